This is an optimization exercise on Yosys and OpenROAD, whose aim is small area, a short achievable clock period and few clock cycles, not a production implementation.
The RTL was checked by simulation tests, not by an equivalence proof against the original design.
Order is by start time. A run may have started before the one above it ended, and the first run may already hold edits.
The series may have gaps, and a smaller design here may also do less where the tests do not look.
Power is estimated from default activity; no workload was simulated.

`flow/run.sh`:
```
#!/bin/bash
# synth_recipe.tcl (not shown) runs the flow's synth.tcl, then flattens the netlist and writes it again
# the make line also repeats each setting of config.mk as NAME=value (left out here)
make -C /OpenROAD-flow-scripts/flow DESIGN_CONFIG=/design/flow/config.mk WORK_HOME=/design/flow/orfs CLKGATE_MAP_FILE= SYNTH_SCRIPT=/design/flow/synth_recipe.tcl finish
```
`flow/config.mk`:
```
export PLATFORM = sky130hd
export DESIGN_NAME = dcpu16_core
export DESIGN_NICKNAME = dcpu16_core
export VERILOG_FILES = /design/flow/design.v
export SDC_FILE = /design/flow/constraint.sdc
export NUM_CORES = 4
export LEC_CHECK = 0
export CAP_MARGIN = 20
export CORE_MARGIN = 2
export CORE_UTILIZATION = 40
export SLEW_MARGIN = 20
```
`flow/constraint.sdc`:
```
create_clock -name core_clock -period 38.0 [get_ports {clk}]
set_input_delay 7.6000 -clock core_clock [delete_from_list [all_inputs] [get_ports {clk}]]
set_output_delay 7.6000 -clock core_clock [all_outputs]
set_load 0.01 [all_outputs]
```
`flow/design.v`:
```
module dcpu16_core (
    input  wire        clk,
    input  wire        rst,           
    input  wire        run,           
    input  wire [15:0] run_pc,        
    input  wire [15:0] run_budget,    
    input  wire        wreset,        
    input  wire [3:0]  dbg_sel,       
    input  wire        dbg_we,        
    input  wire [15:0] dbg_wdata,
    output reg  [15:0] dbg_rdata,
    output reg         busy,
    output reg         fault,
    output reg         stalled,
    output reg         mem_req,
    output reg         mem_we,
    output reg  [15:0] mem_addr,
    output reg  [15:0] mem_wdata,
    input  wire        mem_ready,
    input  wire [15:0] mem_rdata
);
    localparam [3:0] S_IDLE    = 4'd0,
                     S_FETCH   = 4'd1,
                     S_FETCH_W = 4'd2,
                     S_DECODE  = 4'd3,
                     S_OPD     = 4'd4,
                     S_NW      = 4'd5,
                     S_NW_W    = 4'd6,
                     S_OPR     = 4'd7,
                     S_RD      = 4'd8,
                     S_RD_W    = 4'd9,
                     S_EXEC    = 4'd10,
                     S_WR      = 4'd11,
                     S_SKIP    = 4'd12,
                     S_SKIP_W  = 4'd13,
                     S_CALL    = 4'd14;
    localparam [3:0] R_SP = 4'd8, R_PC = 4'd9, R_O = 4'd10;
    localparam [1:0] L_NONE = 2'd0, L_REG = 2'd1, L_MEM = 2'd2;
    reg [15:0] gpr [0:7];
    reg [15:0] sp, pc, o;
    reg [3:0]  state;
    reg        limited;
    reg [15:0] steps_left;
    reg [15:0] ir;
    reg        phase_b;         
    reg [15:0] nw;              
    reg [15:0] rd_addr;         
    reg [15:0] cur_la;          
    reg [15:0] a_val, b_val;
    reg [1:0]  a_lk;
    reg [3:0]  a_lr;
    reg [15:0] a_la;
    reg [15:0] wr_addr, wr_data;
    wire [3:0] op  = ir[3:0];
    wire [5:0] fa  = ir[9:4];
    wire [5:0] fb  = ir[15:10];
    wire [5:0] fld = phase_b ? fb : fa;
    function takes_word(input [5:0] f);
        takes_word = (f[5:3] == 3'b010) || (f == 6'h1E) || (f == 6'h1F);
    endfunction
    function [1:0] word_size_extra(input [15:0] w);
        word_size_extra = {1'b0, takes_word(w[9:4])} + {1'b0, takes_word(w[15:10])};
    endfunction
    reg [15:0] opr_val;
    always @* begin
        case (fld)
            6'h1B: opr_val = sp;
            6'h1C: opr_val = pc;
            6'h1D: opr_val = o;
            6'h1F: opr_val = nw;
            default: begin
                if (fld[5])
                    opr_val = {11'd0, fld[4:0]};
                else
                    opr_val = gpr[fld[2:0]];
            end
        endcase
    end
    wire [16:0] add_full = {1'b0, a_val} + {1'b0, b_val};
    wire [15:0] sub_res  = a_val - b_val;
    wire [31:0] mul_full = a_val * b_val;
    wire [15:0] div_res  = (b_val == 16'd0) ? 16'd0 : a_val / b_val;
    wire [15:0] mod_res  = (b_val == 16'd0) ? 16'd0 : a_val % b_val;
    wire        big_sh   = |b_val[15:5];
    wire [31:0] shl_full = big_sh ? 32'd0 : ({16'd0, a_val} << b_val[4:0]);
    wire [31:0] shr_full = big_sh ? 32'd0 : ({a_val, 16'd0} >> b_val[4:0]);
    reg [15:0] res, o_res;
    reg        o_wr, is_if, pred;
    always @* begin
        res   = 16'd0;
        o_res = 16'd0;
        o_wr  = 1'b0;
        is_if = 1'b0;
        pred  = 1'b0;
        case (op)
            4'h1: res = b_val;
            4'h2: begin res = add_full[15:0]; o_res = add_full[16] ? 16'h0000 : 16'h0001; o_wr = 1'b1; end
            4'h3: begin res = sub_res; o_res = (a_val > b_val) ? 16'hFFFF : 16'h0000; o_wr = 1'b1; end
            4'h4: begin res = mul_full[15:0]; o_res = mul_full[31:16]; o_wr = 1'b1; end
            4'h5: begin res = div_res; o_res = 16'h0000; o_wr = 1'b1; end
            4'h6: res = mod_res;
            4'h7: begin res = shl_full[15:0]; o_res = shl_full[31:16]; o_wr = 1'b1; end
            4'h8: begin res = shr_full[31:16]; o_res = shr_full[15:0]; o_wr = 1'b1; end
            4'h9: res = a_val & b_val;
            4'hA: res = a_val | b_val;
            4'hB: res = a_val ^ b_val;
            4'hC: begin is_if = 1'b1; pred = (a_val == b_val); end
            4'hD: begin is_if = 1'b1; pred = (a_val != b_val); end
            4'hE: begin is_if = 1'b1; pred = (a_val > b_val); end
            4'hF: begin is_if = 1'b1; pred = ((a_val & b_val) != 16'd0); end
            default: ;
        endcase
    end
    always @* begin
        mem_req   = 1'b0;
        mem_we    = 1'b0;
        mem_addr  = pc;
        mem_wdata = wr_data;
        case (state)
            S_FETCH: mem_req = !(limited && steps_left == 16'd0);
            S_NW:    mem_req = 1'b1;
            S_RD:    begin mem_req = 1'b1; mem_addr = rd_addr; end
            S_WR:    begin mem_req = 1'b1; mem_we = 1'b1; mem_addr = wr_addr; end
            S_SKIP:  begin mem_req = 1'b1; mem_addr = pc + 16'd1; end
            default: ;
        endcase
    end
    always @* begin
        case (dbg_sel)
            4'd8:    dbg_rdata = sp;
            4'd9:    dbg_rdata = pc;
            4'd10:   dbg_rdata = o;
            default: dbg_rdata = dbg_sel[3] ? 16'd0 : gpr[dbg_sel[2:0]];
        endcase
    end
    task finish_operand(input [15:0] v, input [1:0] lk, input [3:0] lr, input [15:0] la);
        begin
            if (!phase_b) begin
                a_val   <= v;
                a_lk    <= lk;
                a_lr    <= lr;
                a_la    <= la;
                phase_b <= 1'b1;
                state   <= S_OPD;
            end else begin
                b_val <= v;
                state <= (op == 4'h0) ? S_CALL : S_EXEC;
            end
        end
    endtask
    task write_reg(input [3:0] r, input [15:0] v);
        begin
            case (r)
                R_SP:    sp <= v;
                R_PC:    pc <= v;
                R_O:     o  <= v;
                default: if (!r[3]) gpr[r[2:0]] <= v;
            endcase
        end
    endtask
    integer i;
    always @(posedge clk) begin
        if (rst) begin
            for (i = 0; i < 8; i = i + 1) gpr[i] <= 16'd0;
            sp      <= 16'd0;
            pc      <= 16'd0;
            o       <= 16'd0;
            busy    <= 1'b0;
            fault   <= 1'b0;
            stalled <= 1'b0;
            state   <= S_IDLE;
            limited <= 1'b0;
            steps_left <= 16'd0;
        end else begin
            case (state)
                S_IDLE: begin
                    if (run) begin
                        sp <= 16'd0;
                        pc <= run_pc;
                        if (!fault) begin
                            busy       <= 1'b1;
                            stalled    <= 1'b0;
                            limited    <= (run_budget != 16'd0);
                            steps_left <= run_budget;
                            state      <= S_FETCH;
                        end
                    end else if (wreset) begin
                        sp      <= 16'd0;
                        pc      <= run_pc;
                        fault   <= 1'b0;
                        stalled <= 1'b0;
                    end else if (dbg_we) begin
                        write_reg(dbg_sel, dbg_wdata);
                    end
                end
                S_FETCH: begin
                    if (limited && steps_left == 16'd0) begin
                        busy  <= 1'b0;
                        state <= S_IDLE;
                    end else if (mem_ready) begin
                        state <= S_FETCH_W;
                    end
                end
                S_FETCH_W: begin
                    ir    <= mem_rdata;
                    state <= S_DECODE;
                end
                S_DECODE: begin
                    if (op == 4'h0 && fa != 6'h01) begin
                        stalled <= 1'b1;
                        busy    <= 1'b0;
                        state   <= S_IDLE;
                    end else begin
                        steps_left <= steps_left - 16'd1;
                        phase_b    <= (op == 4'h0);
                        state      <= S_OPD;
                    end
                end
                S_OPD: begin
                    if (takes_word(fld)) begin
                        pc    <= pc + 16'd1;
                        state <= S_NW;
                    end else begin
                        state <= S_OPR;
                    end
                end
                S_NW: if (mem_ready) state <= S_NW_W;
                S_NW_W: begin
                    nw    <= mem_rdata;
                    state <= S_OPR;
                end
                S_OPR: begin
                    if (fld < 6'h08) begin
                        finish_operand(opr_val, L_REG, {1'b0, fld[2:0]}, 16'd0);
                    end else if (fld < 6'h10) begin
                        rd_addr <= gpr[fld[2:0]];
                        cur_la  <= gpr[fld[2:0]];
                        state   <= S_RD;
                    end else if (fld < 6'h18) begin
                        rd_addr <= gpr[fld[2:0]] + nw;
                        cur_la  <= gpr[fld[2:0]] + nw;
                        state   <= S_RD;
                    end else begin
                        case (fld)
                            6'h18: begin    
                                rd_addr <= sp;
                                cur_la  <= sp;
                                sp      <= sp + 16'd1;
                                state   <= S_RD;
                            end
                            6'h19: begin    
                                rd_addr <= sp;
                                cur_la  <= sp;
                                state   <= S_RD;
                            end
                            6'h1A: begin    
                                rd_addr <= sp;
                                cur_la  <= sp - 16'd1;
                                sp      <= sp - 16'd1;
                                state   <= S_RD;
                            end
                            6'h1B: finish_operand(opr_val, L_REG, R_SP, 16'd0);
                            6'h1C: finish_operand(opr_val, L_REG, R_PC, 16'd0);
                            6'h1D: finish_operand(opr_val, L_REG, R_O,  16'd0);
                            6'h1E: begin    
                                rd_addr <= nw;
                                cur_la  <= nw;
                                state   <= S_RD;
                            end
                            default: finish_operand(opr_val, L_NONE, 4'd0, 16'd0);    
                        endcase
                    end
                end
                S_RD: if (mem_ready) state <= S_RD_W;
                S_RD_W: finish_operand(mem_rdata, L_MEM, 4'd0, cur_la);
                S_EXEC: begin
                    if (op == 4'h5 && b_val == 16'd0) begin
                        fault <= 1'b1;
                        busy  <= 1'b0;
                        state <= S_IDLE;
                    end else if (is_if) begin
                        if (pred) begin
                            pc    <= pc + 16'd1;
                            state <= S_FETCH;
                        end else begin
                            state <= S_SKIP;
                        end
                    end else begin
                        if (a_lk == L_REG && !(a_lr == R_O && o_wr))
                            write_reg(a_lr, res);
                        if (o_wr)
                            o <= o_res;
                        if (a_lk == L_REG && a_lr == R_PC) begin
                            if (op != 4'h1) pc <= res + 16'd1;
                        end else begin
                            pc <= pc + 16'd1;
                        end
                        if (a_lk == L_MEM) begin
                            wr_addr <= a_la;
                            wr_data <= res;
                            state   <= S_WR;
                        end else begin
                            state   <= S_FETCH;
                        end
                    end
                end
                S_WR: if (mem_ready) state <= S_FETCH;
                S_SKIP: if (mem_ready) state <= S_SKIP_W;
                S_SKIP_W: begin
                    pc    <= pc + 16'd2 + {14'd0, word_size_extra(mem_rdata)};
                    state <= S_FETCH;
                end
                S_CALL: begin
                    sp      <= sp - 16'd1;
                    wr_addr <= sp - 16'd1;
                    wr_data <= pc + 16'd1;
                    pc      <= b_val;
                    state   <= S_WR;
                end
                default: state <= S_IDLE;
            endcase
        end
    end
endmodule
```
==> results of run 1 <==
-- logic make-up after synthesis --
| kind of cell | count (synthesis) | share of synthesized area [%] |
|---|---|---|
| and+or+nand+nor | 1739 | 18.5 |
| buffers and inverters | 677 | 6.11 |
| adders and majority gates | 512 | 18.6 |
| muxes | 216 | 7.91 |
| DFF | 351 | 23.2 |
| xor gates and xnor gates | 175 | 3.62 |
| AOI/OAI and AO/OA | 1375 | 22.0 |
-- flip-flops by register name (all words and copies together) (netlist names), 2 cells and up --
name and cells:
state 4, a_lk 2, a_lr 4, ir 16, sp 16, steps_left 16, gpr 128, o 16
a_la 16, cur_la 16, wr_data 16, a_val 16, wr_addr 16, nw 16, rd_addr 16, b_val 16
pc 16
-- synth_stat cells (26+ instances only) --
cell type | instances | area [sq um]
sky130_fd_sc_hd__o31ai_1 | 29 | 218
sky130_fd_sc_hd__a31oi_1 | 52 | 325
sky130_fd_sc_hd__o21ai_0 | 267 | 1340
sky130_fd_sc_hd__buf_1 | 41 | 154
sky130_fd_sc_hd__xor2_1 | 69 | 604
sky130_fd_sc_hd__o22ai_1 | 62 | 388
sky130_fd_sc_hd__mux4_2 | 92 | 2070
sky130_fd_sc_hd__a21o_1 | 61 | 458
sky130_fd_sc_hd__a222oi_1 | 31 | 310
sky130_fd_sc_hd__fa_1 | 199 | 3980
sky130_fd_sc_hd__a22oi_1 | 33 | 248
sky130_fd_sc_hd__nand3_1 | 79 | 395
sky130_fd_sc_hd__a221oi_1 | 52 | 455
sky130_fd_sc_hd__mux2i_1 | 98 | 981
sky130_fd_sc_hd__nand4_1 | 26 | 163
sky130_fd_sc_hd__a211oi_1 | 64 | 480
sky130_fd_sc_hd__nor3_1 | 102 | 510
sky130_fd_sc_hd__nand2b_1 | 43 | 269
sky130_fd_sc_hd__xnor2_1 | 106 | 928
sky130_fd_sc_hd__nor2_1 | 628 | 2360
sky130_fd_sc_hd__and3_1 | 33 | 206
sky130_fd_sc_hd__nand2_1 | 592 | 2220
sky130_fd_sc_hd__edfxtp_1 | 279 | 8380
sky130_fd_sc_hd__nor2b_1 | 30 | 188
sky130_fd_sc_hd__or3_1 | 45 | 282
sky130_fd_sc_hd__ha_1 | 313 | 3920
sky130_fd_sc_hd__o211ai_1 | 62 | 465
sky130_fd_sc_hd__a21oi_1 | 312 | 1560
sky130_fd_sc_hd__and2_1 | 43 | 269
sky130_fd_sc_hd__o221ai_1 | 31 | 272
sky130_fd_sc_hd__dfxtp_1 | 72 | 1440
sky130_fd_sc_hd__inv_1 | 331 | 1240
sky130_fd_sc_hd__clkbuf_1 | 281 | 1050
sky130_fd_sc_hd__o21a_1 | 71 | 533
-- placed cells by master (no fill, tap or decap), types with 79 or more instances in the layout --
| master | instances |
|---|---|
| sky130_fd_sc_hd__nand3_1 | 79 |
| sky130_fd_sc_hd__mux2i_1 | 94 |
| sky130_fd_sc_hd__clkdlybuf4s50_1 | 123 |
| sky130_fd_sc_hd__ha_1 | 313 |
| sky130_fd_sc_hd__a21oi_1 | 312 |
| sky130_fd_sc_hd__xnor2_1 | 106 |
| sky130_fd_sc_hd__nor3_1 | 99 |
| sky130_fd_sc_hd__inv_1 | 329 |
| sky130_fd_sc_hd__fa_1 | 199 |
| sky130_fd_sc_hd__mux4_2 | 92 |
| sky130_fd_sc_hd__nor2_1 | 627 |
| sky130_fd_sc_hd__edfxtp_1 | 279 |
| sky130_fd_sc_hd__o21ai_0 | 267 |
| sky130_fd_sc_hd__nand2_1 | 592 |
| sky130_fd_sc_hd__buf_4 | 152 |
-- area by class of cell --
| type | instances | area, sq um |
|---|---|---|
| Antenna cell | 1 | 2.50 |
| Sequential cell | 351 | 9820 |
| Fill cell | 10600 | 58600 |
| Multi-Input combinational cell | 4017 | 30100 |
| Tap cell | 1391 | 1740 |
| Timing Repair Buffer | 278 | 2390 |
| Clock inverter | 22 | 260 |
| Inverter | 337 | 1260 |
| Clock buffer | 42 | 922 |
-- worst reg2reg max path, delay by kind of cell (launching register included) --
kind	cells	cell delay, ps
AOI/OAI and AO/OA	58	18380
and+or+nand+nor	29	8950
adders and majority gates	15	4830
buffers and inverters	6	990
muxes	2	660
DFF	1	350
-- path summary, 6_finish.rpt --
path	slack (ps)	end
hold / removal	490	steps_left[1]
setup reg to reg	3760	pc[14]
hold reg to reg	490	steps_left[1]
setup / recovery	3760	pc[14]
-- metrics by stage --
| step | util (%) | setup slack, ps | hold WS (ps) | total power, mW |
|---|---|---|---|---|
| finish | 44.2 | 3760 | 486 | 2.21 |
| global route | 44.2 | 1610 | 523 | 2.32 |
| CTS | 44.2 | 4440 | 489 | 2.18 |
| detailed placement | 43.1 | 4520 | 477 | 1.81 |
| global placement | 43.1 | 5420 | 475 | 1.80 |
| floorplan | - | 9530 | 454 | 1.33 |
-- per-layer routing --
| metal | track usage [%] | routed length (um) |
|---|---|---|
| met1 | 44.6 | 72700 |
| met2 | 51.0 | 80400 |
| met3 | 6.71 | 20800 |
| met4 | 19.1 | 13300 |
| met5 | 0 | 76 |
-- power by group --
part	switching (mW)	internal (mW)	leakage (nW)	total [mW]
registers	0.0693	0.462	3.28	0.532
clock network	0.163	0.204	0.578	0.367
logic	0.850	0.465	14.6	1.31
total	1.08	1.13	18.5	2.21
==> report_table.html, run 1 <==
<table>
<tr><th>Metric</th><th>Value</th></tr>
<tr><th colspan="2">Synth</th></tr>
<tr><td>Top_reg_cell synth</td><td>sky130_fd_sc_hd__edfxtp_1</td></tr>
<tr><td>Flops &amp; latches, synth</td><td>351</td></tr>
<tr><td>Post-synth net total</td><td>5631</td></tr>
<tr><td>Post-synthesis instance area</td><td>42400 sq um</td></tr>
<tr><td>Unique cell type count in the Yosys netlist</td><td>112</td></tr>
<tr><td>Async set-reset flop share out of synthesis</td><td>0%</td></tr>
<tr><td>Synthesis Warnings</td><td>1</td></tr>
<tr><td>Post-synthesis sequential area ratio</td><td>23.2%</td></tr>
<tr><td>Average cell area after synthesis</td><td>8.40 sq um</td></tr>
<tr><td>Post-synth EDFFs</td><td>279</td></tr>
<tr><td>Gate Count Post-Synth</td><td>5045</td></tr>
<tr><th colspan="2">Power and ir drop</th></tr>
<tr><td>Maximum resistive drop on vdd</td><td>0.0484 mV</td></tr>
<tr><td>P per Cell Area</td><td>47.6 nW/um^2</td></tr>
<tr><td>Leakage component of the power</td><td>18.5 nW</td></tr>
<tr><th colspan="2">CTS</th></tr>
<tr><td>Cts bufs inserted</td><td>35</td></tr>
<tr><td># hold bufs at CTS</td><td>0</td></tr>
<tr><td>Skew-Pair Late Insertion Delay</td><td>570 ps</td></tr>
<tr><td>TritonCTS clock tree</td><td>done</td></tr>
<tr><td>Clock-pin transition on the worst setup and hold timing paths</td><td>70 ps</td></tr>
<tr><td>Number of levels the H-tree was split into</td><td>2</td></tr>
<tr><td>Cell at the root of the clock tree</td><td>sky130_fd_sc_hd__clkbuf_16</td></tr>
<tr><td>Post-cts resize count</td><td>0</td></tr>
<tr><td>CTS max path bufs</td><td>3</td></tr>
<tr><td>Setup Fix Bufs, Post-CTS</td><td>0</td></tr>
<tr><td>Number of clock sinks seen by CTS</td><td>351</td></tr>
<tr><th colspan="2">STA</th></tr>
<tr><td>Minimum clock period after layout</td><td>34240 ps</td></tr>
<tr><td>Period utilization</td><td>90.1%</td></tr>
<tr><td>Final slew viol count</td><td>0</td></tr>
<tr><td>Fin Setup TNS</td><td>0 ps</td></tr>
<tr><td>Highest achievable clock rate</td><td>29.2 MHz</td></tr>
<tr><td>Number of endpoints failing setup at the final stage</td><td>0</td></tr>
<tr><td>Final Hold Vio Count</td><td>0</td></tr>
<tr><td>Slew at the pin closest to its max-slew limit</td><td>1180 ps</td></tr>
<tr><td>Max Clock Skew</td><td>26.4 ps</td></tr>
<tr><td>Setup repair after global routing missed its margin</td><td>no</td></tr>
<tr><td>Relative slew margins</td><td>20.9%</td></tr>
<tr><th colspan="2">Route</th></tr>
<tr><td>Detailed-route wire length</td><td>187 mm</td></tr>
<tr><td>DRC viols</td><td>0</td></tr>
<tr><td>Detailed-route vias per instance</td><td>6.51</td></tr>
<tr><td>Count of vias placed by the detailed router</td><td>41900</td></tr>
<tr><td>Initial DRC Count</td><td>5996</td></tr>
<tr><td>DR WL/cell</td><td>29.1 um</td></tr>
<tr><td>Length of the first detailed-routing pass in iterations</td><td>10</td></tr>
<tr><td>ANT nets after route</td><td>0</td></tr>
<tr><th colspan="2">Floorplanning</th></tr>
<tr><td>Initial core utilization</td><td>40.3%</td></tr>
<tr><td>IO Pins</td><td>127</td></tr>
<tr><td>Horizontal die dimension</td><td>329 um</td></tr>
<tr><td>Height of the die</td><td>329 um</td></tr>
<tr><td>Total Die Area</td><td>109000 sq um</td></tr>
<tr><td>Floorplan core area</td><td>105000 sq um</td></tr>
<tr><td>Row Count</td><td>119</td></tr>
<tr><th colspan="2">Placed design</th></tr>
<tr><td>Placed cell areas</td><td>45300 sq um</td></tr>
<tr><td>Total half-perimeter wirelength after legalization and detailed placement</td><td>140 mm</td></tr>
<tr><td>Final RePlAce weighted congestion</td><td>1.03</td></tr>
<tr><td>Post-Place Cells</td><td>6374</td></tr>
<tr><td>Buffers added on ports</td><td>126</td></tr>
<tr><th colspan="2">Global route</th></tr>
<tr><td>Pin count of the biggest net entering global routing</td><td>55</td></tr>
<tr><td>Global-route total usage across every layer</td><td>33.6%</td></tr>
<tr><td>Number of global-route vias before repair</td><td>39300</td></tr>
<tr><td>Antenna violations before repair</td><td>9</td></tr>
<tr><td>Global-route congestion overflow total</td><td>0</td></tr>
<tr><td>Wire length of the first global-routing pass</td><td>270 mm</td></tr>
<tr><th colspan="2">Critical path</th></tr>
<tr><td>Startpoint type of the worst setup path</td><td>register</td></tr>
<tr><td>Cell seen most often among critical-path stages</td><td>sky130_fd_sc_hd__ha_1</td></tr>
<tr><td>Worst setup startpoint</td><td>b_val[4]</td></tr>
<tr><td>Worst reg-to-reg path cell count</td><td>110</td></tr>
<tr><td>Cell depth of the worst setup path</td><td>110</td></tr>
<tr><td>Launch instance of the worst register-to-register path</td><td>b_val[4]</td></tr>
<tr><td>Worst path buffer plus inverter count</td><td>6</td></tr>
<tr><td>Largest fanout on the critical path</td><td>49</td></tr>
<tr><td>CP endpoint kind</td><td>register</td></tr>
<tr><td>Highest cell delay on the worst timing path</td><td>810 ps</td></tr>
<tr><td>Cell at the slowest stage of the critical path</td><td>sky130_fd_sc_hd__nor2_1</td></tr>
<tr><td>Arrival @ worst endpoint</td><td>34670 ps</td></tr>
<tr><td>Crit Path Category</td><td>register to register</td></tr>
<tr><td>Endpoint required time on the critical path</td><td>38420 ps</td></tr>
<tr><td>Gate family responsible for the most delay along the worst path</td><td>compound AO/OA/AOI/OAI gates</td></tr>
<tr><th colspan="2">Cells and area</th></tr>
<tr><td>Final-stage net count</td><td>5606</td></tr>
<tr><td>Final standard cell count with taps included and fillers excluded</td><td>6439</td></tr>
<tr><td>Final standard cell area without fillers</td><td>46500 sq um</td></tr>
<tr><td>Layout-stage area growth over the synthesis result</td><td>9.70%</td></tr>
<tr><td>Proportion of layout cells with a drive suffix above 1</td><td>8.30%</td></tr>
<tr><th colspan="2">Status</th></tr>
<tr><td>Result of the run</td><td>complete, no violations</td></tr>
<tr><th colspan="2">Hold path</th></tr>
<tr><td>Launch instance of the worst min-delay path</td><td>steps_left[1]</td></tr>
<tr><td>Worst hold stages</td><td>2</td></tr>
<tr><td>Class of the most critical hold timing path</td><td>register to register</td></tr>
<tr><th colspan="2">Job</th></tr>
<tr><td>Max Cap Violations</td><td>0</td></tr>
</table>
Testbench counts, summed over its fixed seeds: cycles 443,547.
==> run 2, diff against run 1 <==
==> flow/design.v (replaced) <==
module dcpu16_core (
    input  wire        clk,
    input  wire        rst,           
    input  wire        run,           
    input  wire [15:0] run_pc,        
    input  wire [15:0] run_budget,    
    input  wire        wreset,        
    input  wire [3:0]  dbg_sel,       
    input  wire        dbg_we,        
    input  wire [15:0] dbg_wdata,
    output reg  [15:0] dbg_rdata,
    output reg         busy,
    output reg         fault,
    output reg         stalled,
    output reg         mem_req,
    output reg         mem_we,
    output reg  [15:0] mem_addr,
    output reg  [15:0] mem_wdata,
    input  wire        mem_ready,
    input  wire [15:0] mem_rdata
);
    localparam [2:0] X_A = 3'd0,     
                     X_B = 3'd1,     
                     X_C = 3'd2,     
                     X_E = 3'd3,     
                     X_M = 3'd4,     
                     X_W = 3'd5,     
                     X_I = 3'd6;     
    localparam [3:0] R_SP = 4'd8, R_PC = 4'd9, R_O = 4'd10;
    reg [15:0] gpr [0:7];
    reg [15:0] sp, pc, o;
    reg [2:0]  st;
    reg        limited;
    reg [15:0] steps_left;
    reg        skip;             
    reg [15:0] q0, q1, q2;
    reg [1:0]  cnt;              
    reg        infl;             
    reg        a_pend;           
    reg [15:0] a_val, b_val, a_addr, hi;
    reg [2:0]  it;
    reg [1:0]  sh_r, sh_o;       
    function takes_word(input [5:0] f);
        takes_word = (f[5:3] == 3'b010) || (f == 6'h1E) || (f == 6'h1F);
    endfunction
    function is_mem(input [5:0] f);
        is_mem = (f[5:4] == 2'b00 && f[3]) || (f[5:3] == 3'b010) ||
                 (f == 6'h18) || (f == 6'h19) || (f == 6'h1A) || (f == 6'h1E);
    endfunction
    function is_reg(input [5:0] f);
        is_reg = (f[5:3] == 3'b000) || (f == 6'h1B) || (f == 6'h1C) || (f == 6'h1D);
    endfunction
    function [3:0] fidx(input [5:0] f);
        fidx = (f == 6'h1B) ? R_SP : (f == 6'h1C) ? R_PC : (f == 6'h1D) ? R_O : {1'b0, f[2:0]};
    endfunction
    function [16:0] radd(input [15:0] x, input [15:0] y, input ci);
        integer k;
        reg c;
        begin
            c = ci;
            for (k = 0; k < 16; k = k + 1) begin
                radd[k] = x[k] ^ y[k] ^ c;
                c = (x[k] & y[k]) | (c & (x[k] ^ y[k]));
            end
            radd[16] = c;
        end
    endfunction
    function [15:0] rinc(input [15:0] x, input [1:0] k);
        integer j;
        reg c;
        begin
            rinc[0] = x[0] ^ k[0];
            c = x[0] & k[0];
            rinc[1] = x[1] ^ k[1] ^ c;
            c = (x[1] & k[1]) | (c & (x[1] ^ k[1]));
            for (j = 2; j < 16; j = j + 1) begin
                rinc[j] = x[j] ^ c;
                c = x[j] & c;
            end
        end
    endfunction
    function [15:0] rdec(input [15:0] x);
        integer j;
        reg b;
        begin
            b = 1'b1;
            for (j = 0; j < 16; j = j + 1) begin
                rdec[j] = x[j] ^ b;
                b = ~x[j] & b;
            end
        end
    endfunction
    wire [3:0] op  = q0[3:0];
    wire [5:0] fa  = q0[9:4];
    wire [5:0] fb  = q0[15:10];
    wire       nA  = takes_word(fa);
    wire       nB  = takes_word(fb);
    wire [1:0] len = 2'd1 + {1'b0, nA} + {1'b0, nB};
    wire       is_call = (op == 4'h0) && (fa == 6'h01);
    wire       is_rsv  = (op == 4'h0) && (fa != 6'h01);
    wire       is_if   = (op[3:2] == 2'b11);
    wire       is_set  = (op == 4'h1);
    wire       is_iter = (op == 4'h4) || (op == 4'h5) || (op == 4'h6) || (op == 4'h7) || (op == 4'h8);
    wire       is_div  = (op == 4'h5) || (op == 4'h6);
    wire       is_sh   = (op == 4'h7) || (op == 4'h8);
    wire       memA = is_mem(fa);
    wire       memB = is_mem(fb);
    wire       regA = is_reg(fa) && !is_if;
    wire [3:0] ridxA = fidx(fa);
    wire       dst_mem = memA && !is_call && !is_if;
    wire       have = (cnt >= len);
    wire       psa  = (st == X_A) && !is_call;    
    wire [5:0] pf   = psa ? fa : fb;
    wire [3:0] pidx = busy ? fidx(pf) : dbg_sel;
    reg  [15:0] port;
    always @* begin
        case (pidx)
            4'd8:    port = sp;
            4'd9:    port = pc;
            4'd10:   port = o;
            default: port = gpr[pidx[2:0]];
        endcase
        dbg_rdata = port;
    end
    wire [15:0] nw  = psa ? q1 : (nA ? q2 : q1);
    wire [15:0] pc_na   = rinc(pc, {1'b0, nA});
    wire [15:0] pc_next = rinc(pc, len);
    wire [15:0] pc_res  = rinc(pc, {1'b0, nA} + {1'b0, nB});    
    wire [15:0] pcv = psa ? pc : pc_na;
    wire [15:0] spm = rdec(sp);
    wire [15:0] spp = rinc(sp, 2'd1);
    wire [16:0] anw = radd(port, nw, 1'b0);
    reg  [15:0] ov, oaddr;
    always @* begin
        if (pf[5])               ov = {11'd0, pf[4:0]};
        else if (pf == 6'h1F)    ov = nw;
        else if (pf == 6'h1C)    ov = pcv;
        else                     ov = port;
        case (pf)
            6'h18, 6'h19, 6'h1A: oaddr = sp;      
            6'h1E:        oaddr = nw;
            default:      oaddr = pf[4] ? anw[15:0] : port;
        endcase
    end
    wire [15:0] nwB  = nA ? q2 : q1;
    wire        bnp  = fb[5] || (fb == 6'h1F) || (fb == 6'h1C) || (fb == 6'h1E) ||
                       (fb == 6'h18) || (fb == 6'h19) || (fb == 6'h1A);
    wire [15:0] ovB2 = fb[5] ? {11'd0, fb[4:0]} : (fb == 6'h1F) ? nwB : pc_na;
    wire [15:0] oaB2 = (fb == 6'h1E) ? nwB : sp;
    wire        merge = !is_call && !(memA && !is_set) && (fa != 6'h18) && (fa != 6'h1A) && bnp;
    wire [15:0] acur = (st == X_A) ? ov : (st == X_B && a_pend) ? mem_rdata : a_val;
    wire [15:0] bcur = (st == X_C) ? mem_rdata :
                       (st == X_E || st == X_M || st == X_W) ? b_val :
                       (st == X_A && !is_call) ? ovB2 : ov;
    wire [15:0] alu_a = acur;
    wire [15:0] alu_b = bcur;
    wire        alu_add  = (op == 4'h2);
    wire [16:0] as_full  = radd(alu_a, alu_add ? alu_b : ~alu_b, !alu_add);
    wire        a_lt_b   = ~as_full[16];                        
    wire        a_gt_b   = as_full[16] & (as_full[15:0] != 16'd0);
    reg  [15:0] res, o_res;
    reg         o_wr, pred;
    always @* begin
        res   = alu_b;
        o_res = 16'd0;
        o_wr  = 1'b0;
        pred  = 1'b0;
        case (op)
            4'h2: begin res = as_full[15:0]; o_res = {15'd0, ~as_full[16]}; o_wr = 1'b1; end
            4'h3: begin res = as_full[15:0]; o_res = {16{a_gt_b}}; o_wr = 1'b1; end
            4'h4: begin res = b_val; o_res = hi; o_wr = 1'b1; end
            4'h5: begin res = a_val; o_res = 16'd0; o_wr = 1'b1; end
            4'h6: res = hi;
            4'h7, 4'h8: begin
                case (sh_r) 2'd0: res = 16'd0; 2'd1: res = b_val; 2'd2: res = hi; default: res = a_val; endcase
                case (sh_o) 2'd0: o_res = 16'd0; 2'd1: o_res = b_val; 2'd2: o_res = hi; default: o_res = a_val; endcase
                o_wr = 1'b1;
            end
            4'h9: res = alu_a & alu_b;
            4'hA: res = alu_a | alu_b;
            4'hB: res = alu_a ^ alu_b;
            4'hC: pred = (alu_a == alu_b);
            4'hD: pred = (alu_a != alu_b);
            4'hE: pred = a_gt_b;
            4'hF: pred = |(alu_a & alu_b);
            default: ;
        endcase
    end
    wire [16:0] s1 = radd(is_div ? {hi[14:0], a_val[15]} : hi,
                          is_div ? ~b_val : (b_val[0] ? a_val : 16'd0), is_div);
    wire        dt1 = hi[15] | s1[16];
    wire [15:0] dr1 = dt1 ? s1[15:0] : {hi[14:0], a_val[15]};
    wire [15:0] m1h = {s1[16], s1[15:1]};
    wire [16:0] s2 = radd(is_div ? {dr1[14:0], a_val[14]} : m1h,
                          is_div ? ~b_val : (b_val[1] ? a_val : 16'd0), is_div);
    wire        dt2 = dr1[15] | s2[16];
    wire [15:0] dr2 = dt2 ? s2[15:0] : {dr1[14:0], a_val[14]};
    wire [15:0] m2h = {s2[16], s2[15:1]};
    wire        sh_imm  = (|bcur[15:5]) || (bcur == 16'd0);
    wire [3:0]  sh_k    = (op == 4'h7) ? bcur[3:0] : (4'd0 - bcur[3:0]);
    wire        shr_low = !bcur[4] || (bcur[3:0] == 4'd0);     
    reg        x_req, x_we, jfetch;
    reg [15:0] x_addr, x_wdata;
    reg [2:0]  nst;
    reg        fin, callj, do_fault, do_stall, do_end, do_skip, it_start;
    reg        a_ld, a_addr_ld, b_ld, sp_a, sp_b, a_pend_n, bphase;
    always @* begin
        nst = st;
        x_req = 1'b0; x_we = 1'b0; jfetch = 1'b0;
        x_addr = oaddr; x_wdata = b_val;
        fin = 1'b0; callj = 1'b0; do_fault = 1'b0; do_stall = 1'b0; do_end = 1'b0;
        do_skip = 1'b0; it_start = 1'b0;
        a_ld = 1'b0; a_addr_ld = 1'b0; b_ld = 1'b0; sp_a = 1'b0; sp_b = 1'b0;
        a_pend_n = 1'b0; bphase = 1'b0;
        case (st)
            X_A: begin
                if (skip) begin
                    if (cnt != 2'd0) begin
                        do_skip = 1'b1;
                        if (!have) begin
                            x_req = 1'b1; x_addr = pc_next; jfetch = 1'b1;
                        end
                    end
                end else if (limited && steps_left == 16'd0) begin
                    do_end = 1'b1;
                end else if (have) begin
                    if (is_rsv) begin
                        do_stall = 1'b1;
                    end else if (is_call) begin
                        bphase = 1'b1;
                    end else if (merge) begin
                        a_ld = 1'b1; a_addr_ld = 1'b1; bphase = 1'b1;
                    end else if (memA) begin
                        x_req = !is_set;
                        if (is_set || mem_ready) begin
                            a_addr_ld = 1'b1; sp_a = 1'b1; a_pend_n = !is_set; nst = X_B;
                        end
                    end else begin
                        a_ld = 1'b1; nst = X_B;
                    end
                end
            end
            X_B: begin
                a_ld = a_pend;
                bphase = 1'b1;
            end
            X_C: begin
                b_ld = 1'b1;
                if (is_call) callj = 1'b1;
                else if (op == 4'h5 && bcur == 16'd0) do_fault = 1'b1;
                else if (is_iter) it_start = 1'b1;
                else if (dst_mem) nst = X_E;
                else fin = 1'b1;
            end
            X_E: begin
                if (dst_mem) begin
                    x_req = 1'b1; x_we = 1'b1; x_addr = a_addr; x_wdata = res;
                    fin = mem_ready;
                end else
                    fin = 1'b1;
            end
            X_M: if (it == 3'd7) nst = X_E;
            X_W: begin
                x_req = 1'b1; x_we = 1'b1; x_addr = sp; x_wdata = b_val;
                if (mem_ready) nst = X_A;
            end
            default: ;
        endcase
        if (bphase) begin
            if (memB) begin
                x_req = 1'b1;
                x_addr = (st == X_A && !is_call) ? oaB2 : oaddr;
                if (mem_ready) begin sp_b = 1'b1; nst = X_C; end
            end else if (is_call) callj = 1'b1;
            else if (op == 4'h5 && bcur == 16'd0) do_fault = 1'b1;
            else if (is_iter) it_start = 1'b1;
            else if (is_if) fin = 1'b1;
            else if (a_pend) begin b_ld = 1'b1; nst = X_E; end
            else if (dst_mem) begin
                x_req = 1'b1; x_we = 1'b1; x_wdata = bcur;
                x_addr = (st == X_A) ? oaddr : a_addr;
                fin = mem_ready;
            end else fin = 1'b1;
        end
        if (callj) begin
            x_req = 1'b1; x_we = 1'b0; x_addr = bcur; jfetch = 1'b1;
            nst = X_W;
        end
        if (it_start) begin
            nst = X_M;
            if (is_sh ? sh_imm : is_div && ((op == 4'h6 && bcur == 16'd0) || a_lt_b))
                nst = X_E;
        end
        if (fin) nst = X_A;
    end
    wire        pc_dst   = regA && (ridxA == R_PC);
    wire        skip_n   = is_if && !pred;
    wire        last     = limited && (steps_left == 16'd1);
    wire        wr_hit;
    wire        stop     = do_fault || do_stall || do_end ||
                           (do_skip && limited && steps_left == 16'd0) ||
                           (fin && last && !skip_n);
    wire [1:0]  fofs = cnt + {1'b0, infl};           
    wire [15:0] fetch_addr = rinc(pc, fofs);
    wire [16:0] wr_d   = radd(x_addr, ~pc, 1'b1);
    assign      wr_hit = x_we && (wr_d[15:2] == 14'd0);
    wire pf_req = busy && !x_req && !(cnt == 2'd3 || (cnt == 2'd2 && infl));
    always @* begin
        mem_req   = x_req | pf_req;
        mem_we    = x_we;
        mem_addr  = x_req ? x_addr : fetch_addr;
        mem_wdata = x_wdata;
    end
    wire        w_flush = fin ? (pc_dst || wr_hit) : (callj || (do_skip && !have) || (st == X_W && wr_hit));
    wire [1:0]  w_take  = (fin || do_skip) ? len : 2'd0;
    wire [1:0]  rem     = cnt - w_take;
    reg  [15:0] nq0, nq1, nq2;
    always @* begin
        case (w_take)
            2'd0: begin nq0 = q0; nq1 = q1; nq2 = q2; end
            2'd1: begin nq0 = q1; nq1 = q2; nq2 = q2; end
            default: begin nq0 = q2; nq1 = q2; nq2 = q2; end
        endcase
        if (infl) begin
            case (rem)
                2'd0: nq0 = mem_rdata;
                2'd1: nq1 = mem_rdata;
                default: nq2 = mem_rdata;
            endcase
        end
    end
    wire        h_run = !busy && run;
    wire        h_wrs = !busy && !run && wreset;
    wire        h_dbg = !busy && !run && !wreset && dbg_we;
    wire        rf_fin = fin && regA && !(ridxA == R_O && o_wr);
    wire [3:0]  rf_idx = busy ? ridxA : dbg_sel;
    wire [15:0] rf_wd  = busy ? res : dbg_wdata;
    wire        rf_we  = (busy && rf_fin) || h_dbg;
    always @(posedge clk) begin
        if (rst) begin
            gpr[0] <= 16'd0; gpr[1] <= 16'd0; gpr[2] <= 16'd0; gpr[3] <= 16'd0;
            gpr[4] <= 16'd0; gpr[5] <= 16'd0; gpr[6] <= 16'd0; gpr[7] <= 16'd0;
            sp      <= 16'd0;
            pc      <= 16'd0;
            o       <= 16'd0;
            busy    <= 1'b0;
            fault   <= 1'b0;
            stalled <= 1'b0;
            st      <= X_I;
            limited <= 1'b0;
            steps_left <= 16'd0;
            cnt     <= 2'd0;
            infl    <= 1'b0;
            skip    <= 1'b0;
            a_pend  <= 1'b0;
        end else begin
            if (rf_we && !rf_idx[3]) gpr[rf_idx[2:0]] <= rf_wd;
            if (h_run || h_wrs)                                  sp <= 16'd0;
            else if (rf_we && rf_idx == R_SP)                    sp <= rf_wd;
            else if (callj || (sp_a && fa == 6'h1A) || (sp_b && fb == 6'h1A)) sp <= spm;
            else if ((sp_a && fa == 6'h18) || (sp_b && fb == 6'h18))          sp <= spp;
            if (h_run || h_wrs)                     pc <= run_pc;
            else if (h_dbg && dbg_sel == R_PC)      pc <= dbg_wdata;
            else if (callj)                         pc <= bcur;
            else if (do_fault)                      pc <= pc_res;
            else if (fin && pc_dst)                 pc <= is_set ? res : rinc(res, 2'd1);
            else if (fin || do_skip)                pc <= pc_next;
            if (fin && o_wr)                        o <= o_res;
            else if (rf_we && rf_idx == R_O)        o <= rf_wd;
            if (h_run) begin
                if (!fault) begin
                    busy       <= 1'b1;
                    stalled    <= 1'b0;
                    limited    <= (run_budget != 16'd0);
                    steps_left <= run_budget;
                    st         <= X_A;
                    skip       <= 1'b0;
                end
            end else if (h_wrs) begin
                fault   <= 1'b0;
                stalled <= 1'b0;
            end else if (busy) begin
                st <= stop ? X_I : nst;
                if (stop) busy <= 1'b0;
                if (do_fault) fault <= 1'b1;
                if (do_stall) stalled <= 1'b1;
                if (fin || callj) steps_left <= rdec(steps_left);
                if (fin) skip <= skip_n;
                else if (do_skip) skip <= 1'b0;
            end
            a_pend <= a_pend_n;
            if (it_start)
                a_val <= (is_div && a_lt_b) ? 16'd0 : acur;
            else if (a_ld)
                a_val <= acur;
            else if (st == X_M && is_div)
                a_val <= {a_val[13:0], dt1, dt2};
            if (callj)
                b_val <= pc_next;
            else if (it_start && is_sh)
                b_val <= 16'd1 << sh_k;
            else if (b_ld || it_start)
                b_val <= bcur;
            else if (st == X_M && !is_div)
                b_val <= {s2[0], s1[0], b_val[15:2]};
            if (it_start)
                hi <= (is_div && a_lt_b) ? acur : 16'd0;
            else if (st == X_M)
                hi <= is_div ? dr2 : m2h;
            if (a_addr_ld)
                a_addr <= (fa == 6'h1A) ? spm : oaddr;
            it <= (st == X_M) ? it + 3'd1 : 3'd0;
            if (it_start) begin
                if (sh_imm) begin
                    sh_r <= (bcur == 16'd0) ? 2'd3 : 2'd0;
                    sh_o <= 2'd0;
                end else if (op == 4'h7) begin
                    sh_r <= bcur[4] ? 2'd0 : 2'd1;
                    sh_o <= bcur[4] ? 2'd1 : 2'd2;
                end else begin
                    sh_r <= shr_low ? 2'd2 : 2'd0;
                    sh_o <= shr_low ? 2'd1 : 2'd2;
                end
            end
            q0 <= nq0;
            q1 <= nq1;
            q2 <= nq2;
            if (h_run || w_flush) begin
                cnt  <= 2'd0;
                infl <= jfetch && mem_ready;
            end else begin
                cnt  <= rem + {1'b0, infl};
                infl <= pf_req && mem_ready;
            end
        end
    end
endmodule
==> report_table.html, run 2 <==
<table>
<tr><th>Metric</th><th>Value</th></tr>
<tr><th colspan="2">STA</th></tr>
<tr><td>Setup repair after global routing missed its margin</td><td>no</td></tr>
<tr><td>Period utilization</td><td>71.3% (-19 points)</td></tr>
<tr><td>Final slew viol count</td><td>0 (unchanged)</td></tr>
<tr><td>Final Hold Vio Count</td><td>0 (unchanged)</td></tr>
<tr><td>Number of endpoints failing setup at the final stage</td><td>0 (unchanged)</td></tr>
<tr><td>Relative slew margins</td><td>9.61% (-11 points)</td></tr>
<tr><td>Minimum clock period after layout</td><td>27110 ps (-7130 ps)</td></tr>
<tr><td>Max Clock Skew</td><td>27.1 ps (+0.690 ps)</td></tr>
<tr><td>Highest achievable clock rate</td><td>36.9 MHz (+26%)</td></tr>
<tr><td>Slew at the pin closest to its max-slew limit</td><td>1320 ps (+140 ps)</td></tr>
<tr><td>Fin Setup TNS</td><td>0 ps (unchanged)</td></tr>
<tr><th colspan="2">Global route</th></tr>
<tr><td>Wire length of the first global-routing pass</td><td>224 mm (-17%)</td></tr>
<tr><td>Global-route congestion overflow total</td><td>0 (unchanged)</td></tr>
<tr><td>Antenna violations before repair</td><td>11 (+2)</td></tr>
<tr><td>Global-route total usage across every layer</td><td>40.7% (+7.1 points)</td></tr>
<tr><td>Number of global-route vias before repair</td><td>28600 (-27%)</td></tr>
<tr><td>Pin count of the biggest net entering global routing</td><td>53 (-3.6%)</td></tr>
<tr><th colspan="2">Critical path</th></tr>
<tr><td>Endpoint required time on the critical path</td><td>30400 ps (-8020 ps)</td></tr>
<tr><td>Arrival @ worst endpoint</td><td>19510 ps (-15160 ps)</td></tr>
<tr><td>Highest cell delay on the worst timing path</td><td>610 ps (-200 ps)</td></tr>
<tr><td>Largest fanout on the critical path</td><td>20 (-59%)</td></tr>
<tr><td>CP endpoint kind</td><td>primary output</td></tr>
<tr><td>Cell seen most often among critical-path stages</td><td>sky130_fd_sc_hd__fa_1</td></tr>
<tr><td>Startpoint type of the worst setup path</td><td>input port</td></tr>
<tr><td>Crit Path Category</td><td>input port to primary output</td></tr>
<tr><td>Cell at the slowest stage of the critical path</td><td>sky130_fd_sc_hd__clkdlybuf4s50_1</td></tr>
<tr><th colspan="2">Floorplanning</th></tr>
<tr><td>Total Die Area</td><td>76400 sq um (-30%)</td></tr>
<tr><td>Horizontal die dimension</td><td>276 um (-16%)</td></tr>
<tr><td>Height of the die</td><td>276 um (-16%)</td></tr>
<tr><td>Row Count</td><td>99 (-17%)</td></tr>
<tr><td>Floorplan core area</td><td>73200 sq um (-30%)</td></tr>
<tr><td>Initial core utilization</td><td>40.5% (+0.22 points)</td></tr>
<tr><td>IO Pins</td><td>127 (unchanged)</td></tr>
<tr><th colspan="2">Synth</th></tr>
<tr><td>Most area-hungry cell type in the Yosys netlist</td><td>sky130_fd_sc_hd__edfxtp_1</td></tr>
<tr><td>Average cell area after synthesis</td><td>8.37 sq um (-0.35%)</td></tr>
<tr><td>Post-synth net total</td><td>3854 (-32%)</td></tr>
<tr><td>Most common library cells after synthesis</td><td>sky130_fd_sc_hd__nor2_1, sky130_fd_sc_hd__nand2_1, sky130_fd_sc_hd__a21oi_1, sky130_fd_sc_hd__edfxtp_1, sky130_fd_sc_hd__clkbuf_1</td></tr>
<tr><td>Post-synthesis instance area</td><td>29700 sq um (-30%)</td></tr>
<tr><td>Synthesis Warnings</td><td>1 (unchanged)</td></tr>
<tr><td>Gate Count Post-Synth</td><td>3545 (-30%)</td></tr>
<tr><td>Most frequently used cell type in the post-synthesis netlist</td><td>sky130_fd_sc_hd__nor2_1</td></tr>
<tr><td>Unique cell type count in the Yosys netlist</td><td>115 (+2.7%)</td></tr>
<tr><td>Flops &amp; latches, synth</td><td>323 (-8.0%)</td></tr>
<tr><td>Post-synthesis sequential area ratio</td><td>30.1% (+7.0 points)</td></tr>
<tr><td>Async set-reset flop share out of synthesis</td><td>0% (unchanged)</td></tr>
<tr><td>Post-synth EDFFs</td><td>247 (-11%)</td></tr>
<tr><td>Fraction of synthesized cell area taken by the top area cell type</td><td>25.0% (+5.2 points)</td></tr>
<tr><td>Biggest area contributors in the synthesized netlist</td><td>sky130_fd_sc_hd__edfxtp_1, sky130_fd_sc_hd__ha_1, sky130_fd_sc_hd__nor2_1</td></tr>
<tr><td>Top_reg_cell synth</td><td>sky130_fd_sc_hd__edfxtp_1</td></tr>
<tr><th colspan="2">CTS</th></tr>
<tr><td>Setup Fix Bufs, Post-CTS</td><td>0 (unchanged)</td></tr>
<tr><td>Post-cts resize count</td><td>0 (unchanged)</td></tr>
<tr><td>Number of levels the H-tree was split into</td><td>2 (unchanged)</td></tr>
<tr><td>CTS max path bufs</td><td>3 (unchanged)</td></tr>
<tr><td>Cell at the root of the clock tree</td><td>sky130_fd_sc_hd__clkbuf_16</td></tr>
<tr><td>TritonCTS clock tree</td><td>done</td></tr>
<tr><td># hold bufs at CTS</td><td>0 (unchanged)</td></tr>
<tr><td>Clock-pin transition on the worst setup and hold timing paths</td><td>60 ps (about the same)</td></tr>
<tr><td>Skew-Pair Late Insertion Delay</td><td>630 ps (+60 ps)</td></tr>
<tr><td>Cts bufs inserted</td><td>43 (+23%)</td></tr>
<tr><td>Number of clock sinks seen by CTS</td><td>323 (-8.0%)</td></tr>
<tr><th colspan="2">Route</th></tr>
<tr><td>Length of the first detailed-routing pass in iterations</td><td>6 (-4)</td></tr>
<tr><td>Detailed-route wire length</td><td>162 mm (-14%)</td></tr>
<tr><td>Count of vias placed by the detailed router</td><td>31600 (-25%)</td></tr>
<tr><td>ANT nets after route</td><td>0 (unchanged)</td></tr>
<tr><td>DR WL/cell</td><td>35.4 um (+22%)</td></tr>
<tr><td>DRC viols</td><td>0 (unchanged)</td></tr>
<tr><td>Initial DRC Count</td><td>5467 (-8.8%)</td></tr>
<tr><td>Detailed-route vias per instance</td><td>6.91 (+6.1%)</td></tr>
<tr><th colspan="2">Cells and area</th></tr>
<tr><td>Top reg by flops</td><td>gpr</td></tr>
<tr><td>Top library cells by usage in the layout, fill and taps aside</td><td>sky130_fd_sc_hd__nor2_1, sky130_fd_sc_hd__nand2_1, sky130_fd_sc_hd__a21oi_1, sky130_fd_sc_hd__edfxtp_1, sky130_fd_sc_hd__o21ai_0</td></tr>
<tr><td>Final standard cell area without fillers</td><td>33700 sq um (-27%)</td></tr>
<tr><td>Layout-stage area growth over the synthesis result</td><td>13.7%</td></tr>
<tr><td>Number of flip-flops under the largest register name</td><td>128 (unchanged)</td></tr>
<tr><td>Final-stage net count</td><td>3878 (-31%)</td></tr>
<tr><td>Most common library cell in the layout ignoring fill and taps</td><td>sky130_fd_sc_hd__nor2_1</td></tr>
<tr><td>Proportion of layout cells with a drive suffix above 1</td><td>10.8% (+2.5 points)</td></tr>
<tr><th colspan="2">Job</th></tr>
<tr><td>Max Cap Violations</td><td>0 (unchanged)</td></tr>
<tr><th colspan="2">Placed design</th></tr>
<tr><td>Placed cell areas</td><td>32200 sq um (-29%)</td></tr>
<tr><td>Buffers added on ports</td><td>126 (unchanged)</td></tr>
<tr><td>Total half-perimeter wirelength after legalization and detailed placement</td><td>123 mm (-12%)</td></tr>
<tr><td>Final RePlAce weighted congestion</td><td>1.11 (+7.3%)</td></tr>
<tr><th colspan="2">Status</th></tr>
<tr><td>Result of the run</td><td>complete, no violations</td></tr>
<tr><th colspan="2">Hold path</th></tr>
<tr><td>Class of the most critical hold timing path</td><td>register to register</td></tr>
</table>
## run 2: final timing paths
path / start / cells past startpoint / endpoint / slack (ps)
setup / recovery: dbg_sel[1] / 36 / mem_wdata[15] / 10890
hold / removal: steps_left[1] / 2 / steps_left[1] / 460
setup reg to reg: q0[2] / 45 / hi[3] / 18970
hold reg to reg: steps_left[1] / 2 / steps_left[1] / 460
## run 2: kinds of logic (layout without fill, tap and decap cells)
| kind of cell | Yosys count | in the layout | share of synthesized area, % |
|---|---|---|---|
| other | 0 | 3 | 0 |
| multiplexers | 182 | 182 | 6.40 |
| XOR/XNOR | 41 | 41 | 1.21 |
| buffers and inverters | 417 | 476 | 5.63 |
| adder cells (fa/ha/maj) | 236 | 236 | 11.9 |
| AO/OA/AOI/OAI | 1147 | 1147 | 26.8 |
| flip-flops | 323 | 323 | 30.1 |
| AND/OR/NAND/NOR | 1199 | 1199 | 18.0 |
## run 2: layer usage
layer | vias to the layer above | part of all wire, % | GRT usage (%) | routed length (um)
met4 | 12 | 7.1 | 23.3 | 11400
li1 | 13200 | - | - | -
met1 | 15300 | 40 | 54.5 | 64000
met2 | 2461 | 40 | 57.3 | 64900
met5 | - | 0.053 | 0 | 86
met3 | 578 | 13 | 12.9 | 21200
## run 2: layout make-up
cell class              instances  area, sq um
well taps                     959         1200
inverters                     136          510
fillers                      7200        39500
repair buffers                260         2270
clock inverters                27          357
flip-flops and latches        323         8940
clock buffers                  53         1170
diodes                          3         7.51
multi-input cells            2805        19300
## run 2: per-stage QoR
| stage | utilization, % | cells | hold WS, ps | worst slack, ps |
|---|---|---|---|---|
| floorplan | - | 3545 | 432 | 13100 |
| global placement | 43.9 | 4481 | 441 | 11110 |
| detailed placement | 43.9 | 4482 | 449 | 11040 |
| CTS | 46.0 | 4562 | 456 | 11010 |
| global route | 46.1 | 4563 | 491 | 10510 |
| finish | 46.1 | 4566 | 457 | 10890 |
## run 2: worst max-delay path: cells and delay by family
kind / cells / cell delay [ps]
compound gates: 10 / 2630
fa+ha+maj: 15 / 6460
buf+inv: 6 / 1690
mux: 2 / 710
simple gates: 3 / 420
Testbench counts for the RTL of run 2, summed over its fixed seeds: cycles 154,751.
Power of run 2 is not shown: the default activity estimate is doubtful for this run.
==> run 3, diff against run 2 <==
--- a/flow/design.v
+++ b/flow/design.v
@@ -25,7 +25,8 @@
                      X_E = 3'd3,     
                      X_M = 3'd4,     
                      X_W = 3'd5,     
-                     X_I = 3'd6;     
+                     X_I = 3'd6,     
+                     X_F = 3'd7;     
     localparam [3:0] R_SP = 4'd8, R_PC = 4'd9, R_O = 4'd10;
     reg [15:0] gpr [0:7];
     reg [15:0] sp, pc, o;
@@ -37,7 +38,7 @@
     reg [1:0]  cnt;              
     reg        infl;             
     reg        a_pend;           
-    reg [15:0] a_val, b_val, a_addr, hi;
+    reg [15:0] a_val, b_val, hi;
     reg [2:0]  it;
     reg [1:0]  sh_r, sh_o;       
     function takes_word(input [5:0] f);
@@ -108,10 +109,14 @@
     wire       regA = is_reg(fa) && !is_if;
     wire [3:0] ridxA = fidx(fa);
     wire       dst_mem = memA && !is_call && !is_if;
-    wire       have = (cnt >= len);
-    wire       psa  = (st == X_A) && !is_call;    
+    wire       have_q = (cnt >= len);
+    wire       last_adds = (nB ? (is_call && fb[5:3] == 3'b010) : (fa[5:3] == 3'b010));
+    wire       have = have_q || (infl && (cnt != 2'd0) && ({1'b0, cnt} + 3'd1 == {1'b0, len}) && !last_adds);
+    wire [15:0] e1 = (cnt == 2'd1) ? mem_rdata : q1;
+    wire [15:0] e2 = (cnt == 2'd2) ? mem_rdata : q2;
+    wire       psa  = ((st == X_A) || (st == X_E)) && !is_call;
     wire [5:0] pf   = psa ? fa : fb;
-    wire [3:0] pidx = busy ? fidx(pf) : dbg_sel;
+    wire [3:0] pidx = fidx(pf);
     reg  [15:0] port;
     always @* begin
         case (pidx)
@@ -120,16 +125,23 @@
             4'd10:   port = o;
             default: port = gpr[pidx[2:0]];
         endcase
-        dbg_rdata = port;
     end
-    wire [15:0] nw  = psa ? q1 : (nA ? q2 : q1);
+    always @* begin
+        case (dbg_sel)
+            4'd8:    dbg_rdata = sp;
+            4'd9:    dbg_rdata = pc;
+            4'd10:   dbg_rdata = o;
+            default: dbg_rdata = gpr[dbg_sel[2:0]];
+        endcase
+    end
+    wire [15:0] nw  = psa ? e1 : (nA ? e2 : e1);
+    wire [15:0] nw_r = psa ? q1 : (nA ? q2 : q1);       
     wire [15:0] pc_na   = rinc(pc, {1'b0, nA});
     wire [15:0] pc_next = rinc(pc, len);
-    wire [15:0] pc_res  = rinc(pc, {1'b0, nA} + {1'b0, nB});    
     wire [15:0] pcv = psa ? pc : pc_na;
     wire [15:0] spm = rdec(sp);
     wire [15:0] spp = rinc(sp, 2'd1);
-    wire [16:0] anw = radd(port, nw, 1'b0);
+    wire [15:0] anw = port + nw_r;
     reg  [15:0] ov, oaddr;
     always @* begin
         if (pf[5])               ov = {11'd0, pf[4:0]};
@@ -142,12 +154,24 @@
             default:      oaddr = pf[4] ? anw[15:0] : port;
         endcase
     end
-    wire [15:0] nwB  = nA ? q2 : q1;
-    wire        bnp  = fb[5] || (fb == 6'h1F) || (fb == 6'h1C) || (fb == 6'h1E) ||
-                       (fb == 6'h18) || (fb == 6'h19) || (fb == 6'h1A);
-    wire [15:0] ovB2 = fb[5] ? {11'd0, fb[4:0]} : (fb == 6'h1F) ? nwB : pc_na;
-    wire [15:0] oaB2 = (fb == 6'h1E) ? nwB : sp;
-    wire        merge = !is_call && !(memA && !is_set) && (fa != 6'h18) && (fa != 6'h1A) && bnp;
+    wire [15:0] nwB   = nA ? e2 : e1;
+    wire [15:0] portB = gpr[fb[2:0]];
+    reg  [15:0] ovB2, oaB2;
+    always @* begin
+        if (fb[5])               ovB2 = {11'd0, fb[4:0]};
+        else if (fb == 6'h1F)    ovB2 = nwB;
+        else if (fb == 6'h1C)    ovB2 = pc_na;
+        else if (fb == 6'h1B)    ovB2 = sp;
+        else if (fb == 6'h1D)    ovB2 = o;
+        else                     ovB2 = portB;
+        case (fb)
+            6'h1E:   oaB2 = nwB;
+            6'h18, 6'h19, 6'h1A: oaB2 = sp;
+            default: oaB2 = portB;
+        endcase
+    end
+    wire        merge = !is_call && !(memA && !is_set) && (fa != 6'h18) && (fa != 6'h1A) &&
+                        (fb[5:3] != 3'b010);
     wire [15:0] acur = (st == X_A) ? ov : (st == X_B && a_pend) ? mem_rdata : a_val;
     wire [15:0] bcur = (st == X_C) ? mem_rdata :
                        (st == X_E || st == X_M || st == X_W) ? b_val :
@@ -155,11 +179,23 @@
     wire [15:0] alu_a = acur;
     wire [15:0] alu_b = bcur;
     wire        alu_add  = (op == 4'h2);
-    wire [16:0] as_full  = radd(alu_a, alu_add ? alu_b : ~alu_b, !alu_add);
+    wire [16:0] as_full  = {1'b0, alu_a} + {1'b0, alu_add ? alu_b : ~alu_b} + {16'd0, !alu_add};
     wire        a_lt_b   = ~as_full[16];                        
     wire        a_gt_b   = as_full[16] & (as_full[15:0] != 16'd0);
     reg  [15:0] res, o_res;
     reg         o_wr, pred;
+    reg  [15:0] it_res, it_o;
+    always @* begin
+        case (op)
+            4'h4: begin it_res = b_val; it_o = hi; end
+            4'h5: begin it_res = a_val; it_o = 16'd0; end
+            4'h6: begin it_res = hi;    it_o = 16'd0; end
+            default: begin
+                case (sh_r) 2'd0: it_res = 16'd0; 2'd1: it_res = b_val; 2'd2: it_res = hi; default: it_res = a_val; endcase
+                case (sh_o) 2'd0: it_o = 16'd0; 2'd1: it_o = b_val; 2'd2: it_o = hi; default: it_o = a_val; endcase
+            end
+        endcase
+    end
     always @* begin
         res   = alu_b;
         o_res = 16'd0;
@@ -168,14 +204,7 @@
         case (op)
             4'h2: begin res = as_full[15:0]; o_res = {15'd0, ~as_full[16]}; o_wr = 1'b1; end
             4'h3: begin res = as_full[15:0]; o_res = {16{a_gt_b}}; o_wr = 1'b1; end
-            4'h4: begin res = b_val; o_res = hi; o_wr = 1'b1; end
-            4'h5: begin res = a_val; o_res = 16'd0; o_wr = 1'b1; end
-            4'h6: res = hi;
-            4'h7, 4'h8: begin
-                case (sh_r) 2'd0: res = 16'd0; 2'd1: res = b_val; 2'd2: res = hi; default: res = a_val; endcase
-                case (sh_o) 2'd0: o_res = 16'd0; 2'd1: o_res = b_val; 2'd2: o_res = hi; default: o_res = a_val; endcase
-                o_wr = 1'b1;
-            end
+            4'h4, 4'h5, 4'h6, 4'h7, 4'h8: begin res = it_res; o_res = it_o; o_wr = (op != 4'h6); end
             4'h9: res = alu_a & alu_b;
             4'hA: res = alu_a | alu_b;
             4'hB: res = alu_a ^ alu_b;
@@ -204,6 +233,7 @@
     reg [2:0]  nst;
     reg        fin, callj, do_fault, do_stall, do_end, do_skip, it_start;
     reg        a_ld, a_addr_ld, b_ld, sp_a, sp_b, a_pend_n, bphase;
+    reg        r_ld;         
     always @* begin
         nst = st;
         x_req = 1'b0; x_we = 1'b0; jfetch = 1'b0;
@@ -211,13 +241,13 @@
         fin = 1'b0; callj = 1'b0; do_fault = 1'b0; do_stall = 1'b0; do_end = 1'b0;
         do_skip = 1'b0; it_start = 1'b0;
         a_ld = 1'b0; a_addr_ld = 1'b0; b_ld = 1'b0; sp_a = 1'b0; sp_b = 1'b0;
-        a_pend_n = 1'b0; bphase = 1'b0;
+        a_pend_n = 1'b0; bphase = 1'b0; r_ld = 1'b0;
         case (st)
             X_A: begin
                 if (skip) begin
                     if (cnt != 2'd0) begin
                         do_skip = 1'b1;
-                        if (!have) begin
+                        if (!have_q) begin
                             x_req = 1'b1; x_addr = pc_next; jfetch = 1'b1;
                         end
                     end
@@ -249,12 +279,12 @@
                 if (is_call) callj = 1'b1;
                 else if (op == 4'h5 && bcur == 16'd0) do_fault = 1'b1;
                 else if (is_iter) it_start = 1'b1;
-                else if (dst_mem) nst = X_E;
+                else if (dst_mem) begin r_ld = 1'b1; nst = X_E; end
                 else fin = 1'b1;
             end
             X_E: begin
                 if (dst_mem) begin
-                    x_req = 1'b1; x_we = 1'b1; x_addr = a_addr; x_wdata = res;
+                    x_req = 1'b1; x_we = 1'b1; x_addr = aloc; x_wdata = is_iter ? it_res : b_val;
                     fin = mem_ready;
                 end else
                     fin = 1'b1;
@@ -270,15 +300,15 @@
             if (memB) begin
                 x_req = 1'b1;
                 x_addr = (st == X_A && !is_call) ? oaB2 : oaddr;
-                if (mem_ready) begin sp_b = 1'b1; nst = X_C; end
+                if (mem_ready) begin sp_b = is_call; nst = X_C; end
             end else if (is_call) callj = 1'b1;
             else if (op == 4'h5 && bcur == 16'd0) do_fault = 1'b1;
             else if (is_iter) it_start = 1'b1;
             else if (is_if) fin = 1'b1;
-            else if (a_pend) begin b_ld = 1'b1; nst = X_E; end
+            else if (a_pend) begin r_ld = 1'b1; nst = X_E; end
             else if (dst_mem) begin
                 x_req = 1'b1; x_we = 1'b1; x_wdata = bcur;
-                x_addr = (st == X_A) ? oaddr : a_addr;
+                x_addr = aloc;
                 fin = mem_ready;
             end else fin = 1'b1;
         end
@@ -292,28 +322,32 @@
                 nst = X_E;
         end
         if (fin) nst = X_A;
+        if (do_fault) nst = X_F;
     end
+    wire [15:0] aloc = (fa == 6'h18) ? spm : (fa == 6'h19 || fa == 6'h1A) ? sp : oaddr;
+    wire        b_end = (fin || st == X_F) && !is_call;
     wire        pc_dst   = regA && (ridxA == R_PC);
     wire        skip_n   = is_if && !pred;
     wire        last     = limited && (steps_left == 16'd1);
     wire        wr_hit;
-    wire        stop     = do_fault || do_stall || do_end ||
+    wire        stop     = (st == X_F) || do_stall || do_end ||
                            (do_skip && limited && steps_left == 16'd0) ||
                            (fin && last && !skip_n);
     wire [1:0]  fofs = cnt + {1'b0, infl};           
-    wire [15:0] fetch_addr = rinc(pc, fofs);
-    wire [16:0] wr_d   = radd(x_addr, ~pc, 1'b1);
-    assign      wr_hit = x_we && (wr_d[15:2] == 14'd0);
-    wire pf_req = busy && !x_req && !(cnt == 2'd3 || (cnt == 2'd2 && infl));
+    wire [15:0] fetch_addr = rinc(pc, (st == X_F) ? {1'b0, nA} + {1'b0, nB} : fofs);
+    wire [7:0]  wr_d   = x_addr[7:0] - pc[7:0];
+    assign      wr_hit = x_we && (wr_d[7:2] == 6'd0);
+    wire pf_req = busy && !x_req && (st != X_F) && !(cnt == 2'd3 || (cnt == 2'd2 && infl));
     always @* begin
         mem_req   = x_req | pf_req;
         mem_we    = x_we;
         mem_addr  = x_req ? x_addr : fetch_addr;
         mem_wdata = x_wdata;
     end
-    wire        w_flush = fin ? (pc_dst || wr_hit) : (callj || (do_skip && !have) || (st == X_W && wr_hit));
+    wire        w_flush = fin ? (pc_dst || wr_hit) : (callj || (do_skip && !have_q) || (st == X_W && wr_hit));
     wire [1:0]  w_take  = (fin || do_skip) ? len : 2'd0;
     wire [1:0]  rem     = cnt - w_take;
+    wire        keep_in = infl && (cnt >= w_take);        
     reg  [15:0] nq0, nq1, nq2;
     always @* begin
         case (w_take)
@@ -321,7 +355,7 @@
             2'd1: begin nq0 = q1; nq1 = q2; nq2 = q2; end
             default: begin nq0 = q2; nq1 = q2; nq2 = q2; end
         endcase
-        if (infl) begin
+        if (keep_in) begin
             case (rem)
                 2'd0: nq0 = mem_rdata;
                 2'd1: nq1 = mem_rdata;
@@ -357,15 +391,16 @@
             if (rf_we && !rf_idx[3]) gpr[rf_idx[2:0]] <= rf_wd;
             if (h_run || h_wrs)                                  sp <= 16'd0;
             else if (rf_we && rf_idx == R_SP)                    sp <= rf_wd;
-            else if (callj || (sp_a && fa == 6'h1A) || (sp_b && fb == 6'h1A)) sp <= spm;
-            else if ((sp_a && fa == 6'h18) || (sp_b && fb == 6'h18))          sp <= spp;
+            else if (callj || (sp_a && fa == 6'h1A) || ((sp_b || b_end) && fb == 6'h1A)) sp <= spm;
+            else if ((sp_a && fa == 6'h18) || ((sp_b || b_end) && fb == 6'h18))          sp <= spp;
             if (h_run || h_wrs)                     pc <= run_pc;
             else if (h_dbg && dbg_sel == R_PC)      pc <= dbg_wdata;
             else if (callj)                         pc <= bcur;
-            else if (do_fault)                      pc <= pc_res;
+            else if (st == X_F)                     pc <= fetch_addr;
             else if (fin && pc_dst)                 pc <= is_set ? res : rinc(res, 2'd1);
             else if (fin || do_skip)                pc <= pc_next;
-            if (fin && o_wr)                        o <= o_res;
+            if ((fin && o_wr && (st != X_E || is_iter)) || (r_ld && o_wr))
+                                                    o <= o_res;
             else if (rf_we && rf_idx == R_O)        o <= rf_wd;
             if (h_run) begin
                 if (!fault) begin
@@ -382,7 +417,7 @@
             end else if (busy) begin
                 st <= stop ? X_I : nst;
                 if (stop) busy <= 1'b0;
-                if (do_fault) fault <= 1'b1;
+                if (st == X_F) fault <= 1'b1;
                 if (do_stall) stalled <= 1'b1;
                 if (fin || callj) steps_left <= rdec(steps_left);
                 if (fin) skip <= skip_n;
@@ -397,6 +432,8 @@
                 a_val <= {a_val[13:0], dt1, dt2};
             if (callj)
                 b_val <= pc_next;
+            else if (r_ld)
+                b_val <= res;
             else if (it_start && is_sh)
                 b_val <= 16'd1 << sh_k;
             else if (b_ld || it_start)
@@ -407,8 +444,6 @@
                 hi <= (is_div && a_lt_b) ? acur : 16'd0;
             else if (st == X_M)
                 hi <= is_div ? dr2 : m2h;
-            if (a_addr_ld)
-                a_addr <= (fa == 6'h1A) ? spm : oaddr;
             it <= (st == X_M) ? it + 3'd1 : 3'd0;
             if (it_start) begin
                 if (sh_imm) begin
@@ -429,7 +464,7 @@
                 cnt  <= 2'd0;
                 infl <= jfetch && mem_ready;
             end else begin
-                cnt  <= rem + {1'b0, infl};
+                cnt  <= (cnt < w_take) ? 2'd0 : rem + {1'b0, keep_in};
                 infl <= pf_req && mem_ready;
             end
         end
==> report_table.html, run 3 <==
<table>
<tr><th>Metric</th><th>Value</th></tr>
<tr><th colspan="2">Floorplanning</th></tr>
<tr><td>Initial core utilization</td><td>40.4% (-0.091 points)</td></tr>
<tr><td>Horizontal die dimension</td><td>292 um (+5.8%)</td></tr>
<tr><td>Row Count</td><td>105 (+6.1%)</td></tr>
<tr><td>IO Pins</td><td>127 (unchanged)</td></tr>
<tr><td>Floorplan core area</td><td>82200 sq um (+12%)</td></tr>
<tr><td>Total Die Area</td><td>85400 sq um (+12%)</td></tr>
<tr><td>Height of the die</td><td>292 um (+5.8%)</td></tr>
<tr><th colspan="2">Global route</th></tr>
<tr><td>Wire length of the first global-routing pass</td><td>273 mm (+22%)</td></tr>
<tr><td>Pin count of the biggest net entering global routing</td><td>90 (+70%)</td></tr>
<tr><td>Global-route total usage across every layer</td><td>44.8% (+4.1 points)</td></tr>
<tr><td>Antenna violations before repair</td><td>13 (+2)</td></tr>
<tr><td>Global-route congestion overflow total</td><td>0 (unchanged)</td></tr>
<tr><td>Number of global-route vias before repair</td><td>34500 (+21%)</td></tr>
<tr><th colspan="2">Cells and area</th></tr>
<tr><td>Combined area of the multi-input logic cells</td><td>23200 sq um (+21%)</td></tr>
<tr><td>Filler cell count</td><td>8236 (+14%)</td></tr>
<tr><td>Final-stage net count</td><td>4521 (+17%)</td></tr>
<tr><td>Layout-stage area growth over the synthesis result</td><td>13.2%</td></tr>
<tr><td>Proportion of layout cells with a drive suffix above 1</td><td>11.9% (+1.1 points)</td></tr>
<tr><td>Top reg by flops</td><td>gpr</td></tr>
<tr><td>Final standard cell area without fillers</td><td>37600 sq um (+12%)</td></tr>
<tr><td>Top library cells by usage in the layout, fill and taps aside</td><td>sky130_fd_sc_hd__nand2_1, sky130_fd_sc_hd__nor2_1, sky130_fd_sc_hd__o21ai_0, sky130_fd_sc_hd__a21oi_1, sky130_fd_sc_hd__edfxtp_1</td></tr>
<tr><td>Number of flip-flops under the largest register name</td><td>128 (unchanged)</td></tr>
<tr><td>Sequential cell area in the final layout</td><td>8520 sq um (-4.7%)</td></tr>
<tr><td>Most common library cell in the layout ignoring fill and taps</td><td>sky130_fd_sc_hd__nand2_1</td></tr>
<tr><th colspan="2">CTS</th></tr>
<tr><td>Cts bufs inserted</td><td>40 (-7.0%)</td></tr>
<tr><td>Cell at the root of the clock tree</td><td>sky130_fd_sc_hd__clkbuf_16</td></tr>
<tr><td># hold bufs at CTS</td><td>0 (unchanged)</td></tr>
<tr><td>Setup Fix Bufs, Post-CTS</td><td>0 (unchanged)</td></tr>
<tr><td>Clock-pin transition on the worst setup and hold timing paths</td><td>60 ps (about the same)</td></tr>
<tr><td>TritonCTS clock tree</td><td>done</td></tr>
<tr><td>CTS max path bufs</td><td>3 (unchanged)</td></tr>
<tr><td>Number of levels the H-tree was split into</td><td>2 (unchanged)</td></tr>
<tr><td>Number of clock sinks seen by CTS</td><td>310 (-4.0%)</td></tr>
<tr><td>Post-cts resize count</td><td>0 (unchanged)</td></tr>
<tr><td>Skew-Pair Late Insertion Delay</td><td>640 ps (about the same)</td></tr>
<tr><th colspan="2">Critical path</th></tr>
<tr><td>Crit Path Category</td><td>input port to primary output</td></tr>
<tr><td>Launch instance of the worst register-to-register path</td><td>q0[0]</td></tr>
<tr><td>Arrival @ worst endpoint</td><td>11410 ps (-8100 ps)</td></tr>
<tr><td>Endpoint required time on the critical path</td><td>30400 ps (about the same)</td></tr>
<tr><td>Largest fanout on the critical path</td><td>9 (-55%)</td></tr>
<tr><td>Startpoint type of the worst setup path</td><td>input port</td></tr>
<tr><td>Worst setup startpoint</td><td>mem_rdata[0]</td></tr>
<tr><td>CP endpoint kind</td><td>primary output</td></tr>
<tr><th colspan="2">Route</th></tr>
<tr><td>ANT nets after route</td><td>0 (unchanged)</td></tr>
<tr><td>Detailed-route vias per instance</td><td>7.15 (+3.5%)</td></tr>
<tr><td>Detailed-route wire length</td><td>199 mm (+23%)</td></tr>
<tr><td>Initial DRC Count</td><td>6941 (+27%)</td></tr>
<tr><td>DR WL/cell</td><td>37.3 um (+5.3%)</td></tr>
<tr><td>Length of the first detailed-routing pass in iterations</td><td>9 (+3)</td></tr>
<tr><td>DRC viols</td><td>0 (unchanged)</td></tr>
<tr><td>Count of vias placed by the detailed router</td><td>38200 (+21%)</td></tr>
<tr><th colspan="2">Synth</th></tr>
<tr><td>Fraction of synthesized cell area taken by the top area cell type</td><td>20.9% (-4.1 points)</td></tr>
<tr><td>Most frequently used cell type in the post-synthesis netlist</td><td>sky130_fd_sc_hd__nand2_1</td></tr>
<tr><td>Average cell area after synthesis</td><td>7.95 sq um (-4.9%)</td></tr>
<tr><td>Async set-reset flop share out of synthesis</td><td>0% (unchanged)</td></tr>
<tr><td>Post-synthesis instance area</td><td>33200 sq um (+12%)</td></tr>
<tr><td>Gate Count Post-Synth</td><td>4180 (+18%)</td></tr>
<tr><td>Post-synthesis sequential area ratio</td><td>25.6% (-4.5 points)</td></tr>
<tr><td>Unique cell type count in the Yosys netlist</td><td>110 (-4.3%)</td></tr>
<tr><td>Flops &amp; latches, synth</td><td>310 (-4.0%)</td></tr>
<tr><td>Top_reg_cell synth</td><td>sky130_fd_sc_hd__edfxtp_1</td></tr>
<tr><td>Post-synth EDFFs</td><td>231 (-6.5%)</td></tr>
<tr><td>Most area-hungry cell type in the Yosys netlist</td><td>sky130_fd_sc_hd__edfxtp_1</td></tr>
<tr><td>Biggest area contributors in the synthesized netlist</td><td>sky130_fd_sc_hd__edfxtp_1, sky130_fd_sc_hd__ha_1, sky130_fd_sc_hd__nand2_1</td></tr>
<tr><td>Synthesis Warnings</td><td>1 (unchanged)</td></tr>
<tr><td>Post-synth net total</td><td>4474 (+16%)</td></tr>
<tr><td>Most common library cells after synthesis</td><td>sky130_fd_sc_hd__nand2_1, sky130_fd_sc_hd__nor2_1, sky130_fd_sc_hd__o21ai_0, sky130_fd_sc_hd__a21oi_1, sky130_fd_sc_hd__clkbuf_1</td></tr>
<tr><th colspan="2">STA</th></tr>
<tr><td>Fin Setup TNS</td><td>0 ps (unchanged)</td></tr>
<tr><td>Final slew viol count</td><td>0 (unchanged)</td></tr>
<tr><td>Number of endpoints failing setup at the final stage</td><td>0 (unchanged)</td></tr>
<tr><td>Highest achievable clock rate</td><td>52.6 MHz (+43%)</td></tr>
<tr><td>Period utilization</td><td>50.0% (-21 points)</td></tr>
<tr><td>Final Hold Vio Count</td><td>0 (unchanged)</td></tr>
<tr><td>Worst hold margin</td><td>497 ps (+40.0 ps)</td></tr>
<tr><td>Final critical-path setup slack</td><td>18990 ps (+8100 ps)</td></tr>
<tr><td>Slew at the pin closest to its max-slew limit</td><td>1220 ps (-102 ps)</td></tr>
<tr><td>Relative slew margins</td><td>16.9% (+7.2 points)</td></tr>
<tr><td>Setup repair after global routing missed its margin</td><td>no</td></tr>
<tr><td>Minimum clock period after layout</td><td>19010 ps (-8100 ps)</td></tr>
<tr><td>Max Clock Skew</td><td>60.9 ps (+33.8 ps)</td></tr>
<tr><th colspan="2">Placed design</th></tr>
<tr><td>Placed cell areas</td><td>36300 sq um (+13%)</td></tr>
<tr><td>Worst-case setup slack after placement</td><td>19180 ps (+8150 ps)</td></tr>
<tr><td>Total half-perimeter wirelength after legalization and detailed placement</td><td>151 mm (+23%)</td></tr>
<tr><td>Final RePlAce weighted congestion</td><td>1.11 (+0.36%)</td></tr>
<tr><td>Buffers added on ports</td><td>126 (unchanged)</td></tr>
<tr><th colspan="2">Hold path</th></tr>
<tr><td>Launch instance of the worst min-delay path</td><td>steps_left[2]</td></tr>
<tr><td>Class of the most critical hold timing path</td><td>register to register</td></tr>
<tr><th colspan="2">Status</th></tr>
<tr><td>Result of the run</td><td>complete, no violations</td></tr>
<tr><th colspan="2">Job</th></tr>
<tr><td>Max Cap Violations</td><td>0 (unchanged)</td></tr>
</table>
## run 3: cell count changes in the layout (fill, tap and decap cells not counted), moves of 24 or more
cell / delta
sky130_fd_sc_hd__nand2_1: +142
sky130_fd_sc_hd__o21ai_0: +118
sky130_fd_sc_hd__buf_4: +66
sky130_fd_sc_hd__mux4_2: +64
sky130_fd_sc_hd__fa_1: -41
sky130_fd_sc_hd__o22ai_1: +41
sky130_fd_sc_hd__a221oi_1: +34
sky130_fd_sc_hd__nor2_1: +33
sky130_fd_sc_hd__nor3_1: +30
sky130_fd_sc_hd__a211oi_1: -26
sky130_fd_sc_hd__ha_1: +26
sky130_fd_sc_hd__o21ai_1: +24
## run 3: cell families (layout without fill, tap and decap cells)
| group | Yosys count | count (layout) | share of synthesized area, % |
|---|---|---|---|
| and+or+nand+nor | 1458 | 1458 | 19.2 |
| AOI/OAI and AO/OA | 1430 | 1430 | 28.7 |
| buffers and inverters | 440 | 515 | 5.20 |
| DFF | 310 | 310 | 25.6 |
| muxes | 257 | 257 | 10.4 |
| adders and majority gates | 221 | 221 | 9.12 |
| xor gates and xnor gates | 64 | 64 | 1.74 |
| other | 0 | 11 | 0 |
## run 3: worst max-delay path, stage by stage
cell                              delay, ps
sky130_fd_sc_hd__clkdlybuf4s50_1        670
sky130_fd_sc_hd__o221ai_1               400
sky130_fd_sc_hd__o32a_1                 290
sky130_fd_sc_hd__a21oi_1                470
sky130_fd_sc_hd__or2_1                  230
sky130_fd_sc_hd__a21oi_1                110
sky130_fd_sc_hd__nor2_2                 370
sky130_fd_sc_hd__clkinv_1               410
sky130_fd_sc_hd__o21ai_0                280
sky130_fd_sc_hd__clkdlybuf4s50_1        570
## run 3: cell type report
type                    count  area share (%)
multi-input cells        3430            61.7
repair buffers            326            7.33
clock inverters            22           0.698
inverters                 119            1.19
flip-flops and latches    310            22.6
clock buffers              48            2.79
diodes                     11          0.0731
well taps                1070            3.56
## run 3: path summary, 6_finish.rpt
path,end,depth (start not counted),slack (ps)
hold / removal,steps_left[2],2,500
setup reg to reg,hi[9],50,19420
hold reg to reg,steps_left[2],2,500
setup / recovery,mem_wdata[0],10,18990
## run 3: stage by stage
step,utilization [%],instances
after floorplan,-,4180
after global placement,44.1,5252
after detailed placement,44.1,5254
after CTS,45.7,5324
after global routing,45.7,5326
final,45.8,5336
## run 3: layer usage
metal | GRT usage, % | vias up | routed length [um]
li1 | - | 15900 | -
met1 | 59.3 | 18300 | 75600
met2 | 62.0 | 3257 | 78000
met3 | 15.7 | 733 | 29400
met4 | 27.7 | 8 | 15800
met5 | 0 | - | 46
Testbench counts for the RTL of run 3, summed over its fixed seeds: cycles 139,866.
Power of run 3 is left out: the tool's default activity adds up to more than one toggle a clock period on the data nets, which glitch-free logic cannot reach.
==> run 4, diff against run 3 <==
--- a/flow/design.v
+++ b/flow/design.v
@@ -40,6 +40,7 @@
     reg        a_pend;           
     reg [15:0] a_val, b_val, hi;
     reg [2:0]  it;
+    reg        mshort;           
     reg [1:0]  sh_r, sh_o;       
     function takes_word(input [5:0] f);
         takes_word = (f[5:3] == 3'b010) || (f == 6'h1E) || (f == 6'h1F);
@@ -109,11 +110,6 @@
     wire       regA = is_reg(fa) && !is_if;
     wire [3:0] ridxA = fidx(fa);
     wire       dst_mem = memA && !is_call && !is_if;
-    wire       have_q = (cnt >= len);
-    wire       last_adds = (nB ? (is_call && fb[5:3] == 3'b010) : (fa[5:3] == 3'b010));
-    wire       have = have_q || (infl && (cnt != 2'd0) && ({1'b0, cnt} + 3'd1 == {1'b0, len}) && !last_adds);
-    wire [15:0] e1 = (cnt == 2'd1) ? mem_rdata : q1;
-    wire [15:0] e2 = (cnt == 2'd2) ? mem_rdata : q2;
     wire       psa  = ((st == X_A) || (st == X_E)) && !is_call;
     wire [5:0] pf   = psa ? fa : fb;
     wire [3:0] pidx = fidx(pf);
@@ -126,22 +122,25 @@
             default: port = gpr[pidx[2:0]];
         endcase
     end
+    wire [10:0] dsel;
+    genvar gi;
+    generate for (gi = 0; gi < 11; gi = gi + 1) begin : g_dsel
+        assign dsel[gi] = (dbg_sel == gi);
+    end endgenerate
     always @* begin
-        case (dbg_sel)
-            4'd8:    dbg_rdata = sp;
-            4'd9:    dbg_rdata = pc;
-            4'd10:   dbg_rdata = o;
-            default: dbg_rdata = gpr[dbg_sel[2:0]];
-        endcase
+        dbg_rdata = ({16{dsel[0]}} & gpr[0]) | ({16{dsel[1]}} & gpr[1]) |
+                    ({16{dsel[2]}} & gpr[2]) | ({16{dsel[3]}} & gpr[3]) |
+                    ({16{dsel[4]}} & gpr[4]) | ({16{dsel[5]}} & gpr[5]) |
+                    ({16{dsel[6]}} & gpr[6]) | ({16{dsel[7]}} & gpr[7]) |
+                    ({16{dsel[8]}} & sp) | ({16{dsel[9]}} & pc) | ({16{dsel[10]}} & o);
     end
-    wire [15:0] nw  = psa ? e1 : (nA ? e2 : e1);
-    wire [15:0] nw_r = psa ? q1 : (nA ? q2 : q1);       
+    wire [15:0] nw  = psa ? q1 : (nA ? q2 : q1);
     wire [15:0] pc_na   = rinc(pc, {1'b0, nA});
     wire [15:0] pc_next = rinc(pc, len);
     wire [15:0] pcv = psa ? pc : pc_na;
     wire [15:0] spm = rdec(sp);
     wire [15:0] spp = rinc(sp, 2'd1);
-    wire [15:0] anw = port + nw_r;
+    wire [15:0] anw = port + nw;
     reg  [15:0] ov, oaddr;
     always @* begin
         if (pf[5])               ov = {11'd0, pf[4:0]};
@@ -154,7 +153,7 @@
             default:      oaddr = pf[4] ? anw[15:0] : port;
         endcase
     end
-    wire [15:0] nwB   = nA ? e2 : e1;
+    wire [15:0] nwB   = nA ? q2 : q1;
     wire [15:0] portB = gpr[fb[2:0]];
     reg  [15:0] ovB2, oaB2;
     always @* begin
@@ -172,10 +171,23 @@
     end
     wire        merge = !is_call && !(memA && !is_set) && (fa != 6'h18) && (fa != 6'h1A) &&
                         (fb[5:3] != 3'b010);
-    wire [15:0] acur = (st == X_A) ? ov : (st == X_B && a_pend) ? mem_rdata : a_val;
-    wire [15:0] bcur = (st == X_C) ? mem_rdata :
-                       (st == X_E || st == X_M || st == X_W) ? b_val :
-                       (st == X_A && !is_call) ? ovB2 : ov;
+    wire       have_q = (cnt >= len);
+    wire       bp_ok  = nB ? ((!merge && !is_call) || (fb == 6'h1F && !(merge && dst_mem)) ||
+                              (fb == 6'h1E && (merge || is_call)))
+                           : (fa == 6'h1F || fa == 6'h1E);
+    wire       rd_out = (st == X_C && is_call) ||
+                        (st == X_A && have && !have_q && !skip && !is_rsv &&
+                         !(limited && steps_left == 16'd0) &&
+                         ((!nB && fa == 6'h1E && !(merge && memB)) ||
+                          (nB && fb == 6'h1E && (merge || is_call)) ||
+                          (nB && fb == 6'h1F && is_call)));
+    wire       have = have_q || (infl && (cnt != 2'd0) && ({1'b0, cnt} + 3'd1 == {1'b0, len}) && bp_ok);
+    wire       bpA  = !have_q && !nB;        
+    wire       bpB  = !have_q && nB;         
+    wire [15:0] acur = (st == X_A) ? (bpA ? mem_rdata : ov) : (st == X_B && a_pend) ? mem_rdata : a_val;
+    wire [15:0] bcur_q = (st == X_E || st == X_M || st == X_W) ? b_val :
+                         (st == X_A && !is_call) ? ovB2 : ov;
+    wire [15:0] bcur = (st == X_C || (st == X_A && bpB)) ? mem_rdata : bcur_q;
     wire [15:0] alu_a = acur;
     wire [15:0] alu_b = bcur;
     wire        alu_add  = (op == 4'h2);
@@ -184,15 +196,17 @@
     wire        a_gt_b   = as_full[16] & (as_full[15:0] != 16'd0);
     reg  [15:0] res, o_res;
     reg         o_wr, pred;
+    wire [15:0] plo = mshort ? {hi[7:0], b_val[15:8]} : b_val;
+    wire [15:0] phi = mshort ? {8'd0, hi[15:8]} : hi;
     reg  [15:0] it_res, it_o;
     always @* begin
         case (op)
-            4'h4: begin it_res = b_val; it_o = hi; end
+            4'h4: begin it_res = plo; it_o = phi; end
             4'h5: begin it_res = a_val; it_o = 16'd0; end
             4'h6: begin it_res = hi;    it_o = 16'd0; end
             default: begin
-                case (sh_r) 2'd0: it_res = 16'd0; 2'd1: it_res = b_val; 2'd2: it_res = hi; default: it_res = a_val; endcase
-                case (sh_o) 2'd0: it_o = 16'd0; 2'd1: it_o = b_val; 2'd2: it_o = hi; default: it_o = a_val; endcase
+                case (sh_r) 2'd0: it_res = 16'd0; 2'd1: it_res = plo; 2'd2: it_res = phi; default: it_res = a_val; endcase
+                case (sh_o) 2'd0: it_o = 16'd0; 2'd1: it_o = plo; 2'd2: it_o = phi; default: it_o = a_val; endcase
             end
         endcase
     end
@@ -215,13 +229,13 @@
             default: ;
         endcase
     end
-    wire [16:0] s1 = radd(is_div ? {hi[14:0], a_val[15]} : hi,
-                          is_div ? ~b_val : (b_val[0] ? a_val : 16'd0), is_div);
+    wire [16:0] s1 = {1'b0, is_div ? {hi[14:0], a_val[15]} : hi} +
+                     {1'b0, is_div ? ~b_val : (b_val[0] ? a_val : 16'd0)} + {16'd0, is_div};
     wire        dt1 = hi[15] | s1[16];
     wire [15:0] dr1 = dt1 ? s1[15:0] : {hi[14:0], a_val[15]};
     wire [15:0] m1h = {s1[16], s1[15:1]};
-    wire [16:0] s2 = radd(is_div ? {dr1[14:0], a_val[14]} : m1h,
-                          is_div ? ~b_val : (b_val[1] ? a_val : 16'd0), is_div);
+    wire [16:0] s2 = {1'b0, is_div ? {dr1[14:0], a_val[14]} : m1h} +
+                     {1'b0, is_div ? ~b_val : (b_val[1] ? a_val : 16'd0)} + {16'd0, is_div};
     wire        dt2 = dr1[15] | s2[16];
     wire [15:0] dr2 = dt2 ? s2[15:0] : {dr1[14:0], a_val[14]};
     wire [15:0] m2h = {s2[16], s2[15:1]};
@@ -307,13 +321,13 @@
             else if (is_if) fin = 1'b1;
             else if (a_pend) begin r_ld = 1'b1; nst = X_E; end
             else if (dst_mem) begin
-                x_req = 1'b1; x_we = 1'b1; x_wdata = bcur;
+                x_req = 1'b1; x_we = 1'b1; x_wdata = bcur_q;
                 x_addr = aloc;
                 fin = mem_ready;
             end else fin = 1'b1;
         end
         if (callj) begin
-            x_req = 1'b1; x_we = 1'b0; x_addr = bcur; jfetch = 1'b1;
+            x_req = 1'b1; x_we = 1'b0; x_addr = bcur_q; jfetch = 1'b1;    
             nst = X_W;
         end
         if (it_start) begin
@@ -335,13 +349,13 @@
                            (fin && last && !skip_n);
     wire [1:0]  fofs = cnt + {1'b0, infl};           
     wire [15:0] fetch_addr = rinc(pc, (st == X_F) ? {1'b0, nA} + {1'b0, nB} : fofs);
-    wire [7:0]  wr_d   = x_addr[7:0] - pc[7:0];
+    wire [7:0]  wr_d   = (rd_out ? mem_rdata[7:0] : x_addr[7:0]) - pc[7:0];
     assign      wr_hit = x_we && (wr_d[7:2] == 6'd0);
     wire pf_req = busy && !x_req && (st != X_F) && !(cnt == 2'd3 || (cnt == 2'd2 && infl));
     always @* begin
         mem_req   = x_req | pf_req;
         mem_we    = x_we;
-        mem_addr  = x_req ? x_addr : fetch_addr;
+        mem_addr  = rd_out ? mem_rdata : x_req ? x_addr : fetch_addr;
         mem_wdata = x_wdata;
     end
     wire        w_flush = fin ? (pc_dst || wr_hit) : (callj || (do_skip && !have_q) || (st == X_W && wr_hit));
@@ -444,7 +458,11 @@
                 hi <= (is_div && a_lt_b) ? acur : 16'd0;
             else if (st == X_M)
                 hi <= is_div ? dr2 : m2h;
-            it <= (st == X_M) ? it + 3'd1 : 3'd0;
+            if (it_start) begin
+                mshort <= is_sh ? !sh_k[3] : (op == 4'h4) && (bcur[15:8] == 8'd0);
+                it     <= (is_sh ? !sh_k[3] : (op == 4'h4) && (bcur[15:8] == 8'd0)) ? 3'd4 : 3'd0;
+            end else if (st == X_M)
+                it <= it + 3'd1;
             if (it_start) begin
                 if (sh_imm) begin
                     sh_r <= (bcur == 16'd0) ? 2'd3 : 2'd0;
==> report_table.html, run 4 <==
<table>
<tr><th>Metric</th><th>Value</th></tr>
<tr><th colspan="2">Cells and area</th></tr>
<tr><td>Proportion of layout cells with a drive suffix above 1</td><td>11.9% (-0.069 points)</td></tr>
<tr><td>Final-stage net count</td><td>4733 (+4.7%)</td></tr>
<tr><td>Top library cells by usage in the layout, fill and taps aside</td><td>sky130_fd_sc_hd__nand2_1, sky130_fd_sc_hd__nor2_1, sky130_fd_sc_hd__o21ai_0, sky130_fd_sc_hd__a21oi_1, sky130_fd_sc_hd__edfxtp_1</td></tr>
<tr><td>Most common library cell in the layout ignoring fill and taps</td><td>sky130_fd_sc_hd__nand2_1</td></tr>
<tr><td>Layout-stage area growth over the synthesis result</td><td>14.0%</td></tr>
<tr><td>Final standard cell count with taps included and fillers excluded</td><td>5623 (+5.4%)</td></tr>
<tr><td>Number of flip-flops under the largest register name</td><td>128 (unchanged)</td></tr>
<tr><td>Filler cell count</td><td>8573 (+4.1%)</td></tr>
<tr><td>Top reg by flops</td><td>gpr</td></tr>
<tr><th colspan="2">CTS</th></tr>
<tr><td>Skew-Pair Late Insertion Delay</td><td>650 ps (about the same)</td></tr>
<tr><td>Post-cts resize count</td><td>0 (unchanged)</td></tr>
<tr><td>Clock-pin transition on the worst setup and hold timing paths</td><td>60 ps (about the same)</td></tr>
<tr><td>Number of levels the H-tree was split into</td><td>2 (unchanged)</td></tr>
<tr><td>Setup Fix Bufs, Post-CTS</td><td>0 (unchanged)</td></tr>
<tr><td>Number of clock sinks seen by CTS</td><td>311 (+0.32%)</td></tr>
<tr><td># hold bufs at CTS</td><td>0 (unchanged)</td></tr>
<tr><td>CTS max path bufs</td><td>3 (unchanged)</td></tr>
<tr><td>Cts bufs inserted</td><td>41 (+2.5%)</td></tr>
<tr><td>TritonCTS clock tree</td><td>done</td></tr>
<tr><td>Cell at the root of the clock tree</td><td>sky130_fd_sc_hd__clkbuf_16</td></tr>
<tr><th colspan="2">Critical path</th></tr>
<tr><td>Crit Path Category</td><td>register to primary output</td></tr>
<tr><td>CP endpoint kind</td><td>primary output</td></tr>
<tr><td>Worst path buffer plus inverter count</td><td>4 (+1)</td></tr>
<tr><td>Cell seen most often among critical-path stages</td><td>sky130_fd_sc_hd__o21ai_0</td></tr>
<tr><td>Cell at the slowest stage of the critical path</td><td>sky130_fd_sc_hd__o211a_1</td></tr>
<tr><td>Highest cell delay on the worst timing path</td><td>800 ps (+130 ps)</td></tr>
<tr><td>Endpoint required time on the critical path</td><td>30400 ps (about the same)</td></tr>
<tr><td>Startpoint type of the worst setup path</td><td>register</td></tr>
<tr><td>Gate family responsible for the most delay along the worst path</td><td>compound AO/OA/AOI/OAI gates</td></tr>
<tr><td>Arrival @ worst endpoint</td><td>10980 ps (-430 ps)</td></tr>
<tr><td>Largest fanout on the critical path</td><td>22 (+13)</td></tr>
<tr><th colspan="2">Synth</th></tr>
<tr><td>Post-synthesis sequential area ratio</td><td>25.0% (-0.58 points)</td></tr>
<tr><td>Async set-reset flop share out of synthesis</td><td>0% (unchanged)</td></tr>
<tr><td>Synthesis Warnings</td><td>1 (unchanged)</td></tr>
<tr><td>Biggest area contributors in the synthesized netlist</td><td>sky130_fd_sc_hd__edfxtp_1, sky130_fd_sc_hd__ha_1, sky130_fd_sc_hd__nand2_1</td></tr>
<tr><td>Post-synth net total</td><td>4671 (+4.4%)</td></tr>
<tr><td>Most common library cells after synthesis</td><td>sky130_fd_sc_hd__nand2_1, sky130_fd_sc_hd__nor2_1, sky130_fd_sc_hd__o21ai_0, sky130_fd_sc_hd__a21oi_1, sky130_fd_sc_hd__clkbuf_1</td></tr>
<tr><td>Flops &amp; latches, synth</td><td>311 (+0.32%)</td></tr>
<tr><td>Average cell area after synthesis</td><td>7.81 sq um (-1.8%)</td></tr>
<tr><td>Post-synthesis instance area</td><td>34100 sq um (+2.7%)</td></tr>
<tr><td>Unique cell type count in the Yosys netlist</td><td>109 (-0.91%)</td></tr>
<tr><td>Most frequently used cell type in the post-synthesis netlist</td><td>sky130_fd_sc_hd__nand2_1</td></tr>
<tr><td>Most area-hungry cell type in the Yosys netlist</td><td>sky130_fd_sc_hd__edfxtp_1</td></tr>
<tr><td>Fraction of synthesized cell area taken by the top area cell type</td><td>20.4% (-0.45 points)</td></tr>
<tr><td>Gate Count Post-Synth</td><td>4370 (+4.5%)</td></tr>
<tr><td>Post-synth EDFFs</td><td>232 (+0.43%)</td></tr>
<tr><td>Top_reg_cell synth</td><td>sky130_fd_sc_hd__edfxtp_1</td></tr>
<tr><th colspan="2">STA</th></tr>
<tr><td>Relative slew margins</td><td>10.3% (-6.5 points)</td></tr>
<tr><td>Number of endpoints failing setup at the final stage</td><td>0 (unchanged)</td></tr>
<tr><td>Max Clock Skew</td><td>43.6 ps (-17.3 ps)</td></tr>
<tr><td>Setup repair after global routing missed its margin</td><td>no</td></tr>
<tr><td>Minimum clock period after layout</td><td>18580 ps (-427 ps)</td></tr>
<tr><td>Worst hold margin</td><td>493 ps (-3.95 ps)</td></tr>
<tr><td>Final slew viol count</td><td>0 (unchanged)</td></tr>
<tr><td>Period utilization</td><td>48.9% (-1.1 points)</td></tr>
<tr><td>Slew at the pin closest to its max-slew limit</td><td>1340 ps (+123 ps)</td></tr>
<tr><td>Final Hold Vio Count</td><td>0 (unchanged)</td></tr>
<tr><td>Final critical-path setup slack</td><td>19420 ps (+427 ps)</td></tr>
<tr><td>Fin Setup TNS</td><td>0 ps (unchanged)</td></tr>
<tr><td>Highest achievable clock rate</td><td>53.8 MHz (+2.3%)</td></tr>
<tr><th colspan="2">Global route</th></tr>
<tr><td>Wire length of the first global-routing pass</td><td>280 mm (+2.5%)</td></tr>
<tr><td>Pin count of the biggest net entering global routing</td><td>85 (-5.6%)</td></tr>
<tr><td>Global-route total usage across every layer</td><td>45.0% (+0.18 points)</td></tr>
<tr><td>Antenna violations before repair</td><td>23 (+10)</td></tr>
<tr><td>Number of global-route vias before repair</td><td>35400 (+2.8%)</td></tr>
<tr><td>Global-route congestion overflow total</td><td>0 (unchanged)</td></tr>
<tr><th colspan="2">Placed design</th></tr>
<tr><td>Worst-case setup slack after placement</td><td>19860 ps (+678 ps)</td></tr>
<tr><td>Post-Place Cells</td><td>5530 (+5.3%)</td></tr>
<tr><td>Total half-perimeter wirelength after legalization and detailed placement</td><td>156 mm (+3.0%)</td></tr>
<tr><td>Buffers added on ports</td><td>126 (unchanged)</td></tr>
<tr><td>Final RePlAce weighted congestion</td><td>1.13 (+1.7%)</td></tr>
<tr><th colspan="2">Floorplanning</th></tr>
<tr><td>Height of the die</td><td>296 um (+1.3%)</td></tr>
<tr><td>IO Pins</td><td>127 (unchanged)</td></tr>
<tr><td>Horizontal die dimension</td><td>296 um (+1.3%)</td></tr>
<tr><td>Initial core utilization</td><td>40.2% (-0.22 points)</td></tr>
<tr><td>Floorplan core area</td><td>84900 sq um (+3.2%)</td></tr>
<tr><td>Total Die Area</td><td>87700 sq um (+2.6%)</td></tr>
<tr><td>Row Count</td><td>107 (+1.9%)</td></tr>
<tr><th colspan="2">Route</th></tr>
<tr><td>Detailed-route vias per instance</td><td>7.08 (-1.1%)</td></tr>
<tr><td>Initial DRC Count</td><td>7245 (+4.4%)</td></tr>
<tr><td>Detailed-route wire length</td><td>203 mm (+2.2%)</td></tr>
<tr><td>DRC viols</td><td>0 (unchanged)</td></tr>
<tr><td>Length of the first detailed-routing pass in iterations</td><td>9 (unchanged)</td></tr>
<tr><td>DR WL/cell</td><td>36.1 um (-3.0%)</td></tr>
<tr><td>Count of vias placed by the detailed router</td><td>39800 (+4.3%)</td></tr>
<tr><td>ANT nets after route</td><td>0 (unchanged)</td></tr>
<tr><th colspan="2">Status</th></tr>
<tr><td>Result of the run</td><td>complete, no violations</td></tr>
<tr><th colspan="2">Job</th></tr>
<tr><td>Max Cap Violations</td><td>0 (unchanged)</td></tr>
<tr><th colspan="2">Hold path</th></tr>
<tr><td>Class of the most critical hold timing path</td><td>register to register</td></tr>
</table>
-- run 4: cell count changes in the layout (fill, tap and decap cells not counted), sizes merged, moves of 32 or more --
cell | before | now
a21oi | 285 | 322
ha | 184 | 218
inv | 118 | 154
mux2i | 130 | 170
mux4 | 64 | 32
nand3 | 69 | 114
-- run 4: layout make-up --
class	count	area, sq um	area share, %
diodes	14	35.0	0.0900
clock buffers	48	1050	2.70
clock inverters	28	384	0.987
inverters	157	589	1.51
multi-input cells	3583	24000	61.7
flip-flops and latches	311	8550	22.0
well taps	1144	1430	3.68
repair buffers	338	2870	7.38
-- run 4: logic make-up after synthesis --
family                   count (synthesis)  share of synthesized area [%]
AND/OR/NAND/NOR                       1479                           19.3
buffers and inverters                  476                           5.36
adder cells (fa/ha/maj)                228                           8.55
AO/OA/AOI/OAI                         1504                           29.5
multiplexers                           291                           10.1
XOR/XNOR                                81                           2.16
flip-flops                             311                           25.0
-- run 4: path summary, 6_finish.rpt --
path             endpoint  slack [ps]  cells after the start  startpoint
max          mem_addr[10]       19420                     32       q0[2]
max reg2reg         hi[3]       26240                     42       q0[1]
min                 fault         490                      2       fault
min reg2reg         fault         490                      2       fault
-- run 4: worst min-delay path, stage by stage (launching register included) --
cell and delay, ps:
sky130_fd_sc_hd__dfxtp_1 330, sky130_fd_sc_hd__nand2_1 60, sky130_fd_sc_hd__a21oi_1 50
-- run 4: metal layers --
layer	wire, um	up-vias	track usage (%)
li1	-	16600	-
met1	78100	19100	59.7
met2	77800	3368	60.6
met3	31000	705	16.7
met4	16200	12	28.6
met5	107	-	0.887
-- run 4: metrics by stage --
step	utilization, %	area [sq um]
6_report	45.9	38900
5_1_grt	45.8	38900
4_1_cts	45.7	38800
3_5_place_dp	44.0	37400
3_3_place_gp	44.0	37400
2_1_floorplan	-	34100
Testbench counts for the RTL of run 4, summed over its fixed seeds: cycles 134,814.
Power of run 4 is not shown: the default activity estimate is doubtful for this run.

-- separate check: timing with driven ports --
In the flow no input, the clock included, has a driving cell. The finished layouts below were timed again as built, in two steps.
Step 1 (the two cells are an assumption about what drives the block):
set clk [get_ports {clk}]
set_driving_cell -lib_cell sky130_fd_sc_hd__clkbuf_16 $clk
set_driving_cell -lib_cell sky130_fd_sc_hd__buf_2 [delete_from_list [all_inputs] $clk]
Step 2 moves the port delays by t, midway between the first and last clock arrival at a register: inputs arrive t later, outputs are due t later. That takes back most of the time a late clock gives input paths.
Three values: ideal ports, drivers, drivers and shift; two values: the first two.
| run | t (ns) | slack for setup (ns) | slew at the worst register clock pin (ns) | cell pins on the clock port's net |
|---|---|---|---|---|
| run 1 | 0.612 | 3.758 / 3.758 / 3.758 | 0.07 / 0.07 | 1 |
| run 2 | 0.677 | 10.892 / 10.867 / 10.867 | 0.07 / 0.07 | 1 |
| run 3 | 0.678 | 18.992 / 18.947 / 18.947 | 0.06 / 0.06 | 1 |
| run 4 | 0.698 | 19.419 / 19.345 / 19.874 | 0.08 / 0.08 | 1 |
After both steps setup and hold are still met in every run listed. The setup slack of run 3, which loses most, moves by -0.045 ns with the drivers and by -0.045 ns with both steps.
